This design comes from an exercise in tuning for small area on the open sky130 flow, not from production work. Only simulation tests tie the RTL to the original design; equivalence was not proved. Order is by start time. A run may have started before the one above it ended, and the first run may already hold edits. The series may have gaps, and a smaller design here may also do less where the tests do not look. Power and IR drop assume default switching activity.

**design/flow/config.mk**
```make
export PLATFORM = sky130hd
export DESIGN_NAME = fsk_tx
export DESIGN_NICKNAME = fsk_tx
export VERILOG_FILES = /design/flow/design.v
export SDC_FILE = /design/flow/constraint.sdc
export NUM_CORES = 4
export LEC_CHECK = 0
export CAP_MARGIN = 20
export CORE_MARGIN = 2
export CORE_UTILIZATION = 40
export SLEW_MARGIN = 20
```
**design/flow/constraint.sdc**
```tcl
create_clock -name core_clock -period 10.0 [get_ports {clk}]
set_input_delay 2.0000 -clock core_clock [delete_from_list [all_inputs] [get_ports {clk}]]
set_output_delay 2.0000 -clock core_clock [all_outputs]
set_load 0.01 [all_outputs]
```
**design/flow/design.v**
```verilog
module fsk_tx (
    input  wire        clk,
    input  wire        rst,
    input  wire        bus_en,
    input  wire        bus_we,
    input  wire [3:0]  bus_addr,
    input  wire [15:0] bus_wdata,
    output reg  [15:0] bus_rdata,
    output wire        s_valid,
    input  wire        s_ready,
    output wire [15:0] s_data,
    output wire        s_bit,
    output wire        s_bitstart,
    output wire        s_last,
    output wire        irq
);
    localparam integer PAYLOAD_MAX = 256;
    localparam integer IDX_W       = 8;      
    localparam [2:0] PH_IDLE = 3'd0,
                     PH_PRE  = 3'd1,
                     PH_DATA = 3'd2,
                     PH_CRCH = 3'd3,
                     PH_CRCL = 3'd4,
                     PH_POST = 3'd5;
    localparam [3:0] A_CTRL    = 4'h0,
                     A_STATUS  = 4'h1,
                     A_INTEN   = 4'h2,
                     A_PLEN    = 4'h3,
                     A_PADDR   = 4'h4,
                     A_PDATA   = 4'h5,
                     A_CRC     = 4'h6,
                     A_SEQ     = 4'h7,
                     A_BYTEIDX = 4'h8,
                     A_PMAX    = 4'h9;
    localparam [2:0] F_START_BUSY = 3'd1,
                     F_LOCKED     = 3'd2,
                     F_LEN        = 3'd3,
                     F_ADDR       = 3'd4;
    reg [15:0] crc;
    reg [2:0]  phase;
    reg [1:0]  rep;
    reg [15:0] byteidx;
    reg [3:0]  bitidx;
    reg [4:0]  sampidx;
    reg [7:0]  curbyte;
    reg        done;
    reg        err;
    reg [2:0]  errcode;
    reg        ie_done;
    reg        ie_err;
    reg [15:0] plen;
    reg [15:0] paddr;
    reg [7:0]  pbuf [0:PAYLOAD_MAX-1];
    function [15:0] crc_update;
        input [15:0] s;
        input [7:0]  b;
        reg   [15:0] t;
        integer      i;
        begin
            t = s ^ {b, 8'h00};
            for (i = 0; i < 8; i = i + 1) begin
                if (t[15])
                    t = {t[14:0], 1'b0} ^ 16'h1021;
                else
                    t = {t[14:0], 1'b0};
            end
            crc_update = t;
        end
    endfunction
    function [15:0] rom_word;
        input       tone;
        input [4:0] k;
        begin
            case ({tone, k[3:0]})
                5'h00: rom_word = 16'h0000;
                5'h01: rom_word = 16'h30FB;
                5'h02: rom_word = 16'h5A81;
                5'h03: rom_word = 16'h7640;
                5'h04: rom_word = 16'h7FFF;
                5'h05: rom_word = 16'h7640;
                5'h06: rom_word = 16'h5A81;
                5'h07: rom_word = 16'h30FB;
                5'h08: rom_word = 16'h0000;
                5'h09: rom_word = 16'hCF05;
                5'h0A: rom_word = 16'hA57E;
                5'h0B: rom_word = 16'h89BF;
                5'h0C: rom_word = 16'h8000;
                5'h0D: rom_word = 16'h89BF;
                5'h0E: rom_word = 16'hA57E;
                5'h0F: rom_word = 16'hCF05;
                5'h10: rom_word = 16'h0000;
                5'h11: rom_word = 16'h5A81;
                5'h12: rom_word = 16'h7FFF;
                5'h13: rom_word = 16'h5A81;
                5'h14: rom_word = 16'h0000;
                5'h15: rom_word = 16'hA57E;
                5'h16: rom_word = 16'h8000;
                5'h17: rom_word = 16'hA57E;
                5'h18: rom_word = 16'h0000;
                5'h19: rom_word = 16'h5A81;
                5'h1A: rom_word = 16'h7FFF;
                5'h1B: rom_word = 16'h5A81;
                5'h1C: rom_word = 16'h0000;
                5'h1D: rom_word = 16'hA57E;
                5'h1E: rom_word = 16'h8000;
                default: rom_word = 16'hA57E;
            endcase
        end
    endfunction
    wire busy = (phase != PH_IDLE);
    wire in_char = (phase == PH_DATA) || (phase == PH_CRCH) || (phase == PH_CRCL);
    reg linebit;
    always @(*) begin
        if (!busy)
            linebit = 1'b0;
        else if (!in_char)
            linebit = 1'b1;                        
        else if (bitidx == 4'd0)
            linebit = 1'b0;                        
        else if (bitidx <= 4'd8)
            linebit = curbyte[4'd8 - bitidx];      
        else
            linebit = 1'b1;                        
    end
    assign s_valid    = busy;
    assign s_bit      = linebit;
    assign s_data     = busy ? rom_word(linebit, sampidx) : 16'h0000;
    assign s_bitstart = busy && (sampidx == 5'd0);
    assign s_last     = (phase == PH_POST) && (rep == 2'd2) &&
                        (bitidx == 4'd11) && (sampidx == 5'd31);
    assign irq        = (done && ie_done) || (err && ie_err);
    wire xfer      = busy && s_ready;
    wire last_samp = (sampidx == 5'd31);
    wire last_bit  = in_char ? (bitidx == 4'd9) : (bitidx == 4'd11);
    wire [15:0] fetch_idx  = (phase == PH_PRE) ? 16'd0 : byteidx + 16'd1;
    wire [7:0]  fetch_byte = pbuf[fetch_idx[IDX_W-1:0]];
    wire busy_after = busy && !(xfer && s_last);
    wire wr = bus_en && bus_we;
    wire rd = bus_en && !bus_we;
    always @(*) begin
        bus_rdata = 16'h0000;
        if (rd) begin
            case (bus_addr)
                A_CTRL:    bus_rdata = 16'h0000;
                A_STATUS:  bus_rdata = {9'd0, errcode, 1'b0, err, done, busy};
                A_INTEN:   bus_rdata = {13'd0, ie_err, ie_done, 1'b0};
                A_PLEN:    bus_rdata = plen;
                A_PADDR:   bus_rdata = paddr;
                A_PDATA:   bus_rdata = (paddr < PAYLOAD_MAX) ? {8'd0, pbuf[paddr[IDX_W-1:0]]} : 16'h0000;
                A_CRC:     bus_rdata = crc;
                A_SEQ:     bus_rdata = {rep, phase, 2'b00, bitidx, sampidx};
                A_BYTEIDX: bus_rdata = byteidx;
                A_PMAX:    bus_rdata = PAYLOAD_MAX[15:0];
                default:   bus_rdata = 16'h0000;
            endcase
        end
    end
    wire pdata_ok = wr && (bus_addr == A_PDATA) && !busy_after && (paddr < PAYLOAD_MAX);
    always @(posedge clk) begin
        if (!rst && pdata_ok)
            pbuf[paddr[IDX_W-1:0]] <= bus_wdata[7:0];
    end
    always @(posedge clk) begin
        if (rst) begin
            crc     <= 16'h0000;
            phase   <= PH_IDLE;
            rep     <= 2'd0;
            byteidx <= 16'h0000;
            bitidx  <= 4'd0;
            sampidx <= 5'd0;
            curbyte <= 8'h00;
            done    <= 1'b0;
            err     <= 1'b0;
            errcode <= 3'd0;
            ie_done <= 1'b0;
            ie_err  <= 1'b0;
            plen    <= 16'h0000;
            paddr   <= 16'h0000;
        end else begin
            if (xfer) begin
                if (!last_samp) begin
                    sampidx <= sampidx + 5'd1;
                end else if (!last_bit) begin
                    sampidx <= 5'd0;
                    bitidx  <= bitidx + 4'd1;
                end else begin
                    sampidx <= 5'd0;
                    bitidx  <= 4'd0;
                    case (phase)
                        PH_PRE: begin
                            if (plen != 16'd0) begin
                                phase   <= PH_DATA;
                                curbyte <= fetch_byte;
                                crc     <= crc_update(crc, fetch_byte);
                            end else begin
                                phase   <= PH_CRCH;
                                curbyte <= crc[15:8];
                            end
                        end
                        PH_DATA: begin
                            byteidx <= fetch_idx;
                            if (fetch_idx < plen) begin
                                curbyte <= fetch_byte;
                                crc     <= crc_update(crc, fetch_byte);
                            end else begin
                                phase   <= PH_CRCH;
                                curbyte <= crc[15:8];
                            end
                        end
                        PH_CRCH: begin
                            phase   <= PH_CRCL;
                            curbyte <= crc[7:0];
                        end
                        PH_CRCL: begin
                            phase <= PH_POST;
                        end
                        PH_POST: begin
                            if (rep != 2'd2) begin
                                rep     <= rep + 2'd1;
                                phase   <= PH_PRE;
                                byteidx <= 16'h0000;
                                crc     <= 16'h0000;
                            end else begin
                                rep   <= 2'd0;
                                phase <= PH_IDLE;
                                done  <= 1'b1;
                            end
                        end
                        default: phase <= PH_IDLE;
                    endcase
                end
            end
            if (wr) begin
                case (bus_addr)
                    A_CTRL: begin
                        if (bus_wdata[0]) begin
                            if (busy_after) begin
                                if (!err) begin err <= 1'b1; errcode <= F_START_BUSY; end
                            end else if (plen > PAYLOAD_MAX) begin
                                if (!err) begin err <= 1'b1; errcode <= F_LEN; end
                            end else begin
                                phase   <= PH_PRE;
                                rep     <= 2'd0;
                                byteidx <= 16'h0000;
                                bitidx  <= 4'd0;
                                sampidx <= 5'd0;
                                crc     <= 16'h0000;
                                done    <= 1'b0;
                            end
                        end
                    end
                    A_STATUS: begin
                        if (bus_wdata[1]) done <= 1'b0;
                        if (bus_wdata[2]) begin err <= 1'b0; errcode <= 3'd0; end
                    end
                    A_INTEN: begin
                        ie_done <= bus_wdata[1];
                        ie_err  <= bus_wdata[2];
                    end
                    A_PLEN: begin
                        if (busy_after) begin
                            if (!err) begin err <= 1'b1; errcode <= F_LOCKED; end
                        end else
                            plen <= bus_wdata;
                    end
                    A_PADDR: begin
                        if (busy_after) begin
                            if (!err) begin err <= 1'b1; errcode <= F_LOCKED; end
                        end else
                            paddr <= bus_wdata;
                    end
                    A_PDATA: begin
                        if (busy_after) begin
                            if (!err) begin err <= 1'b1; errcode <= F_LOCKED; end
                        end else if (paddr >= PAYLOAD_MAX) begin
                            if (!err) begin err <= 1'b1; errcode <= F_ADDR; end
                        end else
                            paddr <= paddr + 16'd1;
                    end
                    default: ;   
                endcase
            end
        end
    end
endmodule
```
**design/flow/run.sh**
```bash
#!/bin/bash
# synth_recipe.tcl (not shown) runs the flow's synth.tcl, then flattens the netlist and writes it again
# the make line also repeats each setting of config.mk as NAME=value (left out here)
make -C /OpenROAD-flow-scripts/flow DESIGN_CONFIG=/design/flow/config.mk WORK_HOME=/design/flow/orfs CLKGATE_MAP_FILE= SYNTH_SCRIPT=/design/flow/synth_recipe.tcl finish
```
==> results.sh, run 1 <==
export IMPL_status="timing/DRC/antenna clean"
export IMPL_io_buffers=61
export IMPL_crit_path_frequent_cell="mux4_2"
export IMPL_fmax_mhz=125
export IMPL_async_reset_ff_share_pct=0
export IMPL_nFillCells=22900
export IMPL_arrival_ns=6.02
export IMPL_maxSlewHeadroom_pct=16.1
export IMPL_finalHoldViolCount=0
export IMPL_start_util_pct=40.2
export IMPL_p_leak_nw=34.6
export IMPL_nNetsFinal=6867
export IMPL_gr_usage_met1_pct=40.1
export IMPL_die_x_microns=518
export IMPL_final_cell_mix="2048 x edfxtp_1, 768 x mux4_2, 418 x nand2_1"
export IMPL_coreArea_sq_um=263000
export IMPL_yosysSeqAreaShare_pct=60.2
export IMPL_top_usage_layer="met2"
export IMPL_hold_buffers=0
export IMPL_cts_buffers=223
export IMPL_path_max_fanout=60
export IMPL_clk_latency_ns=0.92
export IMPL_syn_num_nets=6992
export IMPL_syn_cell_area_sq_um=106000
export IMPL_ios=62
export IMPL_rsz0062_at_grt="false"
export IMPL_drcViolationCount=0
export IMPL_cts_root_buf="clkbuf_16"
export IMPL_total_power_mw=19.0
export IMPL_post_drt_wl_per_cell_microns=40.0
export IMPL_ant_nets=0
export IMPL_placed_area_sq_um=110000
export IMPL_worstSetupEndpointType="output port"
export IMPL_clock_sinks=2149
export IMPL_critPathMaxStageDelay_ns=0.96
export IMPL_finalWirelength_mm=421
export IMPL_clk_path_buf_depth=3
export IMPL_synth_cell_types=102
export IMPL_grt_max_degree=156
export IMPL_track_usage_pct=30.5
export IMPL_finClkSkew_ns=0.0733
export IMPL_vias_per_cell=7.07
export IMPL_synth_top_area_share_pct=58.2
export IMPL_cts_resized=0
export IMPL_maxCapViolations=0
export IMPL_vias=74500
export IMPL_worstRegToRegCells=12
export IMPL_antenna_found_initial=23
export IMPL_crit_path_cell_trace="buf_12 -> mux4_2 -> mux4_2 -> mux2i_1 -> mux4_2 -> mux2i_1 -> nand2_1 -> a31oi_1 -> clkdlybuf4s50_1"
export IMPL_syn_area_per_cell_sq_um=15.2
export IMPL_routabilityCongestion=0.988
export IMPL_required_ns=8.00
export IMPL_syn2layout_area_growth_pct=11.4
export IMPL_final_common_cell="edfxtp_1"
export IMPL_cts_setup_buffers=0
export IMPL_min_path_type="reg2reg"
export IMPL_globalRoute_totalOverflow=0
export IMPL_grtUsageMet2_pct=44.8
export IMPL_synth_top_area_cell="edfxtp_1"
export IMPL_stdcell_area_sq_um=118000
export IMPL_path_clk_slew_ns=0.06
export IMPL_synth_area_leaders="edfxtp_1 58%, mux4_2 16%, mux2i_1 2.8%"
export IMPL_critPathKind="reg2out"
export IMPL_drt_iter0_markers=14300
export IMPL_die_area_sq_um=268000
export IMPL_finalCritPeriodShare_pct=80.2
export IMPL_num_rows=188
export IMPL_syn_inst=6936
export IMPL_yosys_warnings=1
export IMPL_drv_slew=0
export IMPL_synth_edf_count=2048
export IMPL_multi_input_area_sq_um=39300
export IMPL_period_needed_ns=8.02
export IMPL_cts_tree="built"
export IMPL_gr_usage_met3_pct=9.45
export IMPL_power_density_nw_per_um2=162
export IMPL_crit_path_start_kind="register"
export IMPL_worstHoldPathCells=2
export IMPL_tightest_slew_ns=1.25
export IMPL_grt_first_pass_wirelength_mm=577
export IMPL_dr_pass1_iters=9
export IMPL_drive_gt1_share_pct=21.6
export IMPL_seqCellArea_sq_um=63500
export IMPL_tns_ns=0
export IMPL_htree_num_levels=4
export IMPL_grt_pass1_vias=70100
export IMPL_die_height_microns=518
export IMPL_ys_flop_type="edfxtp_1"
export IMPL_dp_hpwl_mm=273
export IMPL_cpMaxStageDelayCell="mux2i_1"
export IMPL_synth_seq_cells=2149
export IMPL_setup_viol=0
export IMPL_ir_worst_vdd_v=0.000158
==> registers in the layout, indices dropped and copies added (netlist names), named ones only <==
| register | cells |
|---|---|
| curbyte | 8 |
| done | 1 |
| byteidx | 16 |
| ie_err | 1 |
| errcode | 3 |
| phase | 3 |
| err | 1 |
| pbuf | 2048 |
| rep | 2 |
| ie_done | 1 |
| bitidx | 4 |
| crc | 16 |
| sampidx | 5 |
| paddr | 16 |
| plen | 16 |
==> metal layers <==
layer | routed length, microns | share of wire [%]
met1 | 149000 | 35
met2 | 183000 | 43
met3 | 60200 | 14
met4 | 29100 | 6.9
met5 | 145 | 0.034
==> worst max-delay path, delay by kind of cell, from the launching register on <==
kind | cells | cell delay, ns
AOI/OAI and AO/OA | 1 | 0.14
DFF | 1 | 0.89
muxes | 5 | 2.73
buffers and inverters | 2 | 1.03
and+or+nand+nor | 1 | 0.14
==> cell usage after synthesis (11+ instances only) <==
library cell,n
edfxtp_1,2048
mux4_2,768
nand2_1,420
nor2_1,414
a21oi_1,319
o21ai_0,301
mux2i_1,293
clkbuf_1,249
buf_2,234
a211oi_1,167
nand3_1,120
a221oi_1,118
mux2_2,103
dfxtp_1,101
buf_1,96
a31oi_1,79
a22oi_1,78
o22ai_1,77
nor3_1,64
nor2b_1,56
and2_1,45
a211o_1,39
inv_1,39
buf_4,36
nand4_1,36
a22o_1,34
o221ai_1,34
o211ai_1,32
ha_1,31
and3_1,30
a2111oi_0,29
a311oi_1,29
nor4_1,27
a21o_1,26
a221o_1,26
a21boi_0,24
xnor2_1,21
o31ai_1,18
nand2b_1,17
a222oi_1,13
a2bb2oi_1,13
or3_1,13
a32oi_1,12
xor2_1,12
buf_6,11
==> stage by stage <==
stage	util, %	worst slack [ns]	instances	hold slack (ns)
after floorplan	-	4.36	6936	0.433
after global placement	41.9	2.37	10100	0.443
after detailed placement	41.9	2.48	10100	0.447
after CTS	44.8	2.07	10500	0.456
after global routing	44.8	1.92	10500	0.474
final	44.8	1.98	10500	0.457
==> cells by family (layout without fill, tap and decap cells) <==
kind of cell | Yosys count | in the layout | share of synthesized area (%)
fa+ha+maj | 32 | 32 | 0.377
buf+inv | 675 | 741 | 2.89
flops | 2149 | 2149 | 60.2
mux | 1165 | 1165 | 20.3
simple gates | 1287 | 1287 | 5.53
compound gates | 1583 | 1583 | 10.3
xor+xnor | 45 | 45 | 0.528
other cells | 0 | 7 | 0
==> final timing paths <==
path | startpoint | to | slack [ns]
worst max-delay path | register | bus_rdata[3] | 1.98
worst min register to register | curbyte[4]$_SDFFE_PP0P_ | curbyte[4]$_SDFFE_PP0P_ | 0.46
worst max register to register | byteidx[1]$_SDFF_PP0_ | crc[2]$_SDFF_PP0_ | 2.91
worst min-delay path | curbyte[4]$_SDFFE_PP0P_ | curbyte[4]$_SDFFE_PP0P_ | 0.46
==> layout make-up <==
cell class | instances | share of cell area (%)
Antenna cell | 7 | 0.0149
Clock buffer | 273 | 4.95
Clock inverter | 143 | 1.40
Inverter | 47 | 0.170
Multi-Input combinational cell | 4112 | 33.4
Sequential cell | 2149 | 54.0
Tap cell | 3515 | 3.74
Timing Repair Buffer | 278 | 2.29
==> where the power goes <==
group	switching, mW	leakage [nW]	internal [mW]	total (mW)
clock network	3.72	3.61	4.92	8.64
logic	0.380	11.8	0.140	0.520
registers	0.0119	19.2	9.85	9.86
==> run 2: changes to the inputs <==
--- a/design/flow/design.v
+++ b/design/flow/design.v
@@ -15,6 +15,4 @@
     output wire        irq
 );
-    localparam integer PAYLOAD_MAX = 256;
-    localparam integer IDX_W       = 8;      
     localparam [2:0] PH_IDLE = 3'd0,
                      PH_PRE  = 3'd1,
@@ -40,8 +38,7 @@
     reg [2:0]  phase;
     reg [1:0]  rep;
-    reg [15:0] byteidx;
+    reg [8:0]  byteidx;
     reg [3:0]  bitidx;
     reg [4:0]  sampidx;
-    reg [7:0]  curbyte;
     reg        done;
     reg        err;
@@ -51,5 +48,5 @@
     reg [15:0] plen;
     reg [15:0] paddr;
-    reg [7:0]  pbuf [0:PAYLOAD_MAX-1];
+    reg [7:0]  pcache;
     function [15:0] crc_update;
         input [15:0] s;
@@ -70,7 +67,7 @@
     function [15:0] rom_word;
         input       tone;
-        input [4:0] k;
+        input [3:0] k;
         begin
-            case ({tone, k[3:0]})
+            case ({tone, k})
                 5'h00: rom_word = 16'h0000;
                 5'h01: rom_word = 16'h30FB;
@@ -108,6 +105,40 @@
         end
     endfunction
-    wire busy = (phase != PH_IDLE);
-    wire in_char = (phase == PH_DATA) || (phase == PH_CRCH) || (phase == PH_CRCL);
+    wire busy    = (phase != PH_IDLE);
+    wire ph_pre  = (phase == PH_PRE);
+    wire ph_data = (phase == PH_DATA);
+    wire ph_crch = (phase == PH_CRCH);
+    wire ph_crcl = (phase == PH_CRCL);
+    wire ph_post = (phase == PH_POST);
+    wire in_char = ph_data | ph_crch | ph_crcl;
+    wire seq_rd  = ph_pre | ph_data;           
+    wire [8:0] byte_nxt = byteidx + 9'd1;
+    wire [7:0] raddr = ph_pre  ? 8'd0 :
+                       ph_data ? ((bitidx == 4'd9) ? byte_nxt[7:0] : byteidx[7:0]) :
+                                 paddr[7:0];
+    wire [15:0] sel_lo = 16'd1 << raddr[3:0];
+    wire [15:0] sel_hi = 16'd1 << raddr[7:4];
+    wire        wen;                           
+    wire [7:0]  grp [0:15];
+    genvar gi, gj;
+    generate
+        for (gi = 0; gi < 16; gi = gi + 1) begin : pr
+            wire [7:0] t [0:16];
+            assign t[0] = 8'hFF;
+            for (gj = 0; gj < 16; gj = gj + 1) begin : pc
+                reg [7:0] q;
+                always @(posedge clk)
+                    if (wen & sel_hi[gi] & sel_lo[gj])
+                        q <= bus_wdata[7:0];
+                assign t[gj + 1] = t[gj] & (q | {8{~sel_lo[gj]}});
+            end
+            assign grp[gi] = t[16] | {8{~sel_hi[gi]}};
+        end
+    endgenerate
+    wire [7:0] rbyte = grp[0]  & grp[1]  & grp[2]  & grp[3]  &
+                       grp[4]  & grp[5]  & grp[6]  & grp[7]  &
+                       grp[8]  & grp[9]  & grp[10] & grp[11] &
+                       grp[12] & grp[13] & grp[14] & grp[15];
+    wire [7:0] curbyte = ph_data ? rbyte : (ph_crch ? crc[15:8] : crc[7:0]);
     reg linebit;
     always @(*) begin
@@ -125,7 +156,7 @@
     assign s_valid    = busy;
     assign s_bit      = linebit;
-    assign s_data     = busy ? rom_word(linebit, sampidx) : 16'h0000;
+    assign s_data     = busy ? rom_word(linebit, sampidx[3:0]) : 16'h0000;
     assign s_bitstart = busy && (sampidx == 5'd0);
-    assign s_last     = (phase == PH_POST) && (rep == 2'd2) &&
+    assign s_last     = ph_post && (rep == 2'd2) &&
                         (bitidx == 4'd11) && (sampidx == 5'd31);
     assign irq        = (done && ie_done) || (err && ie_err);
@@ -133,31 +164,32 @@
     wire last_samp = (sampidx == 5'd31);
     wire last_bit  = in_char ? (bitidx == 4'd9) : (bitidx == 4'd11);
-    wire [15:0] fetch_idx  = (phase == PH_PRE) ? 16'd0 : byteidx + 16'd1;
-    wire [7:0]  fetch_byte = pbuf[fetch_idx[IDX_W-1:0]];
+    wire plen_nz   = |plen[8:0];
+    wire more_data = (byte_nxt != plen[8:0]);
     wire busy_after = busy && !(xfer && s_last);
     wire wr = bus_en && bus_we;
     wire rd = bus_en && !bus_we;
+    wire paddr_ok = (paddr[15:8] == 8'd0);
     always @(*) begin
         bus_rdata = 16'h0000;
         if (rd) begin
             case (bus_addr)
-                A_CTRL:    bus_rdata = 16'h0000;
                 A_STATUS:  bus_rdata = {9'd0, errcode, 1'b0, err, done, busy};
                 A_INTEN:   bus_rdata = {13'd0, ie_err, ie_done, 1'b0};
                 A_PLEN:    bus_rdata = plen;
                 A_PADDR:   bus_rdata = paddr;
-                A_PDATA:   bus_rdata = (paddr < PAYLOAD_MAX) ? {8'd0, pbuf[paddr[IDX_W-1:0]]} : 16'h0000;
+                A_PDATA:   bus_rdata = paddr_ok ? {8'd0, (seq_rd ? pcache : rbyte)} : 16'h0000;
                 A_CRC:     bus_rdata = crc;
                 A_SEQ:     bus_rdata = {rep, phase, 2'b00, bitidx, sampidx};
-                A_BYTEIDX: bus_rdata = byteidx;
-                A_PMAX:    bus_rdata = PAYLOAD_MAX[15:0];
+                A_BYTEIDX: bus_rdata = {7'd0, byteidx};
+                A_PMAX:    bus_rdata = 16'd256;
                 default:   bus_rdata = 16'h0000;
             endcase
         end
     end
-    wire pdata_ok = wr && (bus_addr == A_PDATA) && !busy_after && (paddr < PAYLOAD_MAX);
+    wire pdata_ok = wr && (bus_addr == A_PDATA) && !busy_after && paddr_ok;
+    assign wen = !rst && pdata_ok;
     always @(posedge clk) begin
-        if (!rst && pdata_ok)
-            pbuf[paddr[IDX_W-1:0]] <= bus_wdata[7:0];
+        if (!seq_rd)
+            pcache <= rbyte;
     end
     always @(posedge clk) begin
@@ -166,8 +198,7 @@
             phase   <= PH_IDLE;
             rep     <= 2'd0;
-            byteidx <= 16'h0000;
+            byteidx <= 9'd0;
             bitidx  <= 4'd0;
             sampidx <= 5'd0;
-            curbyte <= 8'h00;
             done    <= 1'b0;
             err     <= 1'b0;
@@ -189,35 +220,25 @@
                     case (phase)
                         PH_PRE: begin
-                            if (plen != 16'd0) begin
-                                phase   <= PH_DATA;
-                                curbyte <= fetch_byte;
-                                crc     <= crc_update(crc, fetch_byte);
+                            if (plen_nz) begin
+                                phase <= PH_DATA;
+                                crc   <= crc_update(crc, rbyte);
                             end else begin
-                                phase   <= PH_CRCH;
-                                curbyte <= crc[15:8];
+                                phase <= PH_CRCH;
                             end
                         end
                         PH_DATA: begin
-                            byteidx <= fetch_idx;
-                            if (fetch_idx < plen) begin
-                                curbyte <= fetch_byte;
-                                crc     <= crc_update(crc, fetch_byte);
-                            end else begin
-                                phase   <= PH_CRCH;
-                                curbyte <= crc[15:8];
-                            end
+                            byteidx <= byte_nxt;
+                            if (more_data)
+                                crc <= crc_update(crc, rbyte);
+                            else
+                                phase <= PH_CRCH;
                         end
-                        PH_CRCH: begin
-                            phase   <= PH_CRCL;
-                            curbyte <= crc[7:0];
-                        end
-                        PH_CRCL: begin
-                            phase <= PH_POST;
-                        end
+                        PH_CRCH: phase <= PH_CRCL;
+                        PH_CRCL: phase <= PH_POST;
                         PH_POST: begin
                             if (rep != 2'd2) begin
                                 rep     <= rep + 2'd1;
                                 phase   <= PH_PRE;
-                                byteidx <= 16'h0000;
+                                byteidx <= 9'd0;
                                 crc     <= 16'h0000;
                             end else begin
@@ -237,10 +258,10 @@
                             if (busy_after) begin
                                 if (!err) begin err <= 1'b1; errcode <= F_START_BUSY; end
-                            end else if (plen > PAYLOAD_MAX) begin
+                            end else if (plen > 16'd256) begin
                                 if (!err) begin err <= 1'b1; errcode <= F_LEN; end
                             end else begin
                                 phase   <= PH_PRE;
                                 rep     <= 2'd0;
-                                byteidx <= 16'h0000;
+                                byteidx <= 9'd0;
                                 bitidx  <= 4'd0;
                                 sampidx <= 5'd0;
@@ -273,10 +294,10 @@
                         if (busy_after) begin
                             if (!err) begin err <= 1'b1; errcode <= F_LOCKED; end
-                        end else if (paddr >= PAYLOAD_MAX) begin
+                        end else if (!paddr_ok) begin
                             if (!err) begin err <= 1'b1; errcode <= F_ADDR; end
                         end else
                             paddr <= paddr + 16'd1;
                     end
-                    default: ;   
+                    default: ;
                 endcase
             end
==> design/flow/flow/run.sh (new file) <==
#!/bin/bash
# The standard layout (standard.sh) with three changes:
#  * ABC maps the logic for area (delay relaxed) instead of for speed: a local
#    copy of ORFS's scripts folder whose abc_speed.script is flow/abc_speed.script.
#    Yosys, dfflibmap and every other synthesis step are unchanged, so the
#    registers keep their names and cell types.
#  * clock tree synthesis: clkbuf_8 buffers, clusters of at most 18 sinks
#    within 60 um, no dummy loads.
#  * every input and output port is still buffered, with buf_2 cells.
# Each tool's output goes to its own log in ORFS's logs folder; make's output
# is in standard_make.log here.
set -euo pipefail
HERE=$(pwd)
rm -rf "$HERE/orfs_scripts"
cp -r "$FLOW_HOME/scripts" "$HERE/orfs_scripts"
cp "$HERE/flow/abc_speed.script" "$HERE/orfs_scripts/abc_speed.script"
export SCRIPTS_DIR="$HERE/orfs_scripts"
export CTS_ARGS="-sink_clustering_enable -repair_clock_nets -sink_clustering_size 18 -sink_clustering_max_diameter 60 -buf_list sky130_fd_sc_hd__clkbuf_8 -dont_use_dummy_load"
export BUFFER_PORTS_ARGS="-inputs -outputs -buffer_cell sky130_fd_sc_hd__buf_2"
bash standard.sh > standard_make.log 2>&1
==> design/flow/flow/abc_speed.script (new file) <==
&get -n
&st
&dch -f
&nf -R 1000 -C 32 -p -F 8
&put
==> design/flow/standard.sh (new file) <==
#!/bin/bash
# synth_recipe.tcl (not shown) runs the flow's synth.tcl, then flattens the netlist and writes it again
# the make line also repeats each setting of config.mk as NAME=value (left out here)
make -C /OpenROAD-flow-scripts/flow DESIGN_CONFIG=/design/flow/config.mk WORK_HOME=/design/flow/orfs CLKGATE_MAP_FILE= SYNTH_SCRIPT=/design/flow/synth_recipe.tcl "${@:-finish}"
--- a/design/flow/config.mk
+++ b/design/flow/config.mk
@@ -8,4 +8,4 @@
 export CAP_MARGIN = 20
 export CORE_MARGIN = 2
-export CORE_UTILIZATION = 40
+export CORE_UTILIZATION = 70
 export SLEW_MARGIN = 20
removed: design/flow/run.sh
==> run 2 against run 1 <==
Net effect:
- total power down 26%
- largest power group unchanged
- sequential power down 0.8%
- combinational power down 22%
- fmax down 17%
- critical path type unchanged
- worst setup slack worse by 1.7 ns
==> results.sh, run 2 <==
export IMPL_fmax_mhz=103
export IMPL_die_area_sq_um=113000
export IMPL_final_common_cell="edfxtp_1"
export IMPL_ir_worst_vdd_v=0.000162
export IMPL_ys_flop_type="edfxtp_1"
export IMPL_grt_max_degree=159
export IMPL_ff2ff_setup_slack_ns=3.77
export IMPL_finClkSkew_ns=0.116
export IMPL_vias=48100
export IMPL_io_buffers=61
export IMPL_finalCritPeriodShare_pct=97.1
export IMPL_place_inst=6192
export IMPL_path_max_fanout=40
export IMPL_yosysMostFrequentCell="edfxtp_1"
export IMPL_antenna_found_initial=11
export IMPL_tightest_slew_ns=1.15
export IMPL_routabilityCongestion=0.944
export IMPL_hp_start="plen[13]$_SDFFE_PP0P_"
export IMPL_drv_slew=0
export IMPL_clock_sinks=2134
export IMPL_synth_top_cells_by_count="2048 x edfxtp_1, 1026 x o22ai_1, 376 x nor2_1, 297 x nor4_1, 212 x a21oi_1"
export IMPL_largest_reg_flops=2048
export IMPL_async_reset_ff_share_pct=0
export IMPL_status="timing/DRC/antenna clean"
export IMPL_synth_top_area_cell="edfxtp_1"
export IMPL_globalRoute_totalOverflow=0
export IMPL_nNetsFinal=4971
export IMPL_drive_gt1_share_pct=8.76
export IMPL_cts_buffers=146
export IMPL_setup_viol=0
export IMPL_dp_hpwl_mm=128
export IMPL_final_cell_mix="2048 x edfxtp_1, 1026 x o22ai_1, 369 x nor2_1"
export IMPL_worstHoldPathCells=2
export IMPL_clk_latency_ns=0.90
export IMPL_vias_per_cell=7.58
export IMPL_tns_ns=0
export IMPL_syn_area_per_cell_sq_um=16.9
export IMPL_syn_num_nets=4591
export IMPL_ios=62
export IMPL_coreArea_sq_um=109000
export IMPL_placed_area_sq_um=81000
export IMPL_worstRegToRegCells=18
export IMPL_power_density_nw_per_um2=168
export IMPL_drcViolationCount=0
export IMPL_required_ns=8.00
export IMPL_worstSetupEndpointType="output port"
export IMPL_grt_pass1_vias=44900
export IMPL_drt_iter0_markers=8576
export IMPL_num_rows=121
export IMPL_syn_cell_area_sq_um=77100
export IMPL_reg2reg_from="phase[0]$_SDFF_PP0_"
export IMPL_syn2layout_area_growth_pct=8.11
export IMPL_clk_path_buf_depth=3
export IMPL_maxSlewHeadroom_pct=23.4
export IMPL_p_leak_nw=25.1
export IMPL_synth_edf_count=2048
export IMPL_dr_pass1_iters=6
export IMPL_synth_seq_cells=2134
export IMPL_path_clk_slew_ns=0.08
export IMPL_min_path_type="reg2reg"
export IMPL_htree_num_levels=4
export IMPL_arrival_ns=7.71
export IMPL_holdWs_ns=0.484
export IMPL_cts_root_buf="clkbuf_8"
export IMPL_die_x_microns=336
export IMPL_post_drt_wl_per_cell_microns=33.0
export IMPL_yosys_warnings=1
export IMPL_rsz0062_at_grt="false"
export IMPL_yosysSeqAreaShare_pct=82.0
export IMPL_finalWirelength_mm=209
export IMPL_synth_cell_types=46
export IMPL_fin_util_pct=76.5
export IMPL_min_to="plen[13]$_SDFFE_PP0P_"
export IMPL_final_cells=6352
export IMPL_stdcell_area_sq_um=83400
export IMPL_critPathKind="reg2out"
export IMPL_period_needed_ns=9.71
export IMPL_synth_top_area_share_pct=79.7
export IMPL_die_height_microns=336
export IMPL_cts_tree="built"
export IMPL_start_util_pct=70.7
export IMPL_grt_first_pass_wirelength_mm=301
export IMPL_crit_path_start_kind="register"
export IMPL_synth_area_leaders="edfxtp_1 80%, o22ai_1 8.3%, nor4_1 2.4%"
export IMPL_ant_nets=0
export IMPL_rr_endpoint="crc[15]$_SDFF_PP0_"
export IMPL_finalHoldViolCount=0
export IMPL_maxCapViolations=0
export IMPL_track_usage_pct=37.0
export IMPL_syn_inst=4554
==> run 2: logic make-up (layout without fill, tap and decap cells) <==
| group | Yosys count | count (layout) | synth area share (%) |
|---|---|---|---|
| buffers and inverters | 19 | 394 | 0.122 |
| other | 0 | 6 | 0 |
| muxes | 10 | 10 | 0.131 |
| xor gates and xnor gates | 52 | 52 | 0.591 |
| AOI/OAI and AO/OA | 1393 | 1393 | 11.1 |
| DFF | 2134 | 2134 | 82.0 |
| adders and majority gates | 13 | 13 | 0.208 |
| and+or+nand+nor | 933 | 936 | 5.86 |
==> run 2: per-layer routing <==
layer	routed length, microns	track usage [%]	vias to the layer above
li1	-	-	20000
met1	77700	54.7	24000
met2	96800	56.4	3735
met3	27000	7.36	454
met4	7880	12.9	10
met5	70	0	-
==> run 2: worst max-delay path, cell delays in order (launching register included) <==
cell and delay, ns:
dfxtp_1 0.51, nor2b_1 0.48, nand2b_1 0.43, o21ai_0 0.20, a21oi_1 0.10, or2_0 0.28, nor2_1 0.39, nand2_4 0.34
buf_12 0.32, o22ai_1 0.37, nor4_1 0.09, a21oi_1 0.53, nor4_1 0.27, nand4_1 0.34, nor2_1 0.08, a221oi_1 0.24
a21oi_1 0.10, o21ai_0 0.15, o21ai_0 0.13, maj3_1 0.40, o21ai_2 0.34, clkinv_1 0.20, a211oi_1 0.27, a211oi_1 0.10
buf_2 0.16
==> run 2: worst max path at each step <==
stage | depth (start not counted) | startpoint | end | slack, ns
global route | 23 | phase[0]$_SDFF_PP0_ | s_data[6] | 0.05
detailed placement | 23 | bitidx[0]$_SDFF_PP0_ | s_data[13] | 0.53
floorplan | 22 | phase[2]$_SDFF_PP0_ | s_data[13] | 0.11
finish | 24 | phase[0]$_SDFF_PP0_ | s_data[13] | 0.29
global placement | 24 | bitidx[0]$_SDFF_PP0_ | s_data[1] | 0.67
CTS | 24 | phase[0]$_SDFF_PP0_ | s_data[13] | 0.04
==> run 2: timing repair <==
item	in CTS	in global routing
setup buffers	0	5
endpoints found under the setup margin	15	17
hold buffers	0	0
resized for setup	7	35
pin swaps	0	4
gates cloned	0	3
==> run 2: stage by stage <==
stage | setup slack [ns] | power [mW]
floorplan | 0.110 | 10.1
global placement | 0.671 | 10.4
global route | 0.0472 | 14.3
CTS | 0.0375 | 14.0
detailed placement | 0.534 | 10.4
finish | 0.294 | 14.0
==> run 2: layout make-up <==
type | instances | area [sq um]
flip-flops and latches | 2134 | 63200
fillers | 6339 | 25600
multi-input cells | 2404 | 14200
repair buffers | 235 | 2080
clock buffers | 146 | 2010
well taps | 1414 | 1770
inverters | 13 | 48.8
diodes | 6 | 15.0
==> run 2: where the power goes <==
part | switching, mW | internal (mW)
clock | 2.52 | 1.31
combinational | 0.316 | 0.0896
sequential | 0.00537 | 9.78
total | 2.85 | 11.2
==> run 3: changes to the inputs <==
--- a/design/flow/design.v
+++ b/design/flow/design.v
@@ -114,30 +114,24 @@
     wire seq_rd  = ph_pre | ph_data;           
     wire [8:0] byte_nxt = byteidx + 9'd1;
-    wire [7:0] raddr = ph_pre  ? 8'd0 :
-                       ph_data ? ((bitidx == 4'd9) ? byte_nxt[7:0] : byteidx[7:0]) :
-                                 paddr[7:0];
+    reg  [7:0] raddr;
     wire [15:0] sel_lo = 16'd1 << raddr[3:0];
     wire [15:0] sel_hi = 16'd1 << raddr[7:4];
     wire        wen;                           
-    wire [7:0]  grp [0:15];
-    genvar gi, gj;
+    wire [15:0] wsel_hi = sel_hi & {16{wen}};
+    wire [7:0]  wbyte = bus_wdata[7:0] & {8{wen}};
+    wire [7:0]  rterm [0:256];
+    assign rterm[0] = 8'hFF;
+    genvar gi;
     generate
-        for (gi = 0; gi < 16; gi = gi + 1) begin : pr
-            wire [7:0] t [0:16];
-            assign t[0] = 8'hFF;
-            for (gj = 0; gj < 16; gj = gj + 1) begin : pc
-                reg [7:0] q;
-                always @(posedge clk)
-                    if (wen & sel_hi[gi] & sel_lo[gj])
-                        q <= bus_wdata[7:0];
-                assign t[gj + 1] = t[gj] & (q | {8{~sel_lo[gj]}});
-            end
-            assign grp[gi] = t[16] | {8{~sel_hi[gi]}};
+        for (gi = 0; gi < 256; gi = gi + 1) begin : pb
+            wire       sel = sel_hi[gi / 16] & sel_lo[gi % 16];
+            wire       nwe = ~(wsel_hi[gi / 16] & sel_lo[gi % 16]);
+            reg  [7:0] q;
+            always @(posedge clk)
+                q <= (q & {8{nwe}}) | (wbyte & {8{sel}});
+            assign rterm[gi + 1] = rterm[gi] & (q | {8{~sel}});
         end
     endgenerate
-    wire [7:0] rbyte = grp[0]  & grp[1]  & grp[2]  & grp[3]  &
-                       grp[4]  & grp[5]  & grp[6]  & grp[7]  &
-                       grp[8]  & grp[9]  & grp[10] & grp[11] &
-                       grp[12] & grp[13] & grp[14] & grp[15];
+    wire [7:0] rbyte = rterm[256];
     wire [7:0] curbyte = ph_data ? rbyte : (ph_crch ? crc[15:8] : crc[7:0]);
     reg linebit;
@@ -193,60 +187,92 @@
             pcache <= rbyte;
     end
-    always @(posedge clk) begin
+    reg [15:0] n_crc;
+    reg [2:0]  n_phase;
+    reg [1:0]  n_rep;
+    reg [8:0]  n_byteidx;
+    reg [3:0]  n_bitidx;
+    reg [4:0]  n_sampidx;
+    reg        n_done;
+    reg        n_err;
+    reg [2:0]  n_errcode;
+    reg        n_ie_done;
+    reg        n_ie_err;
+    reg [15:0] n_plen;
+    reg [15:0] n_paddr;
+    reg        n_nextbyte;    
+    always_comb begin
+        n_crc      = crc;
+        n_phase    = phase;
+        n_rep      = rep;
+        n_byteidx  = byteidx;
+        n_bitidx   = bitidx;
+        n_sampidx  = sampidx;
+        n_done     = done;
+        n_err      = err;
+        n_errcode  = errcode;
+        n_ie_done  = ie_done;
+        n_ie_err   = ie_err;
+        n_plen     = plen;
+        n_paddr    = paddr;
+        n_nextbyte = ph_data && (bitidx == 4'd9);
         if (rst) begin
-            crc     <= 16'h0000;
-            phase   <= PH_IDLE;
-            rep     <= 2'd0;
-            byteidx <= 9'd0;
-            bitidx  <= 4'd0;
-            sampidx <= 5'd0;
-            done    <= 1'b0;
-            err     <= 1'b0;
-            errcode <= 3'd0;
-            ie_done <= 1'b0;
-            ie_err  <= 1'b0;
-            plen    <= 16'h0000;
-            paddr   <= 16'h0000;
+            n_crc      = 16'h0000;
+            n_phase    = PH_IDLE;
+            n_rep      = 2'd0;
+            n_byteidx  = 9'd0;
+            n_bitidx   = 4'd0;
+            n_sampidx  = 5'd0;
+            n_done     = 1'b0;
+            n_err      = 1'b0;
+            n_errcode  = 3'd0;
+            n_ie_done  = 1'b0;
+            n_ie_err   = 1'b0;
+            n_plen     = 16'h0000;
+            n_paddr    = 16'h0000;
+            n_nextbyte = 1'b0;
         end else begin
             if (xfer) begin
                 if (!last_samp) begin
-                    sampidx <= sampidx + 5'd1;
+                    n_sampidx = sampidx + 5'd1;
                 end else if (!last_bit) begin
-                    sampidx <= 5'd0;
-                    bitidx  <= bitidx + 4'd1;
+                    n_sampidx = 5'd0;
+                    n_bitidx  = bitidx + 4'd1;
+                    n_nextbyte = ph_data && (bitidx == 4'd8);
                 end else begin
-                    sampidx <= 5'd0;
-                    bitidx  <= 4'd0;
+                    n_sampidx = 5'd0;
+                    n_bitidx  = 4'd0;
+                    n_nextbyte = 1'b0;
                     case (phase)
                         PH_PRE: begin
                             if (plen_nz) begin
-                                phase <= PH_DATA;
-                                crc   <= crc_update(crc, rbyte);
+                                n_phase = PH_DATA;
+                                n_crc   = crc_update(crc, rbyte);
                             end else begin
-                                phase <= PH_CRCH;
+                                n_phase = PH_CRCH;
                             end
                         end
                         PH_DATA: begin
-                            byteidx <= byte_nxt;
-                            if (more_data)
-                                crc <= crc_update(crc, rbyte);
-                            else
-                                phase <= PH_CRCH;
+                            n_byteidx = byte_nxt;
+                            if (more_data) begin
+                                n_crc      = crc_update(crc, rbyte);
+                                n_nextbyte = 1'b1;    
+                            end else
+                                n_phase = PH_CRCH;
                         end
-                        PH_CRCH: phase <= PH_CRCL;
-                        PH_CRCL: phase <= PH_POST;
+                        PH_CRCH: n_phase = PH_CRCL;
+                        PH_CRCL: n_phase = PH_POST;
                         PH_POST: begin
                             if (rep != 2'd2) begin
-                                rep     <= rep + 2'd1;
-                                phase   <= PH_PRE;
-                                byteidx <= 9'd0;
-                                crc     <= 16'h0000;
+                                n_rep     = rep + 2'd1;
+                                n_phase   = PH_PRE;
+                                n_byteidx = 9'd0;
+                                n_crc     = 16'h0000;
                             end else begin
-                                rep   <= 2'd0;
-                                phase <= PH_IDLE;
-                                done  <= 1'b1;
+                                n_rep   = 2'd0;
+                                n_phase = PH_IDLE;
+                                n_done  = 1'b1;
                             end
                         end
-                        default: phase <= PH_IDLE;
+                        default: n_phase = PH_IDLE;
                     endcase
                 end
@@ -257,45 +283,45 @@
                         if (bus_wdata[0]) begin
                             if (busy_after) begin
-                                if (!err) begin err <= 1'b1; errcode <= F_START_BUSY; end
+                                if (!err) begin n_err = 1'b1; n_errcode = F_START_BUSY; end
                             end else if (plen > 16'd256) begin
-                                if (!err) begin err <= 1'b1; errcode <= F_LEN; end
+                                if (!err) begin n_err = 1'b1; n_errcode = F_LEN; end
                             end else begin
-                                phase   <= PH_PRE;
-                                rep     <= 2'd0;
-                                byteidx <= 9'd0;
-                                bitidx  <= 4'd0;
-                                sampidx <= 5'd0;
-                                crc     <= 16'h0000;
-                                done    <= 1'b0;
+                                n_phase   = PH_PRE;
+                                n_rep     = 2'd0;
+                                n_byteidx = 9'd0;
+                                n_bitidx  = 4'd0;
+                                n_sampidx = 5'd0;
+                                n_crc     = 16'h0000;
+                                n_done    = 1'b0;
                             end
                         end
                     end
                     A_STATUS: begin
-                        if (bus_wdata[1]) done <= 1'b0;
-                        if (bus_wdata[2]) begin err <= 1'b0; errcode <= 3'd0; end
+                        if (bus_wdata[1]) n_done = 1'b0;
+                        if (bus_wdata[2]) begin n_err = 1'b0; n_errcode = 3'd0; end
                     end
                     A_INTEN: begin
-                        ie_done <= bus_wdata[1];
-                        ie_err  <= bus_wdata[2];
+                        n_ie_done = bus_wdata[1];
+                        n_ie_err  = bus_wdata[2];
                     end
                     A_PLEN: begin
                         if (busy_after) begin
-                            if (!err) begin err <= 1'b1; errcode <= F_LOCKED; end
+                            if (!err) begin n_err = 1'b1; n_errcode = F_LOCKED; end
                         end else
-                            plen <= bus_wdata;
+                            n_plen = bus_wdata;
                     end
                     A_PADDR: begin
                         if (busy_after) begin
-                            if (!err) begin err <= 1'b1; errcode <= F_LOCKED; end
+                            if (!err) begin n_err = 1'b1; n_errcode = F_LOCKED; end
                         end else
-                            paddr <= bus_wdata;
+                            n_paddr = bus_wdata;
                     end
                     A_PDATA: begin
                         if (busy_after) begin
-                            if (!err) begin err <= 1'b1; errcode <= F_LOCKED; end
+                            if (!err) begin n_err = 1'b1; n_errcode = F_LOCKED; end
                         end else if (!paddr_ok) begin
-                            if (!err) begin err <= 1'b1; errcode <= F_ADDR; end
+                            if (!err) begin n_err = 1'b1; n_errcode = F_ADDR; end
                         end else
-                            paddr <= paddr + 16'd1;
+                            n_paddr = {7'd0, {1'b0, paddr[7:0]} + 9'd1};    
                     end
                     default: ;
@@ -304,3 +330,21 @@
         end
     end
+    always @(posedge clk) begin
+        crc     <= n_crc;
+        phase   <= n_phase;
+        rep     <= n_rep;
+        byteidx <= n_byteidx;
+        bitidx  <= n_bitidx;
+        sampidx <= n_sampidx;
+        done    <= n_done;
+        err     <= n_err;
+        errcode <= n_errcode;
+        ie_done <= n_ie_done;
+        ie_err  <= n_ie_err;
+        plen    <= n_plen;
+        paddr   <= n_paddr;
+        raddr   <= (n_phase == PH_PRE)  ? 8'd0 :
+                   (n_phase == PH_DATA) ? (n_nextbyte ? byte_nxt[7:0] : byteidx[7:0]) :
+                                          n_paddr[7:0];
+    end
 endmodule
==> run 3 against run 2 <==
Net effect:
- now fails the layout checks on negative setup slack
- clock power up 4%
- combinational power decreased by 39%
- flip-flop and latch count rose by 8
- hold slack worse by 0.023 ns
- utilization fell by 0.20 points
- global-route usage up 17 points
- first-iteration DRC count up 72%
- wire length increased by 48%
- synthesized cell count is 93% higher
- cell count is 67% higher
- sequential power is 12% lower
==> results.sh, run 3 <==
export IMPL_status="failed layout checks"
export IMPL_so_faults="negative setup slack"
export IMPL_async_reset_ff_share_pct=0
export IMPL_dp_hpwl_mm=208
export IMPL_hold_buffers=0
export IMPL_drcViolationCount=0
export IMPL_dr_pass1_iters=13
export IMPL_cts_tree="built"
export IMPL_drive_gt1_share_pct=5.14
export IMPL_setup_viol=2
export IMPL_period_needed_ns=10.09
export IMPL_route_met2_wl_mm=123
export IMPL_drt_iter0_markers=14700
export IMPL_nFillCells=7957
export IMPL_met3_length_mm=49.7
export IMPL_vias=77200
export IMPL_die_x_microns=332
export IMPL_met1_length_mm=103
export IMPL_tns_ns=-0.186
export IMPL_grt_max_degree=210
export IMPL_cts_buffers=145
export IMPL_stdcell_area_sq_um=81600
export IMPL_finalWirelength_mm=309
export IMPL_yosysMostFrequentCell="nand2_1"
export IMPL_drv_slew=0
export IMPL_track_usage_pct=54.3
export IMPL_final_common_cell="nand2_1"
export IMPL_maxCapViolations=0
export IMPL_grt_first_pass_wirelength_mm=449
export IMPL_final_cell_mix="2668 x nand2_1, 2138 x dfxtp_1, 2100 x o21ai_0"
export IMPL_tightest_slew_ns=1.42
export IMPL_largest_reg_flops=2048
export IMPL_placed_area_sq_um=79200
export IMPL_total_power_mw=12.8
export IMPL_required_ns=8.00
export IMPL_ant_nets=0
export IMPL_synth_top_area_cell="dfxtp_1"
export IMPL_synth_edf_count=0
export IMPL_synth_top_cells_by_count="2678 x nand2_1, 2142 x dfxtp_1, 2101 x o21ai_0, 1026 x o22ai_1, 281 x nor4_1"
export IMPL_top_layer="met5"
export IMPL_min_path_type="reg2reg"
export IMPL_p_leak_nw=28.4
export IMPL_finalWorstSetupSlack_ns=-0.0940
export IMPL_synth_area_leaders="dfxtp_1 57%, o21ai_0 14%, nand2_1 13%"
export IMPL_arrival_ns=8.09
export IMPL_syn_cell_area_sq_um=75400
export IMPL_ff2ff_setup_slack_ns=3.90
export IMPL_routabilityCongestion=1.07
export IMPL_crit_family="simple AND/OR/NAND/NOR gates"
export IMPL_holdWs_ns=0.461
export IMPL_finalHoldViolCount=0
export IMPL_coreArea_sq_um=107000
export IMPL_syn_inst=8801
export IMPL_grt_pass1_vias=68900
export IMPL_synth_seq_cells=2142
export IMPL_path_clk_slew_ns=0.11
export IMPL_htree_num_levels=4
export IMPL_critPathMaxStageDelay_ns=0.93
export IMPL_vias_per_cell=7.29
export IMPL_clock_sinks=2142
export IMPL_nNetsFinal=9212
export IMPL_syn2layout_area_growth_pct=8.21
export IMPL_ir_worst_vdd_v=0.000167
export IMPL_globalRoute_totalOverflow=0
export IMPL_post_drt_wl_per_cell_microns=29.2
export IMPL_crit_path_cell_trace="and4b_2 -> buf_12 -> nand2_1 -> o22ai_1 -> nor4_1 -> nand4_1 -> nor4_1 -> nand2_2 -> nor2_1 -> a221oi_1 -> a21oi_1 -> a32oi_1 -> o21ai_0 -> maj3_1 -> o21ai_1 -> buf_4 -> clkinv_1 -> a211oi_1 -> a211oi_1 -> buf_2"
export IMPL_yosys_warnings=1
export IMPL_finalCritPeriodShare_pct=101
export IMPL_cpMaxStageDelayCell="nand4_1"
export IMPL_fin_util_pct=76.3
export IMPL_clk_path_buf_depth=3
export IMPL_ys_flop_type="dfxtp_1"
export IMPL_crit_path_start_kind="register"
export IMPL_critPathKind="reg2out"
export IMPL_num_rows=120
export IMPL_antenna_found_initial=25
export IMPL_final_cells=10600
export IMPL_synth_top_area_share_pct=56.9
export IMPL_io_buffers=61
export IMPL_place_inst=10400
export IMPL_maxSlewHeadroom_pct=4.74
export IMPL_die_height_microns=332
export IMPL_crit_buf_inv=4
export IMPL_finClkSkew_ns=0.0801
export IMPL_yosysSeqAreaShare_pct=56.9
export IMPL_die_area_sq_um=110000
export IMPL_power_density_nw_per_um2=157
export IMPL_clk_latency_ns=0.95
export IMPL_fmax_mhz=99.1
export IMPL_syn_area_per_cell_sq_um=8.56
export IMPL_start_util_pct=70.5
export IMPL_rsz0062_at_grt="false"
export IMPL_place_ws_ns=1.35
export IMPL_ios=62
export IMPL_synth_cell_types=48
export IMPL_cts_root_buf="clkbuf_8"
export IMPL_worstSetupEndpointType="output port"
export IMPL_syn_num_nets=8839
export IMPL_path_max_fanout=17
-- run 3: worst paths after layout --
check / startpoint / end / cells past startpoint
setup / recovery: raddr[1]$_SDFF_PN0_ / s_data[6] / 20
setup reg to reg: raddr[0]$_SDFF_PN0_ / crc[14]$_SDFF_PP0_ / 13
hold reg to reg: pb[184].q[6]$_DFF_P_ / pb[184].q[6]$_DFF_P_ / 2
hold / removal: pb[184].q[6]$_DFF_P_ / pb[184].q[6]$_DFF_P_ / 2
-- run 3: logic make-up (layout without fill, tap and decap cells) --
| group | after synthesis | after routing | share of synthesized area (%) |
|---|---|---|---|
| other | 0 | 12 | 0 |
| xor gates and xnor gates | 52 | 52 | 0.604 |
| buffers and inverters | 17 | 388 | 0.115 |
| and+or+nand+nor | 3254 | 3254 | 17.9 |
| adders and majority gates | 14 | 14 | 0.229 |
| AOI/OAI and AO/OA | 3308 | 3308 | 24.1 |
| DFF | 2142 | 2142 | 56.9 |
| muxes | 14 | 14 | 0.186 |
-- run 3: worst min-delay path, stage by stage, from the launching register on --
cell	delay (ns)
dfxtp_1	0.33
nand2_1	0.04
o21ai_0	0.06
-- run 3: per-layer routing --
layer / vias to the layer above / global-route usage (%)
met1: 35800 / 66.9
li1: 32800 / -
met2: 6817 / 74.7
met4: 30 / 46.6
met5: - / 0
met3: 1815 / 20.3
-- run 3: cell type report --
type | count | area [sq um] | share of cell area, %
tap | 1403 | 1760 | 2.15
antenna | 12 | 30.0 | 0.0368
inverter | 11 | 41.3 | 0.0506
timing repair buffer | 232 | 1760 | 2.16
clock buffer | 145 | 2000 | 2.45
multi-input combinational | 6642 | 33100 | 40.6
sequential | 2142 | 42900 | 52.6
-- run 3: where the power goes --
| group | internal, mW | switching [mW] |
|---|---|---|
| clock | 1.31 | 2.67 |
| sequential | 8.57 | 0.0282 |
| combinational | 0.0666 | 0.179 |
| total | 9.94 | 2.88 |
-- run 3: repair_timing --
| item | 4_1_cts | 5_1_grt |
|---|---|---|
| endpoints found under the setup margin | 0 | 17 |
| setup buffers | 0 | 4 |
| resized for setup | 0 | 11 |
==> run 4: changes to the inputs <==
--- a/design/flow/config.mk
+++ b/design/flow/config.mk
@@ -6,6 +6,7 @@
 export NUM_CORES = 4
 export LEC_CHECK = 0
-export CAP_MARGIN = 20
+export CAP_MARGIN = 10
 export CORE_MARGIN = 2
-export CORE_UTILIZATION = 70
-export SLEW_MARGIN = 20
+export CORE_UTILIZATION = 62
+export GPL_TIMING_DRIVEN = 0
+export SLEW_MARGIN = 10
==> run 4 against run 3 <==
Net effect:
- wire length fell by 6.5%
- via count shrank 5.6%
- worst setup slack gained 0.17 ns
- fails the layout checks on max-capacitance violations
- utilization fell by 8.1 points
- largest cell class unchanged
- highest routed layer unchanged
- combinational power hardly changed
- sequential power about the same
- largest power group unchanged
- clock skew increased by 0.042 ns
- non-clock buffer count is 28 lower
- global-route usage shrank 9.6 points
==> results.sh, run 4 <==
export IMPL_so_faults="max-capacitance violations"
export IMPL_ir_worst_vdd_v=0.000154
export IMPL_finalHoldViolCount=0
export IMPL_dp_hpwl_mm=206
export IMPL_path_clk_slew_ns=0.10
export IMPL_worstSetupEndpointType="output port"
export IMPL_drv_slew=0
export IMPL_synth_cell_types=48
export IMPL_top_layer="met5"
export IMPL_finClkSkew_ns=0.122
export IMPL_final_cells=10800
export IMPL_post_drt_wl_per_cell_microns=26.9
export IMPL_synth_top_cells_by_count="2678 x nand2_1, 2142 x dfxtp_1, 2101 x o21ai_0, 1026 x o22ai_1, 281 x nor4_1"
export IMPL_synth_edf_count=0
export IMPL_synth_seq_cells=2142
export IMPL_stdcell_area_sq_um=82000
export IMPL_cts_root_buf="clkbuf_8"
export IMPL_yosysMostFrequentCell="nand2_1"
export IMPL_final_common_cell="nand2_1"
export IMPL_rr_endpoint="crc[5]$_SDFF_PP0_"
export IMPL_vias=72900
export IMPL_nNetsFinal=9183
export IMPL_placed_area_sq_um=79900
export IMPL_num_rows=127
export IMPL_required_ns=8.00
export IMPL_clk_path_buf_depth=3
export IMPL_ant_nets=0
export IMPL_maxCapViolations=1
export IMPL_place_ws_ns=0.910
export IMPL_grt_first_pass_wirelength_mm=420
export IMPL_syn_area_per_cell_sq_um=8.56
export IMPL_arrival_ns=7.92
export IMPL_period_needed_ns=9.92
export IMPL_yosys_warnings=1
export IMPL_setup_viol=0
export IMPL_largest_reg_flops=2048
export IMPL_antenna_found_initial=10
export IMPL_coreArea_sq_um=120000
export IMPL_maxSlewHeadroom_pct=1.29
export IMPL_internal_power_mw=9.94
export IMPL_status="failed layout checks"
export IMPL_final_cell_mix="2669 x nand2_1, 2135 x dfxtp_1, 2100 x o21ai_0"
export IMPL_syn_inst=8801
export IMPL_place_inst=10600
export IMPL_grt_pass1_vias=64100
export IMPL_syn_cell_area_sq_um=75400
export IMPL_met1_length_mm=108
export IMPL_worstRegToRegCells=13
export IMPL_route_met2_wl_mm=120
export IMPL_p_leak_nw=28.6
export IMPL_clk_latency_ns=0.97
export IMPL_crit_path_start_kind="register"
export IMPL_combPwrFrac_pct=1.9
export IMPL_start_util_pct=62.7
export IMPL_ys_flop_type="dfxtp_1"
export IMPL_path_max_fanout=16
export IMPL_routabilityCongestion=1.02
export IMPL_critical_path_endpoint="s_data[13]"
export IMPL_grt_max_degree=81
export IMPL_clkPwrFrac_pct=31.1
export IMPL_vias_per_cell=6.78
export IMPL_synth_top_area_share_pct=56.9
export IMPL_globalRoute_totalOverflow=0
export IMPL_hold_buffers=0
export IMPL_die_area_sq_um=124000
export IMPL_io_buffers=61
export IMPL_tightest_slew_ns=1.47
export IMPL_critPathLaunch="raddr[6]$_SDFF_PN0_"
export IMPL_switching_share_pct=22.5
export IMPL_drt_iter0_markers=11500
export IMPL_finalWirelength_mm=289
export IMPL_synth_area_leaders="dfxtp_1 57%, o21ai_0 14%, nand2_1 13%"
export IMPL_power_density_nw_per_um2=156
export IMPL_die_height_microns=353
export IMPL_min_path_type="reg2reg"
export IMPL_htree_num_levels=4
export IMPL_finalWorstSetupSlack_ns=0.0780
export IMPL_cts_tree="built"
export IMPL_total_power_mw=12.8
export IMPL_track_usage_pct=44.7
export IMPL_fmax_mhz=101
export IMPL_switchingPower_mw=2.89
export IMPL_fin_util_pct=68.2
export IMPL_async_reset_ff_share_pct=0
export IMPL_clock_sinks=2142
export IMPL_syn2layout_area_growth_pct=8.80
export IMPL_ios=62
export IMPL_met3_length_mm=34.1
export IMPL_finalCritPeriodShare_pct=99.2
export IMPL_syn_num_nets=8839
export IMPL_ff2ff_setup_slack_ns=3.74
export IMPL_cts_buffers=144
export IMPL_critPathKind="reg2out"
export IMPL_yosysSeqAreaShare_pct=56.9
export IMPL_p_seq_share_pct=67.0
export IMPL_die_x_microns=353
export IMPL_synth_top_area_cell="dfxtp_1"
export IMPL_reg2reg_from="raddr[6]$_SDFF_PN0_"
export IMPL_dr_pass1_iters=7
export IMPL_drive_gt1_share_pct=4.74
export IMPL_drcViolationCount=0
[run 4: how the worst min path moves through the flow]
stage	startpoint	endpoint	depth (start not counted)
floorplan	pcache[3]$_DFF_P_	pcache[3]$_DFF_P_	2
global placement	pb[156].q[3]$_DFF_P_	pb[156].q[3]$_DFF_P_	2
detailed placement	pb[246].q[4]$_DFF_P_	pb[246].q[4]$_DFF_P_	2
CTS	pb[69].q[6]$_DFF_P_	pb[69].q[6]$_DFF_P_	2
global route	pb[79].q[6]$_DFF_P_	pb[79].q[6]$_DFF_P_	2
finish	pb[69].q[6]$_DFF_P_	pb[69].q[6]$_DFF_P_	2
[run 4: logic make-up (layout without fill, tap and decap cells)]
| kind of cell | Yosys count | after routing | share of synthesized area [%] |
|---|---|---|---|
| buffers and inverters | 17 | 359 | 0.115 |
| other | 0 | 3 | 0 |
| AOI/OAI and AO/OA | 3308 | 3308 | 24.1 |
| xor gates and xnor gates | 52 | 52 | 0.604 |
| adders and majority gates | 14 | 14 | 0.229 |
| and+or+nand+nor | 3254 | 3254 | 17.9 |
| DFF | 2142 | 2142 | 56.9 |
| muxes | 14 | 14 | 0.186 |
[run 4: area by class of cell]
type / count / area [sq um]
clock buffer: 144 / 1980
sequential: 2142 / 42900
fill: 10200 / 38300
buffer: 6 / 45.0
tap: 1612 / 2020
multi-input combinational: 6642 / 33000
timing repair buffer: 198 / 2060
inverter: 11 / 41.3
antenna: 3 / 7.51
[run 4: routing by layer]
layer  vias to the layer above  track usage (%)
li1                      32700                -
met1                     34700             58.1
met2                      4560             64.1
met3                       980             10.2
met4                         8             35.6
met5                         -            0.115
[run 4: critical path, cell delays in order (launching register included)]
cell	delay [ns]
dfxtp_2	0.93
nor4_2	0.23
buf_4	0.24
nand2_1	0.53
o22ai_1	0.36
nor4_1	1.22
nand4_1	0.63
nor4_1	0.56
nand2_1	0.37
o21ai_0	0.27
a32o_1	0.17
nand2_1	0.05
o21ai_0	0.08
maj3_1	0.22
o21ai_1	0.13
buf_4	0.23
clkinv_1	0.08
a211oi_1	0.05
a211oi_1	0.33
buf_4	0.16
buf_2	0.11
[run 4: through the flow]
step	TNS [ns]	hold WS, ns
2_1_floorplan	0	0.423
4_1_cts	0	0.454
6_report	0	0.452
3_3_place_gp	-	0.433
5_1_grt	-0.0150	0.480
3_5_place_dp	0	0.442
[run 4: power by group through the flow]
stage	clock network, mW	logic (mW)	registers (mW)
after global routing	4.24	0.253	8.60
final	3.98	0.247	8.60
after global placement	0	0.216	8.79
after detailed placement	0	0.234	8.79
after CTS	3.95	0.235	8.59
after floorplan	0	0.115	8.78
[run 4: timing repair]
action,4_1_cts,5_1_grt
pin swaps,0,1
setup endpoints to repair,6,9
gates resized for setup,1,18
setup buffers,0,2
==> run 5: changes to the inputs <==
--- a/design/flow/design.v
+++ b/design/flow/design.v
@@ -49,4 +49,5 @@
     reg [15:0] paddr;
     reg [7:0]  pcache;
+    reg [7:0]  curbyte;
     function [15:0] crc_update;
         input [15:0] s;
@@ -134,5 +135,4 @@
     endgenerate
     wire [7:0] rbyte = rterm[256];
-    wire [7:0] curbyte = ph_data ? rbyte : (ph_crch ? crc[15:8] : crc[7:0]);
     reg linebit;
     always @(*) begin
@@ -200,5 +200,5 @@
     reg [15:0] n_plen;
     reg [15:0] n_paddr;
-    reg        n_nextbyte;    
+    reg [7:0]  n_curbyte;
     always_comb begin
         n_crc      = crc;
@@ -215,5 +215,5 @@
         n_plen     = plen;
         n_paddr    = paddr;
-        n_nextbyte = ph_data && (bitidx == 4'd9);
+        n_curbyte  = curbyte;
         if (rst) begin
             n_crc      = 16'h0000;
@@ -230,5 +230,5 @@
             n_plen     = 16'h0000;
             n_paddr    = 16'h0000;
-            n_nextbyte = 1'b0;
+            n_curbyte  = 8'h00;
         end else begin
             if (xfer) begin
@@ -238,16 +238,16 @@
                     n_sampidx = 5'd0;
                     n_bitidx  = bitidx + 4'd1;
-                    n_nextbyte = ph_data && (bitidx == 4'd8);
                 end else begin
                     n_sampidx = 5'd0;
                     n_bitidx  = 4'd0;
-                    n_nextbyte = 1'b0;
                     case (phase)
                         PH_PRE: begin
                             if (plen_nz) begin
-                                n_phase = PH_DATA;
-                                n_crc   = crc_update(crc, rbyte);
+                                n_phase   = PH_DATA;
+                                n_curbyte = rbyte;
+                                n_crc     = crc_update(crc, rbyte);
                             end else begin
-                                n_phase = PH_CRCH;
+                                n_phase   = PH_CRCH;
+                                n_curbyte = crc[15:8];
                             end
                         end
@@ -255,10 +255,15 @@
                             n_byteidx = byte_nxt;
                             if (more_data) begin
-                                n_crc      = crc_update(crc, rbyte);
-                                n_nextbyte = 1'b1;    
-                            end else
-                                n_phase = PH_CRCH;
+                                n_curbyte = rbyte;
+                                n_crc     = crc_update(crc, rbyte);
+                            end else begin
+                                n_phase   = PH_CRCH;
+                                n_curbyte = crc[15:8];
+                            end
+                        end
+                        PH_CRCH: begin
+                            n_phase   = PH_CRCL;
+                            n_curbyte = crc[7:0];
                         end
-                        PH_CRCH: n_phase = PH_CRCL;
                         PH_CRCL: n_phase = PH_POST;
                         PH_POST: begin
@@ -344,6 +349,7 @@
         plen    <= n_plen;
         paddr   <= n_paddr;
+        curbyte <= n_curbyte;
         raddr   <= (n_phase == PH_PRE)  ? 8'd0 :
-                   (n_phase == PH_DATA) ? (n_nextbyte ? byte_nxt[7:0] : byteidx[7:0]) :
+                   (n_phase == PH_DATA) ? (n_byteidx[7:0] + 8'd1) :
                                           n_paddr[7:0];
     end
==> design/flow/config.mk (replaced) <==
export PLATFORM = sky130hd
export DESIGN_NAME = fsk_tx
export DESIGN_NICKNAME = fsk_tx
export VERILOG_FILES = /design/flow/design.v
export SDC_FILE = /design/flow/constraint.sdc
export NUM_CORES = 4
export LEC_CHECK = 0
export CAP_MARGIN = 20
export CORE_MARGIN = 2
export CORE_UTILIZATION = 70
export SLEW_MARGIN = 20
==> run 5 against run 4 <==
Net effect:
- the layout fails its checks (max-slew violations)
- cell area down 1.4%
- wire length down 19%
- synthesized cell count up 0.58%
- utilization up 7.2 points
- count of clock-buffer cells in the layout down 1
- sequential power about the same
- fmax up 13%
- combinational power down 4%
- register-to-register slack better by 0.40 ns
- total power down 0.64%
- critical path depth down 9
- global-route usage down 4.3 points
- largest power group unchanged
- highest routed layer unchanged
==> results.sh, run 5 <==
export IMPL_status="failed layout checks"
export IMPL_so_faults="max-slew violations"
export IMPL_synth_top_area_share_pct=56.8
export IMPL_die_x_microns=333
export IMPL_min_path_type="reg2reg"
export IMPL_required_ns=8.00
export IMPL_drive_gt1_share_pct=3.67
export IMPL_syn_num_nets=8891
export IMPL_drt_iter0_markers=9198
export IMPL_dp_hpwl_mm=150
export IMPL_syn2layout_area_growth_pct=6.68
export IMPL_setup_viol=0
export IMPL_grt_first_pass_wirelength_mm=357
export IMPL_yosysSeqAreaShare_pct=56.8
export IMPL_place_ws_ns=2.40
export IMPL_finClkSkew_ns=0.0900
export IMPL_maxSlewHeadroom_pct=-9.64
export IMPL_drv_slew=103
export IMPL_syn_area_per_cell_sq_um=8.56
export IMPL_cts_tree="built"
export IMPL_synth_seq_cells=2150
export IMPL_path_clk_slew_ns=0.08
export IMPL_power_density_nw_per_um2=158
export IMPL_critPathKind="reg2out"
export IMPL_ir_worst_vdd_v=0.000157
export IMPL_synth_cell_types=44
export IMPL_finalHoldViolCount=0
export IMPL_cts_root_buf="clkbuf_8"
export IMPL_synth_edf_count=0
export IMPL_synth_top_area_cell="dfxtp_1"
export IMPL_ios=62
export IMPL_clk_latency_ns=0.90
export IMPL_cts_buffers=143
export IMPL_routabilityCongestion=0.974
export IMPL_io_buffers=61
export IMPL_maxCapViolations=0
export IMPL_finalWorstSetupSlack_ns=1.23
export IMPL_die_height_microns=333
export IMPL_hold_buffers=0
export IMPL_cts_resized=0
export IMPL_num_rows=120
export IMPL_syn_inst=8852
export IMPL_yosys_warnings=1
export IMPL_track_usage_pct=40.4
export IMPL_vias=70500
export IMPL_rsz0062_at_grt="false"
export IMPL_die_area_sq_um=111000
export IMPL_coreArea_sq_um=107000
export IMPL_antenna_found_initial=6
export IMPL_final_common_cell="nand2_1"
export IMPL_finalWirelength_mm=234
export IMPL_yosysMostFrequentCell="nand2_1"
export IMPL_largest_reg_flops=2048
export IMPL_ys_flop_type="dfxtp_1"
export IMPL_start_util_pct=70.7
export IMPL_stdcell_area_sq_um=80800
export IMPL_syn_cell_area_sq_um=75800
export IMPL_globalRoute_totalOverflow=0
export IMPL_finalCritPeriodShare_pct=87.7
export IMPL_tns_ns=0
export IMPL_drcViolationCount=0
export IMPL_path_max_fanout=17
export IMPL_final_cell_mix="2666 x nand2_1, 2150 x dfxtp_1, 2102 x o21ai_0"
export IMPL_nNetsFinal=9173
export IMPL_dr_pass1_iters=9
export IMPL_synth_top_cells_by_count="2674 x nand2_1, 2150 x dfxtp_1, 2102 x o21ai_0, 1027 x o22ai_1, 283 x nor4_1"
export IMPL_placed_area_sq_um=78800
export IMPL_async_reset_ff_share_pct=0
export IMPL_fmax_mhz=114
export IMPL_worstSetupEndpointType="output port"
export IMPL_p_leak_nw=28.0
export IMPL_clock_sinks=2150
export IMPL_arrival_ns=6.77
export IMPL_cts_setup_buffers=0
export IMPL_htree_num_levels=4
export IMPL_period_needed_ns=8.77
export IMPL_vias_per_cell=6.69
export IMPL_crit_path_start_kind="register"
export IMPL_ant_nets=0
export IMPL_synth_area_leaders="dfxtp_1 57%, o21ai_0 14%, nand2_1 13%"
export IMPL_post_drt_wl_per_cell_microns=22.2
export IMPL_grt_pass1_vias=63200
export IMPL_clk_path_buf_depth=3
export IMPL_grt_max_degree=212
export IMPL_tightest_slew_ns=1.64
## run 5: cell count changes in the layout (fill, tap and decap cells not counted), moves of 13 or more
cell | before | now
a211oi_1 | 12 | 25
buf_16 | 24 | 0
buf_6 | 29 | 0
dfxtp_1 | 2135 | 2150
nor2_1 | 90 | 104
nor4_1 | 256 | 277
nor4_2 | 25 | 6
## run 5: kinds of logic (layout without fill, tap and decap cells)
logic type / after synthesis / count (layout) / share of synthesized area (%)
compound gates: 3334 / 3334 / 24.2
simple gates: 3273 / 3273 / 17.9
flops: 2150 / 2150 / 56.8
xor+xnor: 53 / 53 / 0.613
buf+inv: 20 / 300 / 0.129
fa+ha+maj: 14 / 14 / 0.231
mux: 8 / 8 / 0.139
other cells: 0 / 4 / 0
## run 5: per-layer routing
layer	vias up	GRT usage, %	part of all wire, %	routed length, microns
met4	4	20.4	5.3	12500
met1	33400	54.2	40	93000
met2	3757	62.1	44	103000
met3	608	8.50	11	25400
li1	32700	-	-	-
met5	-	0	0.023	54
## run 5: critical path, stage by stage (launching register included)
cell and delay (ns):
dfxtp_1 0.79, and4b_1 0.66, nand2_1 0.56, o22ai_1 0.17, nor4_1 0.63, nand4_1 0.39, nor4_1 0.92, nand2_1 0.53
o21ai_0 0.45, a222oi_1 0.15, a31oi_1 0.41, buf_2 0.21
## run 5: report_power, final
| part | leakage, nW | internal [mW] | switching, mW | total (mW) |
|---|---|---|---|---|
| clock | 1.03 | 1.29 | 2.59 | 3.88 |
| sequential | 17.3 | 8.60 | 0.0276 | 8.63 |
| combinational | 9.63 | 0.0678 | 0.169 | 0.237 |
## run 5: path summary, 6_finish.rpt
check | start | to | slack, ns | cells after the start
hold / removal | pb[143].q[2]$_DFF_P_ | pb[143].q[2]$_DFF_P_ | 0.45 | 2
setup / recovery | raddr[5]$_SDFF_PN0_ | bus_rdata[4] | 1.23 | 11
setup reg to reg | raddr[1]$_SDFF_PN0_ | crc[8]$_SDFF_PP0_ | 4.14 | 13
hold reg to reg | pb[143].q[2]$_DFF_P_ | pb[143].q[2]$_DFF_P_ | 0.45 | 2
## run 5: cell type report
type                            count  area, sq um
Clock buffer                      143         1970
Timing Repair Buffer              143         1000
Fill cell                        8168        26400
Antenna cell                        4         10.0
Inverter                           14         52.6
Multi-Input combinational cell   6682        33000
Tap cell                         1403         1760
Sequential cell                  2150        43000
## run 5: stage by stage
stage               utilization, %  instances  hold WS [ns]  total power, mW
floorplan                        -       8852         0.423             8.93
global placement              73.5      10400         0.433             9.04
detailed placement            73.5      10400         0.442             9.05
CTS                           75.4      10500         0.458             12.7
global route                  75.4      10500         0.479             13.1
finish                        75.4      10500         0.455             12.7
==> run 6: changes to the inputs <==
--- a/design/flow/config.mk
+++ b/design/flow/config.mk
@@ -6,6 +6,6 @@
 export NUM_CORES = 4
 export LEC_CHECK = 0
-export CAP_MARGIN = 20
+export CAP_MARGIN = 10
 export CORE_MARGIN = 2
 export CORE_UTILIZATION = 70
-export SLEW_MARGIN = 20
+export SLEW_MARGIN = 10
==> run 6 against run 5 <==
Net effect:
- die area unchanged
- sequential share of layout area about the same
- register-to-register slack got worse by 0.23 ns
- synthesized area is the same
- utilization about the same
- largest cell class unchanged
- first-iteration DRC count is 1.0% lower
- combinational power about the same
- the layout still fails its checks (max-slew violations)
- global-route usage is the same
- critical endpoint is now bus_rdata[3]
- flip-flop and latch count unchanged
- cell area about the same
==> results.sh, run 6 <==
export IMPL_cp_depth=12
export IMPL_rr_endpoint="crc[8]$_SDFF_PP0_"
export IMPL_crit_buf_inv=2
export IMPL_critical_path_endpoint="bus_rdata[3]"
export IMPL_cts_buffers=143
export IMPL_cpMaxStageDelayCell="nor4_1"
export IMPL_so_faults="max-slew violations"
export IMPL_vias_per_cell=6.68
export IMPL_period_needed_ns=8.92
export IMPL_synth_top_cells_by_count="2674 x nand2_1, 2150 x dfxtp_1, 2102 x o21ai_0, 1027 x o22ai_1, 283 x nor4_1"
export IMPL_syn_cell_area_sq_um=75800
export IMPL_cts_root_buf="clkbuf_8"
export IMPL_setup_viol=0
export IMPL_post_drt_wl_per_cell_microns=22.2
export IMPL_yosysSeqAreaShare_pct=56.8
export IMPL_grt_pass1_vias=63200
export IMPL_final_common_cell="nand2_1"
export IMPL_drv_slew=115
export IMPL_yosysMostFrequentCell="nand2_1"
export IMPL_finalHoldViolCount=0
export IMPL_ir_worst_vdd_v=0.000158
export IMPL_finClkSkew_ns=0.0928
export IMPL_synth_area_leaders="dfxtp_1 57%, o21ai_0 14%, nand2_1 13%"
export IMPL_async_reset_ff_share_pct=0
export IMPL_reg2reg_from="raddr[1]$_SDFF_PN0_"
export IMPL_drcViolationCount=0
export IMPL_required_ns=8.00
export IMPL_ff2ff_setup_slack_ns=3.91
export IMPL_ant_nets=0
export IMPL_htree_num_levels=4
export IMPL_clk_latency_ns=0.91
export IMPL_cts_setup_buffers=0
export IMPL_synth_cell_types=44
export IMPL_maxCapViolations=0
export IMPL_grt_max_degree=212
export IMPL_tns_ns=0
export IMPL_nFillCells=8174
export IMPL_largest_reg_flops=2048
export IMPL_die_x_microns=333
export IMPL_die_height_microns=333
export IMPL_dp_hpwl_mm=150
export IMPL_globalRoute_totalOverflow=0
export IMPL_synth_top_area_share_pct=56.8
export IMPL_num_rows=120
export IMPL_holdWs_ns=0.454
export IMPL_coreArea_sq_um=107000
export IMPL_synth_seq_cells=2150
export IMPL_maxSlewHeadroom_pct=-14.2
export IMPL_yosys_warnings=1
export IMPL_rsz0062_at_grt="false"
export IMPL_clk_path_buf_depth=3
export IMPL_syn_area_per_cell_sq_um=8.56
export IMPL_fmax_mhz=112
export IMPL_critPathMaxStageDelay_ns=1.15
export IMPL_ys_flop_type="dfxtp_1"
export IMPL_grt_first_pass_wirelength_mm=357
export IMPL_status="failed layout checks"
export IMPL_finalWirelength_mm=234
export IMPL_syn_num_nets=8891
export IMPL_syn_inst=8852
export IMPL_antenna_found_initial=6
export IMPL_worstRegToRegCells=13
export IMPL_worstSetupEndpointType="output port"
export IMPL_routabilityCongestion=0.974
export IMPL_critPathLaunch="raddr[1]$_SDFF_PN0_"
export IMPL_track_usage_pct=40.4
export IMPL_die_area_sq_um=111000
export IMPL_finalCritPeriodShare_pct=89.2
export IMPL_io_buffers=61
export IMPL_final_cell_mix="2666 x nand2_1, 2150 x dfxtp_1, 2102 x o21ai_0"
export IMPL_synth_top_area_cell="dfxtp_1"
export IMPL_dr_pass1_iters=9
export IMPL_start_util_pct=70.7
export IMPL_syn2layout_area_growth_pct=6.63
export IMPL_ios=62
export IMPL_crit_path_start_kind="register"
export IMPL_vias=70400
export IMPL_cts_resized=0
export IMPL_crit_path_frequent_cell="nand2_1"
export IMPL_drive_gt1_share_pct=3.63
export IMPL_clock_sinks=2150
export IMPL_crit_path_cell_trace="and4b_2 -> buf_4 -> nand2_1 -> o22ai_1 -> nor4_1 -> nand4_1 -> nor4_1 -> nand2_1 -> o21ai_0 -> nand2_1 -> a31oi_1 -> buf_2"
export IMPL_drt_iter0_markers=9104
export IMPL_nNetsFinal=9172
export IMPL_cts_tree="built"
export IMPL_hold_buffers=0
export IMPL_arrival_ns=6.92
export IMPL_synth_edf_count=0
export IMPL_critPathKind="reg2out"
export IMPL_path_max_fanout=17
export IMPL_path_clk_slew_ns=0.08
export IMPL_min_path_type="reg2reg"
export IMPL_crit_family="simple AND/OR/NAND/NOR gates"
export IMPL_tightest_slew_ns=1.71
export IMPL_power_density_nw_per_um2=158
export IMPL_p_leak_nw=28.0
==> run 6: cell types whose count changed in the layout (fill, tap and decap cells not counted), sizes merged <==
cell,before,now
buf,143,142
==> run 6: cell families (layout without fill, tap and decap cells) <==
kind of cell	count (synthesis)	count (layout)	share of synthesized area, %
AOI/OAI and AO/OA	3334	3334	24.2
and+or+nand+nor	3273	3273	17.9
DFF	2150	2150	56.8
xor gates and xnor gates	53	53	0.613
buffers and inverters	20	299	0.129
adders and majority gates	14	14	0.231
muxes	8	8	0.139
other	0	4	0
==> run 6: how the worst min path moves through the flow <==
stage	startpoint	to	cells past startpoint
after CTS	pb[143].q[2]$_DFF_P_	pb[143].q[2]$_DFF_P_	2
after global placement	pb[79].q[4]$_DFF_P_	pb[79].q[4]$_DFF_P_	2
after detailed placement	pb[247].q[1]$_DFF_P_	pb[247].q[1]$_DFF_P_	2
after global routing	pb[61].q[5]$_DFF_P_	pb[61].q[5]$_DFF_P_	2
after floorplan	curbyte[2]$_SDFFE_PP0P_	curbyte[2]$_SDFFE_PP0P_	2
final	pb[143].q[2]$_DFF_P_	pb[143].q[2]$_DFF_P_	2
==> run 6: where the power goes <==
group	switching, mW	total, mW	internal, mW
sequential	0.0276	8.63	8.60
clock	2.59	3.88	1.29
combinational	0.168	0.236	0.0674
==> run 6: metal layers <==
layer / wire length [microns] / vias to the layer above / share of wire (%) / GRT usage, %
li1: - / 32800 / - / -
met3: 24600 / 626 / 11 / 8.50
met1: 93500 / 33400 / 40 / 54.2
met5: 54 / - / 0.023 / 0
met2: 103000 / 3666 / 44 / 62.1
met4: 12800 / 4 / 5.5 / 20.4
==> run 6: cell type report <==
type / count / area (sq um) / share of cell area [%]
sequential: 2150 / 43000 / 53.3
multi-input combinational: 6682 / 33000 / 40.8
clock buffer: 143 / 1970 / 2.44
tap: 1403 / 1760 / 2.17
timing repair buffer: 142 / 988 / 1.22
inverter: 14 / 52.6 / 0.0650
antenna: 4 / 10.0 / 0.0124
==> run 6: worst register-to-register path, stage by stage, from the launching register on <==
cell and delay [ns]:
dfxtp_1 0.78, and4b_2 0.53, buf_4 0.35, nand2_1 0.47
o22ai_1 0.17, nor4_1 0.57, nand4_1 0.44, nor4_1 1.15
nand2_1 0.58, xnor2_1 0.39, xnor2_1 0.17, xor2_1 0.17
a22oi_1 0.17, nor2_1 0.06
==> run 6: stage by stage <==
stage | total power, mW | setup slack, ns | instances | instance area, sq um | util, %
after floorplan | 8.93 | 2.54 | 8852 | 75800 | -
after global routing | 13.0 | 0.987 | 10500 | 80800 | 75.4
after global placement | 9.04 | 2.50 | 10400 | 78800 | 73.5
after detailed placement | 9.05 | 2.40 | 10400 | 78800 | 73.5
after CTS | 12.7 | 1.45 | 10500 | 80800 | 75.4
final | 12.7 | 1.08 | 10500 | 80800 | 75.4
==> run 7: changes to the inputs <==
--- a/design/flow/config.mk
+++ b/design/flow/config.mk
@@ -6,6 +6,6 @@
 export NUM_CORES = 4
 export LEC_CHECK = 0
-export CAP_MARGIN = 10
+export CAP_MARGIN = 20
 export CORE_MARGIN = 2
 export CORE_UTILIZATION = 70
-export SLEW_MARGIN = 10
+export SLEW_MARGIN = 40
==> run 7 against run 6 <==
Net effect:
- now clean on timing, DRC and antenna
- critical path type unchanged
- fmax up 6.1%
- sequential power barely moved
- highest routed layer unchanged
- global-route usage about the same
- sequential share of layout area decreased by 0.23 points
- non-clock buffer count is 9 higher
- worst setup slack better by 0.51 ns
- cell count about the same
- wire length is 0.11% lower
- combinational power hardly changed
==> results.sh, run 7 <==
export IMPL_dp_hpwl_mm=152
export IMPL_track_usage_pct=40.5
export IMPL_grt_pass1_vias=63300
export IMPL_htree_num_levels=4
export IMPL_critPathKind="reg2out"
export IMPL_clk_path_buf_depth=3
export IMPL_async_reset_ff_share_pct=0
export IMPL_cts_setup_buffers=0
export IMPL_die_area_sq_um=111000
export IMPL_ant_nets=0
export IMPL_holdWs_ns=0.458
export IMPL_ios=62
export IMPL_path_clk_slew_ns=0.09
export IMPL_syn2layout_area_growth_pct=7.10
export IMPL_tns_ns=0
export IMPL_routabilityCongestion=0.974
export IMPL_yosys_warnings=1
export IMPL_tightest_slew_ns=0.936
export IMPL_syn_inst=8852
export IMPL_fmax_mhz=119
export IMPL_cts_buffers=144
export IMPL_synth_seq_cells=2150
export IMPL_required_ns=8.00
export IMPL_antenna_found_initial=8
export IMPL_min_path_type="reg2reg"
export IMPL_hold_buffers=0
export IMPL_finalHoldViolCount=0
export IMPL_synth_edf_count=0
export IMPL_status="timing/DRC/antenna clean"
export IMPL_switching_share_pct=21.8
export IMPL_drive_gt1_share_pct=3.93
export IMPL_synth_top_area_share_pct=56.8
export IMPL_power_density_nw_per_um2=157
export IMPL_crit_buf_inv=2
export IMPL_syn_num_nets=8891
export IMPL_finalCritPeriodShare_pct=84.1
export IMPL_synth_top_area_cell="dfxtp_1"
export IMPL_fin_util_pct=75.7
export IMPL_synth_area_leaders="dfxtp_1 57%, o21ai_0 14%, nand2_1 13%"
export IMPL_clk_latency_ns=0.90
export IMPL_p_leak_nw=28.1
export IMPL_combPwrFrac_pct=1.9
export IMPL_final_common_cell="nand2_1"
export IMPL_crit_path_start_kind="register"
export IMPL_clock_sinks=2150
export IMPL_crit_path_cell_trace="and4b_2 -> buf_4 -> nand2_1 -> o22ai_1 -> nor4_1 -> nand4_1 -> nor4_2 -> nand2_1 -> o21ai_0 -> a222oi_1 -> a31oi_1 -> buf_2"
export IMPL_synth_top_cells_by_count="2674 x nand2_1, 2150 x dfxtp_1, 2102 x o21ai_0, 1027 x o22ai_1, 283 x nor4_1"
export IMPL_switchingPower_mw=2.79
export IMPL_stdcell_area_sq_um=81200
export IMPL_p_seq_share_pct=67.6
export IMPL_internal_power_mw=9.97
export IMPL_cts_tree="built"
export IMPL_vias_per_cell=6.69
export IMPL_maxCapViolations=0
export IMPL_period_needed_ns=8.41
export IMPL_placed_area_sq_um=79100
export IMPL_finClkSkew_ns=0.0813
export IMPL_io_buffers=61
export IMPL_num_rows=120
export IMPL_start_util_pct=70.7
export IMPL_syn_cell_area_sq_um=75800
export IMPL_grt_first_pass_wirelength_mm=358
export IMPL_path_max_fanout=17
export IMPL_finalWirelength_mm=233
export IMPL_post_drt_wl_per_cell_microns=22.1
export IMPL_cts_resized=0
export IMPL_drv_slew=0
export IMPL_globalRoute_totalOverflow=0
export IMPL_drcViolationCount=0
export IMPL_die_x_microns=333
export IMPL_yosysSeqAreaShare_pct=56.8
export IMPL_clkPwrFrac_pct=30.5
export IMPL_coreArea_sq_um=107000
export IMPL_dr_pass1_iters=10
export IMPL_yosysMostFrequentCell="nand2_1"
export IMPL_syn_area_per_cell_sq_um=8.56
export IMPL_rsz0062_at_grt="false"
export IMPL_grt_max_degree=176
export IMPL_nNetsFinal=9182
export IMPL_cpMaxStageDelayCell="dfxtp_1"
export IMPL_die_height_microns=333
export IMPL_synth_cell_types=44
export IMPL_critPathMaxStageDelay_ns=0.79
export IMPL_setup_viol=0
export IMPL_crit_path_frequent_cell="nand2_1"
export IMPL_cts_root_buf="clkbuf_8"
export IMPL_nFillCells=8141
export IMPL_drt_iter0_markers=8764
export IMPL_ys_flop_type="dfxtp_1"
export IMPL_ir_worst_vdd_v=0.000151
export IMPL_arrival_ns=6.41
export IMPL_worstSetupEndpointType="output port"
export IMPL_largest_reg_flops=2048
export IMPL_crit_family="simple AND/OR/NAND/NOR gates"
export IMPL_final_cell_mix="2666 x nand2_1, 2149 x dfxtp_1, 2102 x o21ai_0"
export IMPL_maxSlewHeadroom_pct=37.0
export IMPL_total_power_mw=12.8
export IMPL_vias=70600
==> run 7: power by group through the flow <==
stage          registers (mW)  logic, mW  clock network [mW]
2_1_floorplan            8.81      0.118                   0
5_1_grt                  8.63      0.251                4.17
3_5_place_dp             8.82      0.228                   0
4_1_cts                  8.62      0.229                3.88
6_report                 8.63      0.239                3.89
3_3_place_gp             8.82      0.220                   0
==> run 7: area by class of cell <==
cell class                 instances  area (sq um)  area share [%]
clock buffer                     144          1980            2.44
inverter                          14          52.6          0.0648
timing repair buffer             151          1200            1.48
antenna                            4          10.0          0.0123
tap                             1403          1760            2.16
sequential                      2150         43000            53.0
multi-input combinational       6682         33100            40.8
==> run 7: cell families after synthesis <==
kind of cell             Yosys count  share of synthesized area (%)
multiplexers                       8                          0.139
AO/OA/AOI/OAI                   3334                           24.2
AND/OR/NAND/NOR                 3273                           17.9
flip-flops                      2150                           56.8
XOR/XNOR                          53                          0.613
buffers and inverters             20                          0.129
adder cells (fa/ha/maj)           14                          0.231
==> run 7: per-stage QoR <==
stage / setup WS [ns] / std cells
floorplan: 2.54 / 8852
global placement: 2.50 / 10400
detailed placement: 2.85 / 10400
CTS: 1.91 / 10500
global route: 1.54 / 10500
finish: 1.59 / 10500
==> run 7: worst paths after layout <==
| path | start | endpoint | slack (ns) | depth (start not counted) |
|---|---|---|---|---|
| max reg2reg | raddr[1]$_SDFF_PN0_ | crc[8]$_SDFF_PP0_ | 4.34 | 13 |
| min reg2reg | curbyte[3]$_SDFFE_PP0P_ | curbyte[3]$_SDFFE_PP0P_ | 0.46 | 2 |
| min | curbyte[3]$_SDFFE_PP0P_ | curbyte[3]$_SDFFE_PP0P_ | 0.46 | 2 |
| max | raddr[1]$_SDFF_PN0_ | bus_rdata[4] | 1.59 | 12 |
==> run 7: tightest hold or removal path, cell delays in order, from the launching register on <==
cell and delay [ns]:
dfxtp_1 0.31, nand2_1 0.05, a21oi_1 0.05
==> run 7: per-layer routing <==
metal | part of all wire [%] | global-route usage (%) | wire length [microns] | vias up
met3 | 10 | 7.62 | 23700 | 667
met2 | 44 | 61.6 | 102000 | 3735
met5 | 0.0056 | 0 | 13 | -
li1 | - | - | - | 32800
met4 | 5.8 | 21.7 | 13500 | 2
met1 | 40 | 54.8 | 93800 | 33400
==> run 8: changes to the inputs <==
--- a/design/flow/config.mk
+++ b/design/flow/config.mk
@@ -9,3 +9,3 @@
 export CORE_MARGIN = 2
 export CORE_UTILIZATION = 70
-export SLEW_MARGIN = 40
+export SLEW_MARGIN = 60
==> run 8 against run 7 <==
Net effect:
- synthesized cell count is the same
- via count grew 0.35%
- sequential power is essentially flat
- critical endpoint is now bus_rdata[7]
- largest cell class unchanged
- largest power group unchanged
==> results.sh, run 8 <==
export IMPL_yosysMostFrequentCell="nand2_1"
export IMPL_arrival_ns=5.63
export IMPL_power_density_nw_per_um2=155
export IMPL_fmax_mhz=131
export IMPL_ios=62
export IMPL_synth_area_leaders="dfxtp_1 57%, o21ai_0 14%, nand2_1 13%"
export IMPL_synth_fa_ha_area_share_pct=0.231
export IMPL_cts_root_buf="clkbuf_8"
export IMPL_syn_area_per_cell_sq_um=8.56
export IMPL_nNetsFinal=9203
export IMPL_synth_seq_cells=2150
export IMPL_path_max_fanout=17
export IMPL_critPathMaxStageDelay_ns=0.57
export IMPL_tns_ns=0
export IMPL_largest_reg_flops=2048
export IMPL_maxCapViolations=0
export IMPL_hold_buffers=0
export IMPL_drcViolationCount=0
export IMPL_period_needed_ns=7.63
export IMPL_post_drt_wl_per_cell_microns=22.3
export IMPL_syn_inst=8852
export IMPL_dr_pass1_iters=12
export IMPL_syn_num_nets=8891
export IMPL_required_ns=8.00
export IMPL_io_buffers=61
export IMPL_rsz0062_at_grt="false"
export IMPL_num_rows=120
export IMPL_finClkSkew_ns=0.0791
export IMPL_crit_path_cell_trace="and4b_4 -> buf_4 -> nand2_1 -> o22ai_1 -> nor4_1 -> nand4_1 -> nor4_2 -> clkdlybuf4s18_2 -> nand2_1 -> o21ai_0 -> a222oi_1 -> a21oi_1 -> buf_2"
export IMPL_cts_setup_buffers=0
export IMPL_ant_nets=0
export IMPL_ir_worst_vdd_v=0.000150
export IMPL_vias_per_cell=6.70
export IMPL_status="timing/DRC/antenna clean"
export IMPL_cpMaxStageDelayCell="dfxtp_2"
export IMPL_syn2layout_area_growth_pct=8.35
export IMPL_routabilityCongestion=0.974
export IMPL_die_x_microns=333
export IMPL_synth_area_mux_share_pct=0.139
export IMPL_cts_buffers=143
export IMPL_synth_top_cells_by_count="2674 x nand2_1, 2150 x dfxtp_1, 2102 x o21ai_0, 1027 x o22ai_1, 283 x nor4_1"
export IMPL_final_cell_mix="2663 x nand2_1, 2140 x dfxtp_1, 2100 x o21ai_0"
export IMPL_yosys_warnings=1
export IMPL_p_leak_nw=28.4
export IMPL_track_usage_pct=40.8
export IMPL_finalHoldViolCount=0
export IMPL_coreArea_sq_um=107000
export IMPL_synth_compound_area_share_pct=24.2
export IMPL_drv_slew=0
export IMPL_tightest_slew_ns=0.673
export IMPL_cts_resized=0
export IMPL_clock_sinks=2150
export IMPL_maxSlewHeadroom_pct=54.7
export IMPL_finalCritPeriodShare_pct=76.3
export IMPL_setup_viol=0
export IMPL_antenna_found_initial=6
export IMPL_fin_util_pct=76.6
export IMPL_yosysSeqAreaShare_pct=56.8
export IMPL_final_common_cell="nand2_1"
export IMPL_die_area_sq_um=111000
export IMPL_path_clk_slew_ns=0.09
export IMPL_grt_max_degree=88
export IMPL_finalWirelength_mm=236
export IMPL_nFillCells=7988
export IMPL_grt_pass1_vias=63900
export IMPL_synth_top_area_share_pct=56.8
export IMPL_globalRoute_totalOverflow=0
export IMPL_synth_top_area_cell="dfxtp_1"
export IMPL_drt_iter0_markers=9465
export IMPL_cts_tree="built"
export IMPL_min_path_type="reg2reg"
export IMPL_final_cells=10600
export IMPL_crit_path_frequent_cell="nand2_1"
export IMPL_grt_first_pass_wirelength_mm=360
export IMPL_synth_xor_area_share_pct=0.613
export IMPL_worstSetupEndpointType="output port"
export IMPL_synthSimpleGateAreaFrac_pct=17.9
export IMPL_vias=70800
export IMPL_syn_cell_area_sq_um=75800
export IMPL_ys_flop_type="dfxtp_1"
export IMPL_dp_hpwl_mm=155
export IMPL_htree_num_levels=4
export IMPL_place_inst=10400
export IMPL_holdWs_ns=0.456
export IMPL_async_reset_ff_share_pct=0
export IMPL_clk_latency_ns=0.92
export IMPL_synth_edf_count=0
export IMPL_start_util_pct=70.7
export IMPL_critPathKind="reg2out"
export IMPL_synth_cell_types=44
export IMPL_clk_path_buf_depth=3
export IMPL_drive_gt1_share_pct=5.17
export IMPL_synth_comb_area_leader="compound AO/OA/AOI/OAI gates"
export IMPL_crit_path_start_kind="register"
export IMPL_die_height_microns=333
[run 8: metal layers]
layer  GRT usage [%]  up-vias  routed length [microns]
met1            54.9    33300                    93300
met5               0        -                        0
li1                -    32900                        -
met3            7.60      728                    24800
met4            23.0        0                    14400
met2            61.9     3927                   103000
[run 8: cell families (layout without fill, tap and decap cells)]
| group | count (synthesis) | count (layout) |
|---|---|---|
| mux | 8 | 8 |
| compound gates | 3334 | 3334 |
| xor+xnor | 53 | 53 |
| simple gates | 3273 | 3273 |
| other cells | 0 | 2 |
| buf+inv | 20 | 330 |
| fa+ha+maj | 14 | 14 |
| flops | 2150 | 2150 |
[run 8: final cells by class]
class / instances / area (sq um) / share of cell area (%)
repair buffers: 173 / 1590 / 1.94
flip-flops and latches: 2150 / 43100 / 52.4
inverters: 14 / 52.6 / 0.0640
well taps: 1403 / 1760 / 2.14
multi-input cells: 6682 / 33700 / 41.0
diodes: 2 / 5.00 / 0.00610
clock buffers: 143 / 1970 / 2.40
[run 8: worst max-delay path, delay by kind of cell, from the launching register on]
family / cells / cell delay, ns
AO/OA/AOI/OAI: 4 / 0.97
flip-flops: 1 / 0.57
buffers and inverters: 3 / 0.82
AND/OR/NAND/NOR: 6 / 2.34
[run 8: through the flow]
stage	total power [mW]	instance area [sq um]	setup slack, ns
floorplan	8.93	75800	2.54
global placement	9.04	78800	2.50
detailed placement	9.06	79800	3.12
CTS	12.7	81800	2.15
global route	13.1	82100	2.34
finish	12.8	82100	2.37
[run 8: final timing paths]
path                                          start                  end  slack, ns  cells past startpoint
worst max register to register  raddr[3]$_SDFF_PN0_    crc[6]$_SDFF_PP0_       5.05                     16
worst min-delay path            pb[91].q[4]$_DFF_P_  pb[91].q[4]$_DFF_P_       0.46                      2
worst min register to register  pb[91].q[4]$_DFF_P_  pb[91].q[4]$_DFF_P_       0.46                      2
worst max-delay path            raddr[1]$_SDFF_PN0_         bus_rdata[7]       2.37                     13
[run 8: power breakdown]
part	internal (mW)	switching, mW
registers	8.60	0.0283
clock network	1.29	2.59
logic	0.0753	0.174
==> run 9: changes to the inputs <==
--- a/design/flow/design.v
+++ b/design/flow/design.v
@@ -115,5 +115,7 @@
     wire seq_rd  = ph_pre | ph_data;           
     wire [8:0] byte_nxt = byteidx + 9'd1;
-    reg  [7:0] raddr;
+    wire [7:0] raddr = ph_pre  ? 8'd0 :
+                       ph_data ? byte_nxt[7:0] :
+                                 paddr[7:0];
     wire [15:0] sel_lo = 16'd1 << raddr[3:0];
     wire [15:0] sel_hi = 16'd1 << raddr[7:4];
@@ -350,7 +352,4 @@
         paddr   <= n_paddr;
         curbyte <= n_curbyte;
-        raddr   <= (n_phase == PH_PRE)  ? 8'd0 :
-                   (n_phase == PH_DATA) ? (n_byteidx[7:0] + 8'd1) :
-                                          n_paddr[7:0];
     end
 endmodule
==> run 9 against run 8 <==
Net effect:
- synthesized cell count decreased by 0.28%
- hold slack improved by 0.0030 ns
- register-to-register slack got worse by 1.7 ns
- critical endpoint is now bus_rdata[2]
- sequential share of layout area decreased by 0.60 points
- utilization increased by 0.79 points
- non-clock buffer count increased by 57
- fmax decreased by 18%
- wire length increased by 27%
==> results.sh, run 9 <==
export IMPL_status="timing/DRC/antenna clean"
export IMPL_power_density_nw_per_um2=154
export IMPL_drv_slew=0
export IMPL_rr_endpoint="crc[8]$_SDFF_PP0_"
export IMPL_ir_worst_vdd_v=0.000153
export IMPL_path_max_fanout=17
export IMPL_maxCapViolations=0
export IMPL_syn_area_per_cell_sq_um=8.53
export IMPL_p_seq_share_pct=67.0
export IMPL_crit_path_frequent_cell="nand2_1"
export IMPL_finalWirelength_mm=298
export IMPL_synth_top_area_cell="dfxtp_1"
export IMPL_nNetsFinal=9236
export IMPL_cts_root_buf="clkbuf_8"
export IMPL_met3_length_mm=49.7
export IMPL_vias=77100
export IMPL_vias_per_cell=7.27
export IMPL_finClkSkew_ns=0.0990
export IMPL_drt_iter0_markers=14800
export IMPL_path_clk_slew_ns=0.10
export IMPL_globalRoute_totalOverflow=0
export IMPL_p_leak_nw=28.8
export IMPL_combPwrFrac_pct=1.9
export IMPL_seqCellArea_sq_um=42900
export IMPL_drcViolationCount=0
export IMPL_dr_pass1_iters=14
export IMPL_placed_area_sq_um=80000
export IMPL_tightest_slew_ns=0.727
export IMPL_syn_cell_area_sq_um=75300
export IMPL_grt_pass1_vias=68300
export IMPL_yosys_warnings=1
export IMPL_synth_edf_count=0
export IMPL_setup_viol=0
export IMPL_final_common_cell="nand2_1"
export IMPL_routabilityCongestion=1.07
export IMPL_post_drt_wl_per_cell_microns=28.1
export IMPL_clkPwrFrac_pct=31.1
export IMPL_die_x_microns=332
export IMPL_syn_num_nets=8865
export IMPL_synth_top_cells_by_count="2690 x nand2_1, 2142 x dfxtp_1, 2084 x o21ai_0, 1031 x o22ai_1, 282 x nor4_1"
export IMPL_rsz0062_at_grt="false"
export IMPL_htree_num_levels=4
export IMPL_async_reset_ff_share_pct=0
export IMPL_io_buffers=61
export IMPL_arrival_ns=7.29
export IMPL_cp_depth=21
export IMPL_synth_area_leaders="dfxtp_1 57%, o21ai_0 14%, nand2_1 13%"
export IMPL_drive_gt1_share_pct=7.73
export IMPL_finalHoldViolCount=0
export IMPL_reg2reg_from="phase[0]$_SDFF_PP0_"
export IMPL_worstSetupEndpointType="output port"
export IMPL_fmax_mhz=108
export IMPL_cpMaxStageDelayCell="dfxtp_1"
export IMPL_clk_path_buf_depth=3
export IMPL_min_path_type="reg2reg"
export IMPL_syn2layout_area_growth_pct=9.88
export IMPL_clock_sinks=2142
export IMPL_crit_buf_inv=5
export IMPL_route_met2_wl_mm=120
export IMPL_ios=62
export IMPL_clk_latency_ns=0.94
export IMPL_hp_start="curbyte[4]$_SDFFE_PP0P_"
export IMPL_multi_input_area_sq_um=34000
export IMPL_grt_max_degree=88
export IMPL_dp_hpwl_mm=203
export IMPL_largest_reg_flops=2048
export IMPL_synth_seq_cells=2142
export IMPL_yosysMostFrequentCell="nand2_1"
export IMPL_switchingPower_mw=2.86
export IMPL_synth_cell_types=47
export IMPL_synth_top_area_share_pct=57.0
export IMPL_switching_share_pct=22.4
export IMPL_maxSlewHeadroom_pct=51.6
export IMPL_crit_family="simple AND/OR/NAND/NOR gates"
export IMPL_required_ns=8.00
export IMPL_cts_resized=0
export IMPL_hold_buffers=0
export IMPL_met1_length_mm=104
export IMPL_track_usage_pct=51.8
export IMPL_finalCritPeriodShare_pct=92.9
export IMPL_stdcell_area_sq_um=82700
export IMPL_worstRegToRegCells=19
export IMPL_cts_setup_buffers=0
export IMPL_crit_path_cell_trace="nor2b_1 -> and2_0 -> nor2_2 -> buf_4 -> a21oi_1 -> nor2_1 -> nand2_1 -> nor2_4 -> buf_6 -> buf_4 -> nand2_1 -> o22ai_1 -> nor4_2 -> buf_2 -> nand4_1 -> nor4_1 -> nand2_1 -> a21oi_1 -> a222oi_1 -> a31oi_1 -> buf_2"
export IMPL_crit_path_start_kind="register"
export IMPL_final_cell_mix="2528 x nand2_1, 2141 x dfxtp_1, 2081 x o21ai_0"
export IMPL_die_area_sq_um=110000
export IMPL_ant_nets=0
export IMPL_cts_buffers=145
export IMPL_min_to="curbyte[4]$_SDFFE_PP0P_"
export IMPL_num_rows=120
export IMPL_worstHoldPathCells=2
export IMPL_syn_inst=8827
export IMPL_ff2ff_setup_slack_ns=3.38
export IMPL_antenna_found_initial=11
export IMPL_period_needed_ns=9.29
export IMPL_place_ws_ns=2.04
export IMPL_die_height_microns=332
export IMPL_nFillCells=7691
export IMPL_yosysSeqAreaShare_pct=57.0
export IMPL_internal_power_mw=9.91
export IMPL_cts_tree="built"
export IMPL_start_util_pct=70.4
export IMPL_critPathMaxStageDelay_ns=0.49
export IMPL_tns_ns=0
export IMPL_top_layer="met5"
export IMPL_ys_flop_type="dfxtp_1"
export IMPL_grt_first_pass_wirelength_mm=435
export IMPL_coreArea_sq_um=107000
export IMPL_critPathKind="reg2out"
export IMPL_finalWorstSetupSlack_ns=0.713
## run 9: kinds of logic (layout without fill, tap and decap cells)
family          count (synthesis)  in the layout  share of synthesized area, %
buf+inv                        19            388                         0.125
compound gates               3320           3320                          24.2
flops                        2142           2142                          57.0
other cells                     0              3                             0
simple gates                 3279           3279                          17.8
fa+ha+maj                      13             13                         0.216
xor+xnor                       48             48                         0.558
mux                             6              6                         0.113
## run 9: routing by layer
metal  vias up  global-route usage [%]
li1      32800                       -
met1     35900                    67.3
met2      6834                    72.9
met3      1534                    17.8
met4        14                    35.1
met5         -                       0
## run 9: worst register-to-register path, delay by kind of cell, from the launching register on
family / cells / cell delay (ns)
simple gates: 11 / 3.75
xor+xnor: 3 / 0.98
compound gates: 3 / 0.79
buf+inv: 2 / 0.51
flops: 1 / 0.49
## run 9: power groups by stage
stage               logic (mW)  clock network (mW)  registers (mW)
floorplan                0.107                   0            8.74
global placement         0.211                   0            8.74
detailed placement       0.222                   0            8.75
CTS                      0.222                3.88            8.55
global route             0.246                4.18            8.55
finish                   0.244                3.97            8.55
## run 9: final cells by class
class | instances | share of cell area (%)
Clock buffer | 145 | 2.41
Inverter | 13 | 0.0590
Sequential cell | 2142 | 51.8
Multi-Input combinational cell | 6666 | 41.1
Antenna cell | 3 | 0.00908
Timing Repair Buffer | 230 | 2.50
Tap cell | 1403 | 2.12
## run 9: metrics by stage
step / power (mW) / hold slack, ns / instances / util, %
3_5_place_dp: 8.97 / 0.442 / 10400 / 74.9
6_report: 12.8 / 0.459 / 10600 / 77.4
5_1_grt: 13.0 / 0.480 / 10600 / 77.4
4_1_cts: 12.6 / 0.460 / 10600 / 76.7
3_3_place_gp: 8.96 / 0.433 / 10400 / 73.5
2_1_floorplan: 8.85 / 0.423 / 8827 / -
## run 9: worst max-delay path by stage
stage / start / end / slack, ns
6_report: phase[0]$_SDFF_PP0_ / bus_rdata[2] / 0.71
5_1_grt: phase[2]$_SDFF_PP0_ / bus_rdata[2] / 0.64
4_1_cts: phase[2]$_SDFF_PP0_ / bus_rdata[4] / 1.14
3_5_place_dp: phase[2]$_SDFF_PP0_ / bus_rdata[4] / 2.04
3_3_place_gp: phase[2]$_SDFF_PP0_ / bus_rdata[5] / 1.08
2_1_floorplan: phase[2]$_SDFF_PP0_ / bus_rdata[6] / 2.36

-- what the ideal ports hide --
No port has a modelled driver above. Below, the same layouts with a new extraction and two added sets of constraints. Step 1 sets driving cells, clkbuf_16 on the clock port and buf_2 on the other inputs (assumed; they add their load-dependent delay and slew). Step 2 adds t to the input delays and takes it off the output delays; t is the mean of the earliest and latest rising clock arrival at the registers after step 1. Input paths then give back, and output paths get back, about the clock's delay inside the block. a / b / c = ideal ports / drivers / drivers and shift; a / b = the first two.
| run | shift t [ns] | setup WS [ns] | worst register clock-pin slew, ns | worst data-port slew with drivers (ns) | cell pins on the clock port's net |
|---|---|---|---|---|---|
| run 1 | 0.986 | 1.982 / 1.881 / 2.147 | 0.07 / 0.07 | 0.06 | 1 |
| run 2 | 0.919 | 0.294 / 0.220 / 1.139 | 0.11 / 0.11 | 0.04 | 1 |
| run 3 | 0.998 | -0.094 / -0.182 / 0.815 | 0.12 / 0.12 | 0.04 | 1 |
| run 4 | 0.980 | 0.078 / 0.010 / 0.989 | 0.12 / 0.12 | 0.05 | 1 |
| run 5 | 0.942 | 1.234 / 1.151 / 2.093 | 0.11 / 0.11 | 0.04 | 1 |
| run 6 | 0.945 | 1.075 / 0.992 / 1.937 | 0.11 / 0.11 | 0.04 | 1 |
| run 7 | 0.937 | 1.589 / 1.510 / 2.447 | 0.11 / 0.11 | 0.04 | 1 |
| run 8 | 0.962 | 2.372 / 2.289 / 3.251 | 0.11 / 0.11 | 0.04 | 1 |
| run 9 | 0.963 | 0.713 / 0.637 / 1.600 | 0.12 / 0.12 | 0.04 | 1 |
